Context: an optimization exercise on an open-source flow, tuned for small area, a short achievable clock period and few clock cycles. The choices shown serve that exercise and are no tape-out recipe. Where RTL was checked, it was by simulation tests only, not by an equivalence proof against the original. Runs are listed by start time; runs that overlapped did not see each other's results, and the first one shown may already differ from the original design. The series may have gaps, and a smaller design here may also do less where the tests do not look. Function not checked in run 3: the RTL went through the layout flow alone. Power is estimated from default activity; no workload was simulated.

===== design.v =====
module cvid_yuv2rgb (
    input  wire [7:0] y,
    input  wire [7:0] u,
    input  wire [7:0] v,
    output wire [7:0] r,
    output wire [7:0] g,
    output wire [7:0] b
);
    wire signed [10:0] ys = $signed({3'b000, y});
    wire signed [10:0] us = $signed({3'b000, u}) - 11'sd128;
    wire signed [10:0] vs = $signed({3'b000, v}) - 11'sd128;
    wire signed [10:0] us_r = us + $signed({10'd0, us[10]});
    wire signed [10:0] uh = us_r >>> 1;
    wire signed [10:0] rs = ys + (vs <<< 1);
    wire signed [10:0] gs = ys - uh - vs;
    wire signed [10:0] bs = ys + (us <<< 1);
    function [7:0] clip;
        input signed [10:0] a;
        begin
            if (a < 0)
                clip = 8'd0;
            else if (a > 11'sd255)
                clip = 8'd255;
            else
                clip = a[7:0];
        end
    endfunction
    assign r = clip(rs);
    assign g = clip(gs);
    assign b = clip(bs);
endmodule
module cvid_engine (
    input  wire        clk,
    input  wire        rst,
    input  wire        cmd_valid,
    output wire        cmd_ready,
    input  wire [7:0]  cmd_id,
    input  wire [23:0] cmd_size,
    input  wire [15:0] cmd_width,
    input  wire [15:0] cmd_height,
    input  wire [15:0] cmd_top,
    input  wire [15:0] cmd_bottom,
    input  wire        in_valid,
    output wire        in_ready,
    input  wire [7:0]  in_data,
    output wire        cb_rd_en,
    output wire        cb_wr_en,
    output wire [8:0]  cb_addr,
    output wire [47:0] cb_wdata,
    input  wire [47:0] cb_rdata,
    output wire        px_valid,
    input  wire        px_ready,
    output wire [15:0] px_x,
    output wire [15:0] px_y,
    output wire [3:0]  px_mask,
    output wire [95:0] px_data
);
    localparam [4:0] S_IDLE   = 5'd0,
                     S_READ   = 5'd1,
                     S_L_ATT  = 5'd2,
                     S_L_FLAG = 5'd3,
                     S_L_DEC  = 5'd4,
                     S_L_WR   = 5'd5,
                     S_V_BLK  = 5'd6,
                     S_V_SKIP = 5'd7,
                     S_V_SKW  = 5'd8,
                     S_V_SKT  = 5'd9,
                     S_V_SEL  = 5'd10,
                     S_V_SLW  = 5'd11,
                     S_V_SLT  = 5'd12,
                     S_V_IDX  = 5'd13,
                     S_V_LOOK = 5'd14,
                     S_V_LCAP = 5'd15,
                     S_V_PNT  = 5'd16;
    reg  [4:0]  state;
    reg  [4:0]  ret_state;       
    reg  [2:0]  rd_cnt;          
    reg  [47:0] shreg;           
    reg  [7:0]  cid;
    reg  [23:0] rem;             
    reg  [15:0] width;
    reg  [15:0] height;
    reg  [15:0] bottom;
    reg  [8:0]  li;
    reg  [31:0] lflag;
    reg  [31:0] lmask;
    reg  [16:0] bx;
    reg  [16:0] by;
    reg  [31:0] skf, skm;
    reg  [31:0] slf, slm;
    reg         is_v1;
    reg  [1:0]  q;               
    reg  [47:0] ent0, ent1, ent2, ent3;
    wire        l_cond  = cid[0];
    wire        l_four  = cid[2];
    wire        l_v1    = cid[1];
    wire [2:0]  l_n     = l_four ? 3'd4 : 3'd6;
    wire        v_skipen = cid[0];
    wire        v_selen  = ~cid[1];
    wire is_loader = (cmd_id[7:3] == 5'b00100);
    wire is_vector = (cmd_id == 8'h30) || (cmd_id == 8'h31) || (cmd_id == 8'h32);
    wire [31:0] lmask_sh = lmask >> 1;
    wire [31:0] skm_sh   = skm >> 1;
    wire [31:0] slm_sh   = slm >> 1;
    wire        l_update = ~l_cond | ((lflag & lmask) != 32'd0);
    assign cmd_ready = (state == S_IDLE);
    assign in_ready  = (state == S_READ);
    reg [7:0] look_idx;
    always @(*) begin
        case (q)
            2'd0: look_idx = shreg[31:24];
            2'd1: look_idx = shreg[23:16];
            2'd2: look_idx = shreg[15:8];
            default: look_idx = shreg[7:0];
        endcase
        if (is_v1)
            look_idx = shreg[7:0];
    end
    assign cb_wr_en = (state == S_L_WR);
    assign cb_rd_en = (state == S_V_LOOK);
    assign cb_addr  = cb_wr_en ? {l_v1, li[7:0]} : {is_v1, look_idx};
    assign cb_wdata = l_four ? {shreg[31:0], 8'd128, 8'd128}
                             : {shreg[47:16], shreg[15:8] + 8'd128, shreg[7:0] + 8'd128};
    function [7:0] luma;
        input [47:0] e;
        input [1:0]  k;
        begin
            case (k)
                2'd0: luma = e[47:40];
                2'd1: luma = e[39:32];
                2'd2: luma = e[31:24];
                default: luma = e[23:16];
            endcase
        end
    endfunction
    wire        row_lo = q[1];       
    wire        row_od = q[0];       
    wire [47:0] e_left  = is_v1 ? ent0 : (row_lo ? ent2 : ent0);
    wire [47:0] e_right = is_v1 ? ent0 : (row_lo ? ent3 : ent1);
    wire [7:0] py0 = is_v1 ? luma(ent0, {row_lo, 1'b0}) : luma(e_left,  {row_od, 1'b0});
    wire [7:0] py1 = is_v1 ? luma(ent0, {row_lo, 1'b0}) : luma(e_left,  {row_od, 1'b1});
    wire [7:0] py2 = is_v1 ? luma(ent0, {row_lo, 1'b1}) : luma(e_right, {row_od, 1'b0});
    wire [7:0] py3 = is_v1 ? luma(ent0, {row_lo, 1'b1}) : luma(e_right, {row_od, 1'b1});
    wire [7:0] r0, g0, b0, r1, g1, b1, r2, g2, b2, r3, g3, b3;
    cvid_yuv2rgb u_c0 (.y(py0), .u(e_left[15:8]),  .v(e_left[7:0]),  .r(r0), .g(g0), .b(b0));
    cvid_yuv2rgb u_c1 (.y(py1), .u(e_left[15:8]),  .v(e_left[7:0]),  .r(r1), .g(g1), .b(b1));
    cvid_yuv2rgb u_c2 (.y(py2), .u(e_right[15:8]), .v(e_right[7:0]), .r(r2), .g(g2), .b(b2));
    cvid_yuv2rgb u_c3 (.y(py3), .u(e_right[15:8]), .v(e_right[7:0]), .r(r3), .g(g3), .b(b3));
    wire [16:0] row_y = by + {15'd0, q};
    wire        row_in = row_y < {1'b0, height};
    assign px_valid = (state == S_V_PNT);
    assign px_x     = bx[15:0];
    assign px_y     = row_y[15:0];
    assign px_data  = {r3, g3, b3, r2, g2, b2, r1, g1, b1, r0, g0, b0};
    assign px_mask  = {row_in && (bx + 17'd3 < {1'b0, width}),
                       row_in && (bx + 17'd2 < {1'b0, width}),
                       row_in && (bx + 17'd1 < {1'b0, width}),
                       row_in && (bx        < {1'b0, width})};
    always @(posedge clk) begin
        if (rst) begin
            state <= S_IDLE;
        end else begin
            case (state)
            S_IDLE: begin
                if (cmd_valid) begin
                    cid    <= cmd_id;
                    rem    <= cmd_size;
                    width  <= cmd_width;
                    height <= cmd_height;
                    bottom <= cmd_bottom;
                    li     <= 9'd0;
                    lflag  <= 32'd0;
                    lmask  <= 32'd0;
                    bx     <= 17'd0;
                    by     <= {1'b0, cmd_top};
                    skf    <= 32'd0;
                    skm    <= 32'd0;
                    slf    <= 32'd0;
                    slm    <= 32'd0;
                    if (is_loader)
                        state <= S_L_ATT;
                    else if (is_vector)
                        state <= S_V_BLK;
                end
            end
            S_READ: begin
                if (in_valid) begin
                    shreg  <= {shreg[39:0], in_data};
                    rem    <= rem - 24'd1;
                    rd_cnt <= rd_cnt - 3'd1;
                    if (rd_cnt == 3'd1)
                        state <= ret_state;
                end
            end
            S_L_ATT: begin
                if (li == 9'd256) begin
                    state <= S_IDLE;
                end else if (l_cond) begin
                    if (lmask_sh == 32'd0) begin
                        if (rem < 24'd4) begin
                            state <= S_IDLE;
                        end else begin
                            rd_cnt    <= 3'd4;
                            ret_state <= S_L_FLAG;
                            state     <= S_READ;
                        end
                    end else begin
                        lmask <= lmask_sh;
                        state <= S_L_DEC;
                    end
                end else begin
                    state <= S_L_DEC;
                end
            end
            S_L_FLAG: begin
                lflag <= shreg[31:0];
                lmask <= 32'h8000_0000;
                state <= S_L_DEC;
            end
            S_L_DEC: begin
                if (l_update) begin
                    if (rem < {21'd0, l_n}) begin
                        state <= S_IDLE;
                    end else begin
                        rd_cnt    <= l_n;
                        ret_state <= S_L_WR;
                        state     <= S_READ;
                    end
                end else begin
                    li    <= li + 9'd1;
                    state <= S_L_ATT;
                end
            end
            S_L_WR: begin
                li    <= li + 9'd1;
                state <= S_L_ATT;
            end
            S_V_BLK: begin
                if (by >= {1'b0, bottom}) begin
                    state <= S_IDLE;
                end else if (bx >= {1'b0, width}) begin
                    bx <= 17'd0;
                    by <= by + 17'd4;
                end else if (v_skipen) begin
                    state <= S_V_SKIP;
                end else begin
                    state <= S_V_SEL;
                end
            end
            S_V_SKIP: begin
                if (skm_sh == 32'd0) begin
                    if (rem < 24'd4) begin
                        state <= S_IDLE;
                    end else begin
                        rd_cnt    <= 3'd4;
                        ret_state <= S_V_SKW;
                        state     <= S_READ;
                    end
                end else begin
                    skm   <= skm_sh;
                    state <= S_V_SKT;
                end
            end
            S_V_SKW: begin
                skf   <= shreg[31:0];
                skm   <= 32'h8000_0000;
                state <= S_V_SKT;
            end
            S_V_SKT: begin
                if ((skf & skm) != 32'd0) begin
                    bx    <= bx + 17'd4;
                    state <= S_V_BLK;
                end else begin
                    state <= S_V_SEL;
                end
            end
            S_V_SEL: begin
                if (!v_selen) begin
                    is_v1 <= 1'b1;
                    state <= S_V_IDX;
                end else if (slm_sh == 32'd0) begin
                    if (rem < 24'd4) begin
                        state <= S_IDLE;
                    end else begin
                        rd_cnt    <= 3'd4;
                        ret_state <= S_V_SLW;
                        state     <= S_READ;
                    end
                end else begin
                    slm   <= slm_sh;
                    state <= S_V_SLT;
                end
            end
            S_V_SLW: begin
                slf   <= shreg[31:0];
                slm   <= 32'h8000_0000;
                state <= S_V_SLT;
            end
            S_V_SLT: begin
                is_v1 <= ((slf & slm) == 32'd0);
                state <= S_V_IDX;
            end
            S_V_IDX: begin
                if (rem < (is_v1 ? 24'd1 : 24'd4)) begin
                    state <= S_IDLE;
                end else begin
                    rd_cnt    <= is_v1 ? 3'd1 : 3'd4;
                    ret_state <= S_V_LOOK;
                    state     <= S_READ;
                    q         <= 2'd0;
                end
            end
            S_V_LOOK: begin
                state <= S_V_LCAP;
            end
            S_V_LCAP: begin
                case (q)
                    2'd0: ent0 <= cb_rdata;
                    2'd1: ent1 <= cb_rdata;
                    2'd2: ent2 <= cb_rdata;
                    default: ent3 <= cb_rdata;
                endcase
                q <= q + 2'd1;
                if (is_v1 || q == 2'd3) begin
                    q     <= 2'd0;
                    state <= S_V_PNT;
                end else begin
                    state <= S_V_LOOK;
                end
            end
            S_V_PNT: begin
                if (px_ready) begin
                    q <= q + 2'd1;
                    if (q == 2'd3) begin
                        bx    <= bx + 17'd4;
                        state <= S_V_BLK;
                    end
                end
            end
            default: state <= S_IDLE;
            endcase
        end
    end
endmodule

===== run.sh =====
#!/bin/bash
# synth_recipe.tcl (not shown) runs the flow's synth.tcl, then flattens the netlist and writes it again
# the make line also repeats each setting of config.mk as NAME=value (left out here)
make -C /OpenROAD-flow-scripts/flow DESIGN_CONFIG=/design/flow/config.mk WORK_HOME=/design/flow/orfs CLKGATE_MAP_FILE= SYNTH_SCRIPT=/design/flow/synth_recipe.tcl finish

===== config.mk =====
export PLATFORM = sky130hd
export DESIGN_NAME = cvid_engine
export DESIGN_NICKNAME = cvid_engine
export VERILOG_FILES = /design/flow/design.v
export SDC_FILE = /design/flow/constraint.sdc
export NUM_CORES = 4
export LEC_CHECK = 0
export CAP_MARGIN = 20
export CORE_MARGIN = 2
export CORE_UTILIZATION = 40
export SLEW_MARGIN = 20

===== constraint.sdc =====
create_clock -name core_clock -period 9.0 [get_ports {clk}]
set_input_delay 1.8000 -clock core_clock [delete_from_list [all_inputs] [get_ports {clk}]]
set_output_delay 1.8000 -clock core_clock [all_outputs]
set_load 0.01 [all_outputs]

==> flow_summary_export.csv, run 1 <==
group,metric,value,unit
outcome,status,"no timing/DRC/antenna violations",
synthesis,synth.avg_cell_area,11.92,sq um
worst_setup_path,cp_common_cell,"ha_1",
sta,tns,0,ns
worst_setup_path,endpoint_kind,"primary output",
sta,finalCriticalPeriod,8.560,ns
floorplanning,core_area,77590,sq um
worst_setup_path,critical_path_class,"register to primary output",
worst_setup_path,critical_path_peak_fanout,7,
global_route,grt_pass1_wl,140.3,mm
detailed_routing,wl_per_cell,22.90,microns
min_path,hp-class,"register to register",
synthesis,synthFlopType,"edfxtp_1",
power_and_ir_drop,vdd_drop_max,158.1,uV
sta,worst_slew_margin_rel,33.88,%
synthesis,seq_area_frac_synth,53.60,%
floorplanning,rows,102,
layout,layout_common_cells,"edfxtp_1, clkdlybuf4s50_1, ha_1",
worst_setup_path,crit_chain,"inv_2, mux2i_2, inv_1, ha_1, xnor2_1, inv_1, ha_1, a21o_1, maj3_2, a221oi_4, xnor2_1, ha_1, or2_2, a21oi_1, a21oi_1, a221oi_1, xor2_1, a311oi_1, clkdlybuf4s50_1",
detailed_routing,dr_total_vias,22440,
layout,layout.cells.most_common,"edfxtp_1",
detailed_routing,viasPerCell,5.499,
global_route,use_met3,3.740,%
sta,hold_violations,0,
power_and_ir_drop,power.density,194.1,nW/um^2
sta,finalMaxSlewViolations,0,
worst_setup_path,slowest_stage,"clkdlybuf4s50_1",
layout,drive_above_1_share,8.797,%
cts,cts_buffers,60,
cts,cts_sinks,563,
synthesis,syn_inst,2638,
synthesis,ys_warn_count,2,
global_route,antenna_found_initial,11,
sta,setup_viol,0,
detailed_routing,drtPass1Iterations,5,
global_route,grt.total_usage,22.64,%
global_route,grt_max_degree,67,
cts,clock_latency,0.65,ns
sta,whs,0.4467,ns
synthesis,synth_enable_flop_cells,558,
global_route,grtUsageMet2,37.58,%
worst_setup_path,critPathMaxStageDelay,0.59,ns
global_route,grt_overflow,0,
synthesis,ys_seq_elements,563,
worst_setup_path,worstSetupStartpointType,"register",
synthesis,synth_area,31450,sq um
detailed_routing,drt-initial-drc-count,1952,
placed_design,place_hpwl,69.50,mm
floorplanning,initial_core_util,40.53,%
placed_design,gp_congestion,0.9004,
layout,layout.nets,3342,
sta,worst_pin_slew,0.9815,ns
floorplanning,die_h,284.4,microns
flow_run,max-cap-violations,0,
cts,clk_path_buf_depth,3,
detailed_routing,postRouteAntennaNets,0,
placed_design,io_buffers,348,
sta,rsz0062_at_grt,"false",
detailed_routing,drcViolationCount,0,
global_route,grt_pass1_vias,22550,
cts,clk_pin_slew,0.06,ns
global_route,met1_usage,30.55,%
cts,cts_root_buffer,"clkbuf_16",
synthesis,ys_async_sr_fraction,0,%
power_and_ir_drop,leakagePower,14.42,nW
detailed_routing,routed_wl,93.45,mm
floorplanning,die_w,284.4,microns
sta,fmax,116.8,MHz
global_route,grt_busiest_layer,"met2",
sta,finalClockSkew,0.05927,ns
cts,cts_tree,"done",
worst_setup_path,cp.required,7.20,ns
synthesis,yosysUniqueCellTypes,90,
floorplanning,io_pins,351,
layout,syn2layout_area_growth,21.73,%
cts,h-tree-depth,2,
sta,min_period_over_period,95.11,%
worst_setup_path,crit_arrival,6.76,ns
floorplanning,die-area,80880,sq um
==> sequential cells by signal, indices dropped and copies added (netlist names), 4 cells and up <==
name	count
lflag	32
ent2	48
slf	32
lmask	32
bx	15
rem	24
skm	32
state	5
shreg	48
li	9
skf	32
slm	32
bottom	16
width	16
ent3	48
height	16
ret_state	4
ent0	48
ent1	48
by	17
==> synth_stat cells (29+ instances only) <==
library cell	count	area [sq um]
edfxtp_1	558	16760
xnor2_1	104	910.9
mux2i_1	48	480.5
and3_1	110	688.2
xor2_1	50	437.9
nor3_1	30	150.1
fa_1	29	580.6
mux2_2	45	506.7
nor2_1	140	525.5
a21oi_1	157	785.8
o21a_1	52	390.4
nor2b_1	39	244.0
clkbuf_1	70	262.8
o21ai_0	82	410.4
inv_1	169	634.4
and2_1	116	725.7
ha_1	171	2140
a21o_1	61	457.9
nor4_1	37	231.5
nand3_1	40	200.2
nand2_1	153	574.3
==> worst max-delay path, delay by kind of cell (launching register included) <==
kind | cells | cell delay, ns
AND/OR/NAND/NOR | 1 | 0.32
AO/OA/AOI/OAI | 6 | 1.63
XOR/XNOR | 3 | 0.69
adder cells (fa/ha/maj) | 4 | 1.28
buffers and inverters | 4 | 1.15
multiplexers | 1 | 0.45
flip-flops | 1 | 0.57
==> per-layer routing <==
| metal | part of all wire (%) | vias to the layer above |
|---|---|---|
| li1 | - | 10480 |
| met1 | 43 | 11090 |
| met2 | 48 | 697 |
| met3 | 6.1 | 159 |
| met4 | 2.5 | 12 |
| met5 | 0.087 | - |
==> final timing paths <==
check	from	to	slack, ns	cells after the start
setup / recovery	is_v1$_SDFFCE_PN1P_	px_data[59]	0.44	19
hold / removal	shreg[39]$_DFFE_PP_	shreg[47]$_DFFE_PP_	0.45	0
setup reg to reg	state[0]$_SDFFE_PP0P_	shreg[44]$_DFFE_PP_	5.33	7
hold reg to reg	shreg[39]$_DFFE_PP_	shreg[47]$_DFFE_PP_	0.45	0
==> layout make-up <==
type,count,area [sq um]
well taps,1040,1301
clock buffers,72,1577
clock inverters,40,531.8
repair buffers,390,3799
multi-input cells,1793,13540
inverters,177,664.4
flip-flops and latches,563,16860
fillers,6906,39310
diodes,5,12.51
==> report_power, final <==
| part | switching, mW | total (mW) | internal [mW] | leakage, nW |
|---|---|---|---|---|
| Combinational | 0.717 | 1.21 | 0.498 | 8.15 |
| Sequential | 0.288 | 3.61 | 3.32 | 5.24 |
| Clock | 1.07 | 2.61 | 1.54 | 1.03 |
==> through the flow <==
stage / std cells / total power, mW / utilization (%) / setup slack [ns] / area (sq um)
3_5_place_dp: 3961 / 4.867 / 46.57 / 1.004 / 36130
6_report: 4080 / 7.431 / 49.34 / 0.4398 / 38280
5_1_grt: 4079 / 7.739 / 49.34 / 0.05668 / 38280
2_1_floorplan: 2639 / 4.289 / - / 1.749 / 31450
3_3_place_gp: 3960 / 4.828 / 46.55 / 1.229 / 36120
4_1_cts: 4073 / 7.485 / 49.28 / 0.2737 / 38240
==> cells by family after synthesis <==
| group | count (synthesis) | synth area share (%) |
|---|---|---|
| muxes | 128 | 5.303 |
| other | 1 | 0.01192 |
| xor gates and xnor gates | 156 | 4.432 |
| AOI/OAI and AO/OA | 548 | 11.59 |
| adders and majority gates | 202 | 8.717 |
| DFF | 563 | 53.60 |
| and+or+nand+nor | 757 | 12.66 |
| buffers and inverters | 283 | 3.696 |
==> what timing repair did <==
item	in CTS	in global routing
resized for setup	0	4
setup buffers	0	2
endpoints found under the setup margin	0	16
hold buffers	0	0
Testbench counts, summed over its fixed seeds: cycles 391,836.
==> inputs of run 2 (changes only) <==
==> design.v (replaced) <==
module cvid_yuv2rgb (
    input  wire [7:0]  y0,
    input  wire [7:0]  y1,
    input  wire [7:0]  u,
    input  wire [7:0]  v,
    output wire [23:0] rgb0,
    output wire [23:0] rgb1
);
    wire [7:0]        uh = ({1'b0, u} + {8'd0, ~u[7]}) >> 1;
    wire signed [9:0] cg = 10'sd192 - $signed({2'b00, v}) - $signed({2'b00, uh});
    function [7:0] clip_hi;           
        input [9:0] s;
        begin
            if (s[9])      clip_hi = 8'd255;
            else if (s[8]) clip_hi = s[7:0];
            else           clip_hi = 8'd0;
        end
    endfunction
    function [7:0] clip_s;            
        input signed [9:0] s;
        begin
            if (s[9])      clip_s = 8'd0;
            else if (s[8]) clip_s = 8'd255;
            else           clip_s = s[7:0];
        end
    endfunction
    wire [9:0] r0s = {2'b00, y0} + {1'b0, v, 1'b0};
    wire [9:0] b0s = {2'b00, y0} + {1'b0, u, 1'b0};
    wire [9:0] r1s = {2'b00, y1} + {1'b0, v, 1'b0};
    wire [9:0] b1s = {2'b00, y1} + {1'b0, u, 1'b0};
    wire signed [9:0] g0s = $signed({2'b00, y0}) + cg;
    wire signed [9:0] g1s = $signed({2'b00, y1}) + cg;
    assign rgb0 = {clip_hi(r0s), clip_s(g0s), clip_hi(b0s)};
    assign rgb1 = {clip_hi(r1s), clip_s(g1s), clip_hi(b1s)};
endmodule
module cvid_engine (
    input  wire        clk,
    input  wire        rst,
    input  wire        cmd_valid,
    output wire        cmd_ready,
    input  wire [7:0]  cmd_id,
    input  wire [23:0] cmd_size,
    input  wire [15:0] cmd_width,
    input  wire [15:0] cmd_height,
    input  wire [15:0] cmd_top,
    input  wire [15:0] cmd_bottom,
    input  wire        in_valid,
    output wire        in_ready,
    input  wire [7:0]  in_data,
    output wire        cb_rd_en,
    output wire        cb_wr_en,
    output wire [8:0]  cb_addr,
    output wire [47:0] cb_wdata,
    input  wire [47:0] cb_rdata,
    output wire        px_valid,
    input  wire        px_ready,
    output wire [15:0] px_x,
    output wire [15:0] px_y,
    output wire [3:0]  px_mask,
    output wire [95:0] px_data
);
    localparam [1:0] M_IDLE = 2'd0, M_LOAD = 2'd1, M_VEC = 2'd2;
    reg  [1:0]  mode;
    reg  [2:0]  cid;             
    reg  [23:0] rem;             
    reg  [15:0] width;
    reg  [15:0] height;
    reg  [15:0] bottom;
    reg  [2:0]  bcnt;            
    reg         iword;           
    reg         wsel;            
    reg  [32:0] sk;
    reg  [32:0] sl;
    reg  [13:0] bx;
    reg  [15:0] by;
    reg         vdone;           
    reg         fb;              
    reg         fv1;             
    reg  [13:0] pbx;
    reg  [16:0] py;
    reg  [1:0]  prow;
    reg         pact;
    reg         pv1;
    reg  [47:0] P, Q, S;         
    reg         sfull;
    reg  [1:0]  cbst;            
    wire cond  = cid[0];         
    wire selen = ~cid[1];
    wire four  = cid[2];
    wire l_act = (mode == M_LOAD);
    wire v_act = (mode == M_VEC);
    wire rem_hz  = (rem[23:3] == 21'd0);
    wire rem_z   = rem_hz & (rem[2:0] == 3'd0);
    wire rem_lt4 = rem_hz & ~rem[2];
    wire rem_lt6 = rem_hz & ~(rem[2] & rem[1]);
    wire sk_empty = (sk[31:0] == 32'd0);
    wire sl_empty = (sl[31:0] == 32'd0);
    wire sk_bit   = sk[32];
    wire sl_bit   = sl[32];
    wire idle_item = (bcnt == 3'd0);
    wire xfer       = pact & px_ready;
    wire last_row   = pv1 ? (prow == 2'd3) : prow[0];
    wire paint_free = ~pact | (px_ready & last_row);
    wire pairload   = sfull & (cbst == 2'b10) & paint_free;
    wire [1:0] nrow = xfer ? prow + 2'd1 : prow;
    wire newblk     = pairload & ~nrow[1];
    wire sload      = cbst[0] & ~sfull;
    wire cb_free    = cbst[1] ? (~cbst[0] & pairload) : (~cbst[0] | ~sfull);
    wire li_done  = bx[8];
    wire l_needw  = cond & sk_empty;
    wire l_zero   = cond & ~sk_empty & ~sk_bit;
    wire l_short  = four ? rem_lt4 : rem_lt6;
    wire l_dec    = l_act & idle_item;
    wire l_fin    = l_dec & (li_done | (l_needw ? rem_lt4 : (~l_zero & l_short)));
    wire l_startw = l_dec & ~li_done & l_needw & ~rem_lt4;
    wire l_starte = l_dec & ~li_done & ~l_needw & ~l_zero & ~l_short;
    wire l_zskip  = l_act & ~li_done & l_zero & (idle_item | ~iword);
    wire v_dec    = v_act & idle_item & ~fb & ~vdone;
    wire v_needsk = cond & sk_empty;
    wire v_skip   = cond & ~sk_empty & sk_bit;
    wire v_needsl = selen & sl_empty;
    wire v1       = ~selen | ~sl_bit;
    wire v_short  = v1 ? rem_z : rem_lt4;
    wire v_stop   = v_dec & (v_needsk ? rem_lt4 :
                             v_skip   ? 1'b0 :
                             v_needsl ? rem_lt4 : v_short);
    wire v_startw = v_dec & ~rem_lt4 & (v_needsk | (~v_skip & v_needsl));
    wire v_skipdo = v_dec & v_skip;
    wire v_commit = v_dec & ~v_needsk & ~v_skip & ~v_needsl & ~v_short;
    wire start_w    = l_startw | v_startw;
    wire start_item = start_w | l_starte | v_commit;
    wire in_item    = ~idle_item & (iword | l_act | cb_free);
    assign in_ready = in_item | start_w | l_starte | (v_commit & cb_free);
    wire take       = in_ready & in_valid;
    wire [2:0] start_cnt = start_w  ? 3'd4 :
                           l_starte ? (four ? 3'd4 : 3'd6) :
                           (v1 ? 3'd1 : 3'd4);
    wire take_word = take & (start_w | (~idle_item & iword));
    wire word_sl   = start_w ? v_startw & ~v_needsk : wsel;
    wire take_ent  = take & l_act & (l_starte | (~idle_item & ~iword));
    wire rd        = take & (v_commit | (v_act & ~idle_item & ~iword));
    wire [1:0] rd_role = v_commit ? (v1 ? 2'b11 : 2'b01)
                                  : (fv1 ? 2'b11 : {bcnt[0], ~bcnt[0]});
    wire        adv    = v_skipdo | newblk;
    wire [14:0] nbx    = {1'b0, bx} + 15'd1;
    wire        wrap   = ({nbx, 2'b00} >= {1'b0, width});
    wire [16:0] nby    = {1'b0, by} + 17'd4;
    wire        by_end = (nby >= {1'b0, bottom});
    wire v_fin = v_act & (vdone | v_stop) & ~fb & idle_item & ~sfull &
                 (cbst == 2'b00) & (~pact | (xfer & last_row));
    assign cmd_ready = (mode == M_IDLE);
    wire is_loader = (cmd_id[7:3] == 5'b00100);
    wire is_vector = (cmd_id == 8'h30) || (cmd_id == 8'h31) || (cmd_id == 8'h32);
    always @(posedge clk) begin
        if (rst) begin
            mode  <= M_IDLE;
            bcnt  <= 3'd0;
            fb    <= 1'b0;
            pact  <= 1'b0;
            prow  <= 2'd0;
            sfull <= 1'b0;
            cbst  <= 2'b00;
        end else begin
            if (cmd_ready) begin
                if (cmd_valid)
                    mode <= is_loader ? M_LOAD : is_vector ? M_VEC : M_IDLE;
            end else if (l_fin | v_fin) begin
                mode <= M_IDLE;
            end
            if (start_item)
                bcnt <= start_cnt - {2'd0, take};
            else if (take)
                bcnt <= bcnt - 3'd1;
            if (v_commit)
                fb <= 1'b1;
            else if (newblk)
                fb <= 1'b0;
            if (pairload)
                pact <= 1'b1;
            else if (xfer & last_row)
                pact <= 1'b0;
            if (newblk)
                prow <= 2'd0;
            else if (xfer)
                prow <= prow + 2'd1;
            if (sload)
                sfull <= 1'b1;
            else if (pairload)
                sfull <= 1'b0;
            if (rd)
                cbst <= rd_role;
            else if (sload)
                cbst <= {cbst[1], 1'b0};
            else if (pairload)
                cbst <= 2'b00;
        end
    end
    always @(posedge clk) begin
        if (cmd_ready) begin
            cid    <= cmd_id[2:0];
            rem    <= cmd_size;
            width  <= cmd_width;
            height <= cmd_height;
            bottom <= cmd_bottom;
            bx     <= 14'd0;
            by     <= cmd_top;
            vdone  <= (cmd_top >= cmd_bottom) || (cmd_width == 16'd0);
            sk     <= 33'd0;
            sl     <= 33'd0;
        end else begin
            if (take)
                rem <= rem - 24'd1;
            if (start_item)
                iword <= start_w;
            if (start_w)
                wsel <= word_sl;
            if (take_word & ~word_sl)
                sk <= {sk[24:1], in_data, 1'b1};
            else if (l_zskip | (l_starte & cond) | v_skipdo | (v_commit & cond))
                sk <= {sk[31:0], 1'b0};
            if (take_word & word_sl)
                sl <= {sl[24:1], in_data, 1'b1};
            else if (v_commit & selen)
                sl <= {sl[31:0], 1'b0};
            if (l_starte | l_zskip) begin
                bx <= bx + 14'd1;
            end else if (adv) begin
                if (wrap) begin
                    bx <= 14'd0;
                    by <= nby[15:0];
                    if (by_end)
                        vdone <= 1'b1;
                end else begin
                    bx <= nbx[13:0];
                end
            end
            if (v_stop)
                vdone <= 1'b1;
            if (v_commit)
                fv1 <= v1;
        end
        if (l_starte | newblk)
            pbx <= bx;
        if (newblk) begin
            py  <= {1'b0, by};
            pv1 <= fv1;
        end else if (xfer) begin
            py  <= py + 17'd1;
        end
        if (take_ent)
            P <= {P[39:0], in_data};
        else if (pairload)
            P <= S;
        if (pairload)
            Q <= cb_rdata;
        if (sload)
            S <= cb_rdata;
    end
    assign cb_rd_en = rd;
    assign cb_wr_en = take_ent & (bcnt == 3'd1);
    assign cb_addr  = l_act ? {cid[1], pbx[7:0]}
                            : {(v_commit ? v1 : fv1), in_data};
    assign cb_wdata = four ? {P[23:0], in_data, 8'h80, 8'h80}
                           : {P[39:8], P[7:0] ^ 8'h80, in_data ^ 8'h80};
    function [7:0] luma;
        input [47:0] e;
        input [1:0]  k;
        begin
            case (k)
                2'd0: luma = e[47:40];
                2'd1: luma = e[39:32];
                2'd2: luma = e[31:24];
                default: luma = e[23:16];
            endcase
        end
    endfunction
    wire       hsel = pv1 ? prow[1] : prow[0];
    wire [7:0] py0 = luma(P, {hsel, 1'b0});
    wire [7:0] py1 = luma(P, {hsel, ~pv1});
    wire [7:0] py2 = luma(Q, {hsel, pv1});
    wire [7:0] py3 = luma(Q, {hsel, 1'b1});
    wire [23:0] c0, c1, c2, c3;
    cvid_yuv2rgb u_l (.y0(py0), .y1(py1), .u(P[15:8]), .v(P[7:0]), .rgb0(c0), .rgb1(c1));
    cvid_yuv2rgb u_r (.y0(py2), .y1(py3), .u(Q[15:8]), .v(Q[7:0]), .rgb0(c2), .rgb1(c3));
    wire row_in = ~py[16] & (py[15:0] < height);
    wire col_lt = (pbx < width[15:2]);
    wire col_eq = (pbx == width[15:2]);
    assign px_valid = pact;
    assign px_x     = {pbx, 2'b00};
    assign px_y     = py[15:0];
    assign px_data  = {c3, c2, c1, c0};
    assign px_mask  = {row_in & (col_lt | (col_eq & (width[1:0] > 2'd3))),
                       row_in & (col_lt | (col_eq & (width[1:0] > 2'd2))),
                       row_in & (col_lt | (col_eq & (width[1:0] > 2'd1))),
                       row_in & (col_lt | (col_eq & (width[1:0] > 2'd0)))};
endmodule
==> run 2 against run 1 <==
Compared with the run above:
- synthesized cell count down 15%
- final cell count down 17%
- critical path depth down 2
- design area down 24%
- worst setup slack better by 1.1 ns
- global-route usage up 0.24 points
- flip-flop and latch count down 200
- critical path type unchanged
- critical endpoint is now px_data[87]
- largest cell class is now multi-input gates
- highest routed layer is now met4
==> flow_summary_export.csv, run 2 <==
group,metric,value,unit
placed_design,place_hpwl,54.21,mm
worst_setup_path,slowest_stage,"mux2i_2",
cts,h-tree-depth,2,
synthesis,yosysMostFrequentCell,"edfxtp_1",
worst_setup_path,endpoint_kind,"primary output",
cts,cts_sinks,363,
global_route,grt_pass1_vias,18140,
floorplanning,die_w,247.0,microns
power_and_ir_drop,seqPwrFrac,45.0,%
synthesis,synth_adder_area_share,11.57,%
sta,worst_pin_slew,1.032,ns
outcome,status,"no timing/DRC/antenna violations",
synthesis,yosys.area.top_type,"edfxtp_1",
worst_setup_path,cp.required,7.20,ns
floorplanning,core_area,58690,sq um
synthesis,synth.avg_cell_area,10.53,sq um
global_route,grt_pass1_wl,106.6,mm
synthesis,synthFlopType,"edfxtp_1",
detailed_routing,dr_total_vias,18450,
floorplanning,die-area,60990,sq um
synthesis,synth_area_leaders,"edfxtp_1, ha_1, dfxtp_1",
synthesis,synth_enable_flop_cells,270,
cts,cts_setup_buffers,0,
min_path,hp-class,"register to register",
power_and_ir_drop,finalPower,4.135,mW
flow_run,max-cap-violations,0,
sta,tns,0,ns
layout,design_area,29240,sq um
layout,layout.cells.most_common,"clkdlybuf4s50_1",
layout,reg_top3,"P: 48 flops, Q: 48 flops, S: 48 flops",
placed_design,io_buffers,348,
cts,cts_tree,"done",
worst_setup_path,critical_path_peak_fanout,34,
layout,syn2layout_area_growth,23.82,%
sta,worst_slew_margin_rel,31.02,%
sta,rsz0062_at_grt,"false",
power_and_ir_drop,swShare,23.53,%
worst_setup_path,crit_arrival,5.70,ns
worst_setup_path,worstSetupStartpointType,"register",
placed_design,gp_congestion,0.9017,
global_route,grt_overflow,0,
power_and_ir_drop,combPwrFrac,10.7,%
power_and_ir_drop,leakagePower,11.26,nW
layout,drive_above_1_share,7.743,%
power_and_ir_drop,power.density,141.4,nW/um^2
synthesis,synthTopCellsByCount,"edfxtp_1, ha_1, nor2_1",
detailed_routing,drtPass1Iterations,5,
worst_setup_path,crit_chain,"buf_4, mux2i_2, buf_4, mux2i_1, inv_1, ha_1, inv_1, fa_1, nor2b_1, o21ai_0, a21boi_0, o21ai_0, nand2b_1, a31oi_1, xor2_1, o21a_1, clkdlybuf4s50_1",
synthesis,synth_top_area_share,34.33,%
detailed_routing,postRouteAntennaNets,0,
synthesis,yosysUniqueCellTypes,73,
global_route,antenna_found_initial,2,
synthesis,syn_inst,2242,
sta,hold_violations,0,
global_route,grt_busiest_layer,"met2",
synthesis,yosys.area_share.simple,10.62,%
cts,cts-resized-gates,0,
sta,min_period_over_period,83.35,%
sta,finalMaxSlewViolations,0,
power_and_ir_drop,p_int,3.162,mW
layout,layout.nets,2930,
floorplanning,die_h,247.0,microns
synthesis,ys_warn_count,2,
cts,cts_hold_buf,0,
cts,cts_buffers,42,
detailed_routing,routed_wl,71.68,mm
sta,finalClockSkew,0.03544,ns
synthesis,synth_area,23610,sq um
floorplanning,rows,89,
layout,layout_common_cells,"clkdlybuf4s50_1, edfxtp_1, ha_1",
synthesis,synth-xor-area-share,6.565,%
synthesis,seq_area_frac_synth,42.22,%
detailed_routing,viasPerCell,5.473,
sta,finalCriticalPeriod,7.501,ns
global_route,grtUsageMet2,37.80,%
power_and_ir_drop,vdd_drop_max,107.1,uV
worst_setup_path,critPathMaxStageDelay,0.72,ns
global_route,grt.total_usage,22.88,%
floorplanning,initial_core_util,40.24,%
worst_setup_path,critical_path_class,"register to primary output",
global_route,met1_usage,31.69,%
power_and_ir_drop,power_frac_clock,44.3,%
global_route,use_met3,3.288,%
layout,n_fill_cell,5286,
detailed_routing,drcViolationCount,0,
detailed_routing,drt-initial-drc-count,1262,
power_and_ir_drop,p_sw,0.9731,mW
synthesis,ys_async_sr_fraction,0,%
synthesis,synth_comb_area_leader,"compound AO/OA/AOI/OAI gates",
cts,clock_latency,0.57,ns
synthesis,synth.area.mux_share,8.817,%
synthesis,ys_seq_elements,363,
placed_design,placed_cell_area,27730,sq um
cts,clk_path_buf_depth,3,
sta,fmax,133.3,MHz
detailed_routing,wl_per_cell,21.27,microns
sta,setup_viol,0,
cts,clk_pin_slew,0.06,ns
synthesis,synth-compound-area-share,16.00,%
cts,cts_root_buffer,"clkbuf_16",
global_route,grt_max_degree,66,
floorplanning,io_pins,351,
-- run 2: cell types whose count changed after synthesis, sizes merged, moves of 28 or more --
cell and delta:
mux2i +33, mux2 +56, inv -48, edfxtp -288, nor2 +28, o21ai +53
o31ai +32, a211oi +43, dfxtp +88, and2 -111, nand2 -46, and3 -98
-- run 2: final cells by class --
| class | instances | area (sq um) | share of cell area [%] |
|---|---|---|---|
| inverter | 127 | 479.2 | 1.639 |
| tap | 773 | 967.2 | 3.308 |
| clock buffer | 47 | 1091 | 3.732 |
| clock inverter | 30 | 384.1 | 1.314 |
| timing repair buffer | 367 | 3638 | 12.44 |
| antenna | 1 | 2.502 | 0.008559 |
| multi-input combinational | 1662 | 12710 | 43.46 |
| sequential | 363 | 9970 | 34.10 |
-- run 2: metrics by stage --
step / std cells / util [%] / worst slack [ns] / hold WS [ns]
2_1_floorplan: 2243 / - / 2.851 / 0.4264
3_3_place_gp: 3291 / 47.26 / 1.784 / 0.4384
3_5_place_dp: 3291 / 47.26 / 1.730 / 0.4416
6_report: 3370 / 49.82 / 1.499 / 0.4583
5_1_grt: 3369 / 49.82 / 1.078 / 0.4624
4_1_cts: 3368 / 49.77 / 1.474 / 0.4543
-- run 2: path summary, 6_finish.rpt --
check	start	endpoint	slack, ns	cells past startpoint
worst max-delay path	pv1$_DFFE_PP_	px_data[87]	1.50	17
worst min-delay path	fv1$_DFFE_PN_	pv1$_DFFE_PP_	0.46	0
worst max register to register	prow[1]$_SDFF_PP0_	bx[6]$_SDFFE_PP0P_	4.06	12
worst min register to register	fv1$_DFFE_PN_	pv1$_DFFE_PP_	0.46	0
-- run 2: power groups by stage --
stage               logic [mW]  clock network, mW  registers, mW
floorplan                0.243                  0           1.88
global placement         0.432                  0           1.89
detailed placement       0.439                  0           1.89
CTS                      0.442               1.87           1.86
global route             0.480               1.93           1.86
finish                   0.444               1.83           1.86
-- run 2: worst max-delay path: cells and delay by family, from the launching register on --
family	cells	cell delay (ns)
fa+ha+maj	2	0.46
simple gates	2	0.19
buf+inv	5	1.42
mux	2	1.18
compound gates	5	1.02
xor+xnor	1	0.54
flops	1	0.32
-- run 2: layer usage --
metal / up-vias / routed length (microns) / part of all wire (%)
li1: 8873 / - / -
met1: 9014 / 33010 / 46
met2: 481 / 33950 / 47
met3: 77 / 3358 / 4.7
met4: 0 / 1363 / 1.9
met5: - / 0 / 0
-- run 2: cell families (layout without fill, tap and decap cells) --
kind of cell               after synthesis  after routing
AOI/OAI and AO/OA                      567            567
and+or+nand+nor                        512            512
DFF                                    363            363
buffers and inverters                  218            571
adders and majority gates              210            210
muxes                                  194            194
xor gates and xnor gates               177            177
other                                    1              3
Testbench counts for the RTL of run 2, summed over its fixed seeds: cycles 158,398.
==> inputs of run 3 (changes only) <==
--- a/design.v
+++ b/design.v
@@ -4,9 +4,8 @@
     input  wire [7:0]  u,
     input  wire [7:0]  v,
+    input  wire [8:0]  g,
     output wire [23:0] rgb0,
     output wire [23:0] rgb1
 );
-    wire [7:0]        uh = ({1'b0, u} + {8'd0, ~u[7]}) >> 1;
-    wire signed [9:0] cg = 10'sd192 - $signed({2'b00, v}) - $signed({2'b00, uh});
     function [7:0] clip_hi;           
         input [9:0] s;
@@ -18,5 +17,5 @@
     endfunction
     function [7:0] clip_s;            
-        input signed [9:0] s;
+        input [9:0] s;
         begin
             if (s[9])      clip_s = 8'd0;
@@ -29,6 +28,6 @@
     wire [9:0] r1s = {2'b00, y1} + {1'b0, v, 1'b0};
     wire [9:0] b1s = {2'b00, y1} + {1'b0, u, 1'b0};
-    wire signed [9:0] g0s = $signed({2'b00, y0}) + cg;
-    wire signed [9:0] g1s = $signed({2'b00, y1}) + cg;
+    wire [9:0] g0s = {2'b00, y0} + {g[8], g};
+    wire [9:0] g1s = {2'b00, y1} + {g[8], g};
     assign rgb0 = {clip_hi(r0s), clip_s(g0s), clip_hi(b0s)};
     assign rgb1 = {clip_hi(r1s), clip_s(g1s), clip_hi(b1s)};
@@ -71,5 +70,5 @@
     reg         wsel;            
     reg  [32:0] sk;
-    reg  [32:0] sl;
+    reg  [40:0] sl;              
     reg  [13:0] bx;
     reg  [15:0] by;
@@ -82,5 +81,7 @@
     reg         pact;
     reg         pv1;
-    reg  [47:0] P, Q, S;         
+    reg         hsel;            
+    reg  [47:0] P, Q, S;
+    reg  [8:0]  gP, gQ;          
     reg         sfull;
     reg  [1:0]  cbst;            
@@ -116,5 +117,6 @@
     wire l_starte = l_dec & ~li_done & ~l_needw & ~l_zero & ~l_short;
     wire l_zskip  = l_act & ~li_done & l_zero & (idle_item | ~iword);
-    wire v_dec    = v_act & idle_item & ~fb & ~vdone;
+    wire v_decw   = v_act & idle_item & ~vdone & (~fb | ~(wrap & by_end));
+    wire v_dec    = v_decw & ~fb;
     wire v_needsk = cond & sk_empty;
     wire v_skip   = cond & ~sk_empty & sk_bit;
@@ -122,9 +124,8 @@
     wire v1       = ~selen | ~sl_bit;
     wire v_short  = v1 ? rem_z : rem_lt4;
-    wire v_stop   = v_dec & (v_needsk ? rem_lt4 :
-                             v_skip   ? 1'b0 :
-                             v_needsl ? rem_lt4 : v_short);
-    wire v_startw = v_dec & ~rem_lt4 & (v_needsk | (~v_skip & v_needsl));
-    wire v_skipdo = v_dec & v_skip;
+    wire v_wstop  = v_decw & rem_lt4 & (v_needsk | (~v_skip & v_needsl));
+    wire v_stop   = v_wstop | (v_dec & ~v_needsk & ~v_skip & ~v_needsl & v_short);
+    wire v_startw = v_decw & ~rem_lt4 & (v_needsk | (~v_skip & v_needsl));
+    wire v_skipdo = v_act & ~vdone & ~fb & (idle_item | ~iword) & v_skip;
     wire v_commit = v_dec & ~v_needsk & ~v_skip & ~v_needsl & ~v_short;
     wire start_w    = l_startw | v_startw;
@@ -219,8 +220,10 @@
             else if (l_zskip | (l_starte & cond) | v_skipdo | (v_commit & cond))
                 sk <= {sk[31:0], 1'b0};
-            if (take_word & word_sl)
-                sl <= {sl[24:1], in_data, 1'b1};
-            else if (v_commit & selen)
-                sl <= {sl[31:0], 1'b0};
+            if ((take_word & word_sl) | take_ent) begin
+                sl[40:25] <= sl[32:17];
+                sl[24:17] <= (take_ent & four) ? in_data : sl[16:9];
+                sl[16:0]  <= {sl[8:1], in_data, 1'b1};
+            end else if (v_commit & selen)
+                sl[32:0] <= {sl[31:0], 1'b0};
             if (l_starte | l_zskip) begin
                 bx <= bx + 14'd1;
@@ -243,24 +246,39 @@
             pbx <= bx;
         if (newblk) begin
-            py  <= {1'b0, by};
-            pv1 <= fv1;
+            py   <= {1'b0, by};
+            pv1  <= fv1;
+            hsel <= 1'b0;
         end else if (xfer) begin
-            py  <= py + 17'd1;
+            py   <= py + 17'd1;
+            hsel <= pv1 ? (prow[1] ^ prow[0]) : ~prow[0];
         end
-        if (take_ent)
-            P <= {P[39:0], in_data};
-        else if (pairload)
+        if (pairload)
             P <= S;
         if (pairload)
-            Q <= cb_rdata;
+            gP <= green(S[15:8], S[7:0]);
+        if (pairload) begin
+            Q  <= cb_rdata;
+            gQ <= green(cb_rdata[15:8], cb_rdata[7:0]);
+        end
         if (sload)
             S <= cb_rdata;
     end
+    function [8:0] green;
+        input [7:0] u;
+        input [7:0] v;
+        reg   [7:0] uh;
+        begin
+            uh    = ({1'b0, u} + {8'd0, ~u[7]}) >> 1;
+            green = 9'd192 - {1'b0, v} - {1'b0, uh};
+        end
+    endfunction
     assign cb_rd_en = rd;
     assign cb_wr_en = take_ent & (bcnt == 3'd1);
     assign cb_addr  = l_act ? {cid[1], pbx[7:0]}
                             : {(v_commit ? v1 : fv1), in_data};
-    assign cb_wdata = four ? {P[23:0], in_data, 8'h80, 8'h80}
-                           : {P[39:8], P[7:0] ^ 8'h80, in_data ^ 8'h80};
+    assign cb_wdata = {sl[40:17],
+                       four ? in_data : sl[16:9],
+                       four ? 8'h80 : sl[8:1] ^ 8'h80,
+                       four ? 8'h80 : in_data ^ 8'h80};
     function [7:0] luma;
         input [47:0] e;
@@ -275,5 +293,4 @@
         end
     endfunction
-    wire       hsel = pv1 ? prow[1] : prow[0];
     wire [7:0] py0 = luma(P, {hsel, 1'b0});
     wire [7:0] py1 = luma(P, {hsel, ~pv1});
@@ -281,6 +298,6 @@
     wire [7:0] py3 = luma(Q, {hsel, 1'b1});
     wire [23:0] c0, c1, c2, c3;
-    cvid_yuv2rgb u_l (.y0(py0), .y1(py1), .u(P[15:8]), .v(P[7:0]), .rgb0(c0), .rgb1(c1));
-    cvid_yuv2rgb u_r (.y0(py2), .y1(py3), .u(Q[15:8]), .v(Q[7:0]), .rgb0(c2), .rgb1(c3));
+    cvid_yuv2rgb u_l (.y0(py0), .y1(py1), .u(P[15:8]), .v(P[7:0]), .g(gP), .rgb0(c0), .rgb1(c1));
+    cvid_yuv2rgb u_r (.y0(py2), .y1(py3), .u(Q[15:8]), .v(Q[7:0]), .g(gQ), .rgb0(c2), .rgb1(c3));
     wire row_in = ~py[16] & (py[15:0] < height);
     wire col_lt = (pbx < width[15:2]);
==> flow/run.sh (new file) <==
#!/bin/bash
# The standard layout (standard.sh: the ORFS flow, unchanged synthesis),
# with plain buf_1 cells as the input and output port buffers instead of the
# delay buffers buffer_ports picks by default.
set -euo pipefail
export BUFFER_PORTS_ARGS="-buffer_cell sky130_fd_sc_hd__buf_1"
bash standard.sh > standard.log 2>&1
==> standard.sh (new file) <==
#!/bin/bash
# synth_recipe.tcl (not shown) runs the flow's synth.tcl, then flattens the netlist and writes it again
# the make line also repeats each setting of config.mk as NAME=value (left out here)
make -C /OpenROAD-flow-scripts/flow DESIGN_CONFIG=/design/flow/config.mk WORK_HOME=/design/flow/orfs CLKGATE_MAP_FILE= SYNTH_SCRIPT=/design/flow/synth_recipe.tcl "${@:-finish}"
removed: run.sh
==> run 3 against run 2 <==
Compared with the run above:
- still clean
- flip-flop and latch count up 27
- wire length shrank 6.3%
- sequential power increased by 7%
- clock power up 8%
- hold slack lost 0.063 ns
- clock skew down 0.0092 ns
- utilization fell by 3.3 points
- design area is 7.9% lower
- critical path type unchanged
- largest power group unchanged
- highest routed layer is now met5
==> flow_summary_export.csv, run 3 <==
group,metric,value,unit
synthesis,ys_seq_elements,390,
detailed_routing,postRouteAntennaNets,0,
cts,cts_tree,"done",
layout,layout_common_cells,"buf_1, edfxtp_1, ha_1",
cts,h-tree-depth,2,
min_path,hp-class,"register to register",
layout,drive_above_1_share,6.245,%
synthesis,synth_area,23530,sq um
cts,clk_pin_slew,0.06,ns
sta,finalMaxSlewViolations,0,
cts,cts-resized-gates,0,
outcome,status,"no timing/DRC/antenna violations",
detailed_routing,drcViolationCount,0,
global_route,grt_pass1_vias,17780,
detailed_routing,routed_wl,67.15,mm
global_route,antenna_found_initial,7,
worst_setup_path,cp.required,7.20,ns
synthesis,synth.avg_cell_area,10.26,sq um
cts,cts_hold_buf,0,
layout,layout.nets,2965,
sta,fmax,147.4,MHz
layout,layout.cells.most_common,"buf_1",
sta,hold_violations,0,
sta,whs,0.3955,ns
detailed_routing,wl_per_cell,19.77,microns
power_and_ir_drop,leakagePower,10.32,nW
synthesis,ys_async_sr_fraction,0,%
sta,min_period_over_period,75.37,%
power_and_ir_drop,seqPwrFrac,43.5,%
worst_setup_path,worstSetupStartpointType,"register",
worst_setup_path,ff2ff_setup_slack,3.75,ns
floorplanning,io_pins,351,
placed_design,place_hpwl,50.58,mm
sta,setup_viol,0,
synthesis,syn_inst,2293,
detailed_routing,dr_total_vias,18580,
worst_setup_path,critical_path_class,"register to primary output",
placed_design,dpl_worst_slack,2.707,ns
detailed_routing,drt-initial-drc-count,1160,
synthesis,synth_area_leaders,"edfxtp_1, ha_1, dfxtp_1",
synthesis,synth_top_area_share,36.75,%
cts,cts_buffers,46,
floorplanning,initial_core_util,40.63,%
sta,finalCriticalPeriod,6.784,ns
global_route,grt_max_degree,84,
worst_setup_path,crit_arrival,4.98,ns
placed_design,io_buffers,348,
layout,reg_top3,"P: 48 flops, Q: 48 flops, S: 48 flops",
power_and_ir_drop,combPwrFrac,13.5,%
floorplanning,core_area,57920,sq um
worst_setup_path,cp_num_buf_inv,2,
worst_setup_path,endpoint_kind,"primary output",
worst_setup_path,critPathTopFamily,"compound AO/OA/AOI/OAI gates",
synthesis,synthFlopType,"edfxtp_1",
detailed_routing,viasPerCell,5.469,
power_and_ir_drop,vdd_drop_max,130.7,uV
power_and_ir_drop,swShare,26.60,%
floorplanning,rows,88,
power_and_ir_drop,power.density,170.2,nW/um^2
worst_setup_path,slowest_stage,"or3_1",
floorplanning,die-area,60780,sq um
layout,syn2layout_area_growth,14.41,%
sta,finalClockSkew,0.02625,ns
synthesis,synthTopCellsByCount,"edfxtp_1, ha_1, nand2_1",
cts,clock_latency,0.58,ns
power_and_ir_drop,p_int,3.364,mW
global_route,grt_pass1_wl,101.9,mm
global_route,grt.total_usage,21.59,%
cts,clk_path_buf_depth,3,
worst_setup_path,critical_path_peak_fanout,9,
cts,cts_sinks,390,
cts,cts_setup_buffers,0,
sta,rsz0062_at_grt,"false",
power_and_ir_drop,finalPower,4.583,mW
synthesis,yosys.area.top_type,"edfxtp_1",
sta,worst_slew_margin_rel,29.54,%
worst_setup_path,critPathMaxStageDelay,0.51,ns
power_and_ir_drop,p_sw,1.219,mW
detailed_routing,drtPass1Iterations,5,
cts,cts_root_buffer,"clkbuf_16",
sta,worst_pin_slew,1.056,ns
synthesis,yosysMostFrequentCell,"edfxtp_1",
power_and_ir_drop,power_frac_clock,43.0,%
worst_setup_path,crit_chain,"ha_1, and3_1, nand3_1, nor2_1, nand3_1, xnor2_1, ha_1, a21o_1, a21oi_1, o31ai_1, or3_1, a211oi_1, o31a_1, o21ai_1, inv_1, buf_1",
synthesis,synth_enable_flop_cells,288,
global_route,grt_overflow,0,
sta,worst_slack,2.216,ns
floorplanning,die_w,246.5,microns
sta,tns,0,ns
placed_design,gp_congestion,0.9222,
flow_run,max-cap-violations,0,
floorplanning,die_h,246.5,microns
synthesis,ys_warn_count,2,
synthesis,yosysUniqueCellTypes,83,
synthesis,seq_area_frac_synth,45.43,%
==> run 3: power groups by stage <==
stage	sequential, mW	clock [mW]	combinational [mW]
global route	2.00	2.08	0.683
detailed placement	2.03	0	0.614
global placement	2.03	0	0.601
floorplan	2.02	0	0.430
CTS	1.99	2.02	0.619
finish	1.99	1.97	0.620
==> run 3: area by class of cell <==
class / count / area, sq um
clock buffers: 55 / 1246
multi-input cells: 1597 / 11510
diodes: 6 / 15.01
fillers: 5465 / 30990
flip-flops and latches: 390 / 10690
clock inverters: 31 / 346.6
inverters: 187 / 706.9
repair buffers: 366 / 1454
well taps: 765 / 957.2
==> run 3: per-layer routing <==
layer	part of all wire (%)	GRT usage (%)	wire length, microns
met1	44	29.61	29660
met2	47	34.79	31820
met3	5.4	3.105	3625
met4	3.0	7.530	2006
met5	0.060	0	40
==> run 3: metrics by stage <==
step           std cells  cell area, sq um  utilization, %
3_3_place_gp        3304             25290           43.66
3_5_place_dp        3304             25300           43.68
2_1_floorplan       2294             23540               -
4_1_cts             3390             26890           46.43
5_1_grt             3395             26920           46.48
6_report            3397             26920           46.49
==> run 3: logic make-up (layout without fill, tap and decap cells) <==
kind of cell	after synthesis	after routing	synth area share, %
AO/OA/AOI/OAI	556	556	15.73
XOR/XNOR	157	157	5.844
adder cells (fa/ha/maj)	220	220	12.14
buffers and inverters	307	639	5.844
flip-flops	390	390	45.43
multiplexers	45	45	2.451
other	1	8	0.01594
AND/OR/NAND/NOR	617	617	12.54
==> run 3: worst paths after layout <==
path,from,endpoint,cells past startpoint
setup / recovery,bx[0]$_SDFFE_PP0P_,cb_rd_en,16
hold / removal,S[44]$_DFFE_PP_,P[44]$_DFFE_PP_,0
setup reg to reg,bx[0]$_SDFFE_PP0P_,sk[27]$_SDFFE_PP0P_,15
hold reg to reg,S[44]$_DFFE_PP_,P[44]$_DFFE_PP_,0
==> inputs of run 4 (changes only) <==
--- a/design.v
+++ b/design.v
@@ -74,4 +74,5 @@
     reg  [15:0] by;
     reg         vdone;           
+    reg         vnext;           
     reg         fb;              
     reg         fv1;             
@@ -117,6 +118,6 @@
     wire l_starte = l_dec & ~li_done & ~l_needw & ~l_zero & ~l_short;
     wire l_zskip  = l_act & ~li_done & l_zero & (idle_item | ~iword);
-    wire v_decw   = v_act & idle_item & ~vdone & (~fb | ~(wrap & by_end));
-    wire v_dec    = v_decw & ~fb;
+    wire v_decw   = v_act & idle_item & ~vdone & (~fb | vnext);
+    wire v_dec    = v_act & idle_item & ~vdone & ~fb;
     wire v_needsk = cond & sk_empty;
     wire v_skip   = cond & ~sk_empty & sk_bit;
@@ -243,4 +244,5 @@
                 fv1 <= v1;
         end
+        vnext <= ~(wrap & by_end);
         if (l_starte | newblk)
             pbx <= bx;
--- a/config.mk
+++ b/config.mk
@@ -9,3 +9,4 @@
 export CORE_MARGIN = 2
 export CORE_UTILIZATION = 40
+export SETUP_SLACK_MARGIN = 3
 export SLEW_MARGIN = 20
==> run 4 against run 3 <==
Compared with the run above:
- synthesized cell count shrank 1.7%
- non-clock buffer count grew 3
- global-route usage is essentially flat
- combinational power shrank 12%
- worst setup slack gained 0.97 ns
- still clean
- clock power shrank 6%
- first-iteration DRC count shrank 19%
==> flow_summary_export.csv, run 4 <==
group,metric,value,unit
global_route,grt.total_usage,21.62,%
sta,finalMaxSlewViolations,0,
worst_setup_path,crit_chain,"or4_4, or4_1, or4_1, o21a_4, o41ai_4, inv_2, and4b_1, buf_1",
synthesis,syn_inst,2255,
synthesis,synth_area_leaders,"edfxtp_1, ha_1, dfxtp_1",
floorplanning,io_pins,351,
global_route,grt_pass1_wl,101.0,mm
floorplanning,die_w,246.7,microns
worst_setup_path,slowest_stage,"or4_1",
layout,multi_input_area,11660,sq um
worst_setup_path,worstSetupStartpointType,"register",
synthesis,yosysUniqueCellTypes,73,
layout,n_fill_cell,5402,
synthesis,synth_top_area_share,36.69,%
synthesis,yosysMostFrequentCell,"edfxtp_1",
power_and_ir_drop,vdd_drop_max,131.7,uV
cts,cts_hold_buf,0,
synthesis,synthFlopType,"edfxtp_1",
layout,layout.nets,2938,
cts,clock_latency,0.58,ns
cts,h-tree-depth,2,
min_path,hp-class,"register to register",
detailed_routing,routed_wl,67.30,mm
detailed_routing,viasPerCell,5.333,
worst_setup_path,critPathTopFamily,"simple AND/OR/NAND/NOR gates",
synthesis,seq_area_frac_synth,45.44,%
flow_run,max-cap-violations,0,
sta,fmax,172.1,MHz
detailed_routing,drt-initial-drc-count,935,
detailed_routing,dr_total_vias,17950,
power_and_ir_drop,power.density,162.2,nW/um^2
worst_setup_path,critical_path_peak_fanout,6,
cts,clk_path_buf_depth,3,
floorplanning,core_area,58030,sq um
floorplanning,die_h,246.7,microns
power_and_ir_drop,leakagePower,10.53,nW
worst_setup_path,crit_arrival,4.01,ns
sta,rsz0062_at_grt,"true",
floorplanning,initial_core_util,40.62,%
synthesis,yosys.area.top_type,"edfxtp_1",
cts,cts_tree,"done",
floorplanning,rows,88,
detailed_routing,postRouteAntennaNets,0,
synthesis,ys_async_sr_fraction,0,%
worst_setup_path,critPathMaxStageDelay,0.71,ns
detailed_routing,drtPass1Iterations,5,
sta,setup_viol,0,
layout,layout_common_cells,"buf_1, edfxtp_1, ha_1",
placed_design,gp_congestion,0.9328,
cts,cts_sinks,391,
synthesis,synthTopCellsByCount,"edfxtp_1, ha_1, inv_1",
synthesis,synth_area,23570,sq um
placed_design,io_buffers,348,
sta,worst_pin_slew,1.051,ns
synthesis,synth_enable_flop_cells,288,
sta,worst_slew_margin_rel,29.92,%
sta,min_period_over_period,64.55,%
sta,finalClockSkew,0.03700,ns
layout,layout.cells.most_common,"buf_1",
worst_setup_path,endpoint_kind,"primary output",
worst_setup_path,cp_common_cell,"or4_1",
sta,finalCriticalPeriod,5.809,ns
sta,tns,0,ns
global_route,grt_max_degree,79,
layout,final_util,46.67,%
cts,cts_buffers,45,
sta,hold_violations,0,
global_route,grt_pass1_vias,17560,
cts,clk_pin_slew,0.07,ns
synthesis,ys_warn_count,2,
global_route,grt_overflow,0,
outcome,status,"no timing/DRC/antenna violations",
detailed_routing,wl_per_cell,20.00,microns
layout,syn2layout_area_growth,14.90,%
layout,reg_top3,"P: 48 flops, Q: 48 flops, S: 48 flops",
placed_design,place_hpwl,51.48,mm
worst_setup_path,cp.required,7.20,ns
worst_setup_path,critical_path_class,"register to primary output",
floorplanning,die-area,60880,sq um
detailed_routing,drcViolationCount,0,
global_route,antenna_found_initial,5,
synthesis,ys_seq_elements,391,
layout,drive_above_1_share,7.852,%
layout,ff_latch_area,10710,sq um
worst_setup_path,cp_num_buf_inv,2,
synthesis,synth.avg_cell_area,10.45,sq um
cts,cts_root_buffer,"clkbuf_16",
run 4: cell types whose count changed in the layout (fill, tap and decap cells not counted), moves of 27 or more:
cell,previous run,this run
nor2_1,134,171
o211ai_1,36,9
o21ai_0,109,144
nor3_1,60,21
a311oi_1,30,1
mux2i_1,16,51
run 4: timing repair:
action / CTS / global route
endpoints found under the setup margin: 75 / 74
hold endpoints to repair: 0 / 0
setup buffers: 2 / 5
pin swaps: 1 / 3
gates resized for setup: 14 / 23
run 4: area by class of cell:
| type | count | area share [%] |
|---|---|---|
| Clock inverter | 17 | 0.5452 |
| Sequential cell | 391 | 39.56 |
| Tap cell | 765 | 3.535 |
| Clock buffer | 67 | 5.004 |
| Timing Repair Buffer | 369 | 5.572 |
| Antenna cell | 2 | 0.01848 |
| Inverter | 193 | 2.694 |
| Multi-Input combinational cell | 1561 | 43.07 |
run 4: path summary, 6_finish.rpt:
check | from | to | slack, ns | cells past startpoint
worst max register to register | pv1$_DFFE_PP_ | by[14]$_DFFE_PP_ | 4.32 | 9
worst max-delay path | rem[3]$_DFFE_PP_ | cb_wr_en | 3.19 | 8
worst min-delay path | S[21]$_DFFE_PP_ | P[21]$_DFFE_PP_ | 0.41 | 0
worst min register to register | S[21]$_DFFE_PP_ | P[21]$_DFFE_PP_ | 0.41 | 0
run 4: report_power, final:
part           leakage, nW  internal [mW]  total (mW)  switching (mW)
clock                0.741           1.10        1.85           0.750
combinational         6.22          0.214       0.548           0.334
sequential            3.57           1.96        1.99          0.0300
total                 10.5           3.28        4.39            1.11
run 4: stage by stage:
stage          hold slack, ns  setup WS [ns]  power [mW]  cell area, sq um  cells
2_1_floorplan          0.4003          3.155       2.371             23580   2256
3_3_place_gp           0.4018          3.163       2.547             25320   3272
3_5_place_dp           0.4045          3.018       2.561             25330   3272
4_1_cts                0.4100          3.010       4.425             26900   3358
5_1_grt                0.4255          2.951       4.567             27080   3365
6_report               0.4142          3.191       4.393             27080   3365
run 4: cells by family after synthesis:
logic type	Yosys count	synth area share [%]
AOI/OAI and AO/OA	517	14.88
xor gates and xnor gates	165	6.132
adders and majority gates	220	12.13
buffers and inverters	304	5.829
DFF	391	45.44
muxes	84	4.104
other	1	0.01591
and+or+nand+nor	573	11.48
run 4: per-layer routing:
| layer | global-route usage, % | routed length (microns) |
|---|---|---|
| met2 | 35.21 | 31310 |
| met4 | 7.831 | 2324 |
| met3 | 3.104 | 3537 |
| met1 | 29.29 | 30110 |
| met5 | 0 | 27 |
Testbench counts for the RTL of run 4, summed over its fixed seeds: cycles 157,287.
==> inputs of run 5 (changes only) <==
--- a/design.v
+++ b/design.v
@@ -60,8 +60,33 @@
 );
     localparam [1:0] M_IDLE = 2'd0, M_LOAD = 2'd1, M_VEC = 2'd2;
+    function [16:0] inc17;               
+        input [15:0] a;
+        integer i;
+        reg c;
+        begin
+            c = 1'b1;
+            for (i = 0; i < 16; i = i + 1) begin
+                inc17[i] = a[i] ^ c;
+                c = c & a[i];
+            end
+            inc17[16] = c;
+        end
+    endfunction
+    function ge17;                       
+        input [16:0] a;
+        input [16:0] b;
+        integer i;
+        reg bo;
+        begin
+            bo = 1'b0;
+            for (i = 0; i < 17; i = i + 1)
+                bo = (~a[i] & b[i]) | (~(a[i] ^ b[i]) & bo);
+            ge17 = ~bo;
+        end
+    endfunction
     reg  [1:0]  mode;
     reg  [2:0]  cid;             
     reg  [23:0] rem;             
-    reg  [15:0] width;
+    reg  [15:0] wm1;             
     reg  [15:0] height;
     reg  [15:0] bottom;
@@ -82,5 +107,4 @@
     reg         pact;
     reg         pv1;
-    reg         hsel;            
     reg  [47:0] P, Q, S;
     reg  [8:0]  gP, gQ;          
@@ -92,10 +116,7 @@
     wire l_act = (mode == M_LOAD);
     wire v_act = (mode == M_VEC);
+    reg  rem_z, rem_lt4, rem_lt6;
+    reg  sk_empty, sl_empty;
     wire rem_hz  = (rem[23:3] == 21'd0);
-    wire rem_z   = rem_hz & (rem[2:0] == 3'd0);
-    wire rem_lt4 = rem_hz & ~rem[2];
-    wire rem_lt6 = rem_hz & ~(rem[2] & rem[1]);
-    wire sk_empty = (sk[31:0] == 32'd0);
-    wire sl_empty = (sl[31:0] == 32'd0);
     wire sk_bit   = sk[32];
     wire sl_bit   = sl[32];
@@ -108,5 +129,9 @@
     wire newblk     = pairload & ~nrow[1];
     wire sload      = cbst[0] & ~sfull;
-    wire cb_free    = cbst[1] ? (~cbst[0] & pairload) : (~cbst[0] | ~sfull);
+    wire [47:0] v1_left  = {cb_rdata[47:40], cb_rdata[47:40], cb_rdata[31:24], cb_rdata[31:24], cb_rdata[15:0]};
+    wire [47:0] v1_right = {cb_rdata[39:32], cb_rdata[39:32], cb_rdata[23:16], cb_rdata[23:16], cb_rdata[15:0]};
+    wire cb_free_s  = (cbst == 2'b00) | ((cbst == 2'b01) & ~sfull) | ((cbst == 2'b10) & sfull & ~pact);
+    wire cb_free_r  = (cbst == 2'b10) & sfull & pact & last_row;
+    wire cb_free    = cb_free_s | (px_ready & cb_free_r);
     wire li_done  = bx[8];
     wire l_needw  = cond & sk_empty;
@@ -132,6 +157,7 @@
     wire start_w    = l_startw | v_startw;
     wire start_item = start_w | l_starte | v_commit;
-    wire in_item    = ~idle_item & (iword | l_act | cb_free);
-    assign in_ready = in_item | start_w | l_starte | (v_commit & cb_free);
+    wire rd_want    = v_commit | (v_act & ~idle_item & ~iword);    
+    wire in_nord    = (~idle_item & (iword | l_act)) | start_w | l_starte;
+    assign in_ready = in_nord | (rd_want & cb_free_s) | (rd_want & cb_free_r & px_ready);
     wire take       = in_ready & in_valid;
     wire [2:0] start_cnt = start_w  ? 3'd4 :
@@ -141,12 +167,14 @@
     wire word_sl   = start_w ? v_startw & ~v_needsk : wsel;
     wire take_ent  = take & l_act & (l_starte | (~idle_item & ~iword));
-    wire rd        = take & (v_commit | (v_act & ~idle_item & ~iword));
+    wire rd        = in_valid & ((rd_want & cb_free_s) | (rd_want & cb_free_r & px_ready));
     wire [1:0] rd_role = v_commit ? (v1 ? 2'b11 : 2'b01)
                                   : (fv1 ? 2'b11 : {bcnt[0], ~bcnt[0]});
     wire        adv    = v_skipdo | newblk;
-    wire [14:0] nbx    = {1'b0, bx} + 15'd1;
-    wire        wrap   = ({nbx, 2'b00} >= {1'b0, width});
-    wire [16:0] nby    = {1'b0, by} + 17'd4;
-    wire        by_end = (nby >= {1'b0, bottom});
+    wire [16:0] nbx17  = inc17({2'b00, bx});
+    wire [14:0] nbx    = nbx17[14:0];
+    wire        wrap   = (bx == wm1[15:2]);
+    wire [16:0] nby14  = inc17({2'b00, by[15:2]});
+    wire [16:0] nby    = {nby14[14:0], by[1:0]};
+    wire        by_end = ge17(nby, {1'b0, bottom});
     wire v_fin = v_act & (vdone | v_stop) & ~fb & idle_item & ~sfull &
                  (cbst == 2'b00) & (~pact | (xfer & last_row));
@@ -202,5 +230,5 @@
             cid    <= cmd_id[2:0];
             rem    <= cmd_size;
-            width  <= cmd_width;
+            wm1    <= cmd_width - 16'd1;
             height <= cmd_height;
             bottom <= cmd_bottom;
@@ -209,24 +237,39 @@
             vdone  <= (cmd_top >= cmd_bottom) || (cmd_width == 16'd0);
             sk     <= 33'd0;
-            sl     <= 33'd0;
+            sl     <= 41'd0;
+            sk_empty <= 1'b1;
+            sl_empty <= 1'b1;
+            rem_z    <= (cmd_size == 24'd0);
+            rem_lt4  <= (cmd_size < 24'd4);
+            rem_lt6  <= (cmd_size < 24'd6);
         end else begin
-            if (take)
-                rem <= rem - 24'd1;
+            if (take) begin
+                rem     <= rem - 24'd1;
+                rem_z   <= rem_hz & (rem[2:0] == 3'd1);
+                rem_lt4 <= rem_hz & (rem[2:0] <= 3'd4);
+                rem_lt6 <= rem_hz & (rem[2:0] <= 3'd6);
+            end
             if (start_item)
                 iword <= start_w;
             if (start_w)
                 wsel <= word_sl;
-            if (take_word & ~word_sl)
-                sk <= {sk[24:1], in_data, 1'b1};
-            else if (l_zskip | (l_starte & cond) | v_skipdo | (v_commit & cond))
-                sk <= {sk[31:0], 1'b0};
+            if (take_word & ~word_sl) begin
+                sk       <= {sk[24:1], in_data, 1'b1};
+                sk_empty <= 1'b0;
+            end else if (l_zskip | (l_starte & cond) | v_skipdo | (v_commit & cond)) begin
+                sk       <= {sk[31:0], 1'b0};
+                sk_empty <= (sk[30:0] == 31'd0);
+            end
             if ((take_word & word_sl) | take_ent) begin
                 sl[40:25] <= sl[32:17];
                 sl[24:17] <= (take_ent & four) ? in_data : sl[16:9];
                 sl[16:0]  <= {sl[8:1], in_data, 1'b1};
-            end else if (v_commit & selen)
-                sl[32:0] <= {sl[31:0], 1'b0};
+                sl_empty  <= 1'b0;
+            end else if (v_commit & selen) begin
+                sl[32:0]  <= {sl[31:0], 1'b0};
+                sl_empty  <= (sl[30:0] == 31'd0);
+            end
             if (l_starte | l_zskip) begin
-                bx <= bx + 14'd1;
+                bx <= nbx[13:0];
             end else if (adv) begin
                 if (wrap) begin
@@ -248,21 +291,23 @@
             pbx <= bx;
         if (newblk) begin
-            py   <= {1'b0, by};
-            pv1  <= fv1;
-            hsel <= 1'b0;
+            py  <= {1'b0, by};
+            pv1 <= fv1;
         end else if (xfer) begin
-            py   <= py + 17'd1;
-            hsel <= pv1 ? (prow[1] ^ prow[0]) : ~prow[0];
+            py  <= inc17(py[15:0]) | {py[16], 16'd0};
         end
         if (pairload)
             P <= S;
+        else if (xfer & (~pv1 | (prow == 2'd1)))
+            P[47:32] <= P[31:16];
         if (pairload)
             gP <= green(S[15:8], S[7:0]);
         if (pairload) begin
-            Q  <= cb_rdata;
+            Q  <= (newblk & fv1) ? v1_right : cb_rdata;
             gQ <= green(cb_rdata[15:8], cb_rdata[7:0]);
+        end else if (xfer & (~pv1 | (prow == 2'd1))) begin
+            Q[47:32] <= Q[31:16];
         end
         if (sload)
-            S <= cb_rdata;
+            S <= cbst[1] ? v1_left : cb_rdata;
     end
     function [8:0] green;
@@ -276,40 +321,27 @@
     endfunction
     assign cb_rd_en = rd;
-    assign cb_wr_en = take_ent & (bcnt == 3'd1);
+    assign cb_wr_en = in_valid & l_act & ~iword & (bcnt == 3'd1);
     assign cb_addr  = l_act ? {cid[1], pbx[7:0]}
-                            : {(v_commit ? v1 : fv1), in_data};
+                            : {(idle_item ? v1 : fv1), in_data};
     assign cb_wdata = {sl[40:17],
                        four ? in_data : sl[16:9],
                        four ? 8'h80 : sl[8:1] ^ 8'h80,
                        four ? 8'h80 : in_data ^ 8'h80};
-    function [7:0] luma;
-        input [47:0] e;
-        input [1:0]  k;
-        begin
-            case (k)
-                2'd0: luma = e[47:40];
-                2'd1: luma = e[39:32];
-                2'd2: luma = e[31:24];
-                default: luma = e[23:16];
-            endcase
-        end
-    endfunction
-    wire [7:0] py0 = luma(P, {hsel, 1'b0});
-    wire [7:0] py1 = luma(P, {hsel, ~pv1});
-    wire [7:0] py2 = luma(Q, {hsel, pv1});
-    wire [7:0] py3 = luma(Q, {hsel, 1'b1});
+    wire [7:0] py0 = P[47:40];
+    wire [7:0] py1 = P[39:32];
+    wire [7:0] py2 = Q[47:40];
+    wire [7:0] py3 = Q[39:32];
     wire [23:0] c0, c1, c2, c3;
     cvid_yuv2rgb u_l (.y0(py0), .y1(py1), .u(P[15:8]), .v(P[7:0]), .g(gP), .rgb0(c0), .rgb1(c1));
     cvid_yuv2rgb u_r (.y0(py2), .y1(py3), .u(Q[15:8]), .v(Q[7:0]), .g(gQ), .rgb0(c2), .rgb1(c3));
     wire row_in = ~py[16] & (py[15:0] < height);
-    wire col_lt = (pbx < width[15:2]);
-    wire col_eq = (pbx == width[15:2]);
+    wire col_last = (pbx == wm1[15:2]);
     assign px_valid = pact;
     assign px_x     = {pbx, 2'b00};
     assign px_y     = py[15:0];
     assign px_data  = {c3, c2, c1, c0};
-    assign px_mask  = {row_in & (col_lt | (col_eq & (width[1:0] > 2'd3))),
-                       row_in & (col_lt | (col_eq & (width[1:0] > 2'd2))),
-                       row_in & (col_lt | (col_eq & (width[1:0] > 2'd1))),
-                       row_in & (col_lt | (col_eq & (width[1:0] > 2'd0)))};
+    assign px_mask  = {row_in & (~col_last | (wm1[1:0] == 2'd3)),
+                       row_in & (~col_last | wm1[1]),
+                       row_in & (~col_last | (wm1[1:0] != 2'd0)),
+                       row_in};
 endmodule
==> run 5 against run 4 <==
Compared with the run above:
- critical path depth increased by 1
- design area is 0.24% lower
- non-clock buffer count decreased by 8
- clock skew decreased by 0.019 ns
- synthesized cell count grew 0.13%
- via count up 0.62%
- flip-flop and latch count increased by 4
==> flow_summary_export.csv, run 5 <==
group,metric,value,unit
worst_setup_path,startpoint,"Q[33]$_DFFE_PP_",
floorplanning,rows,89,
power_and_ir_drop,leakagePower,10.52,nW
cts,cts-resized-gates,0,
detailed_routing,postRouteAntennaNets,0,
power_and_ir_drop,vdd_drop_max,148.6,uV
outcome,status,"no timing/DRC/antenna violations",
flow_run,max-cap-violations,0,
synthesis,synth_top_area_share,36.96,%
sta,hold_violations,0,
layout,multi_input_area,11610,sq um
global_route,grt_pass1_wl,95.71,mm
global_route,grt_pass1_vias,17300,
placed_design,placed_cell_area,25440,sq um
layout,syn2layout_area_growth,14.24,%
sta,rsz0062_at_grt,"false",
worst_setup_path,cp_num_buf_inv,1,
synthesis,synth_area_leaders,"edfxtp_1, ha_1, dfxtp_1",
worst_setup_path,critical_path_class,"register to primary output",
detailed_routing,routed_wl,63.32,mm
synthesis,yosys.area.top_type,"edfxtp_1",
placed_design,gp_congestion,0.8901,
cts,clk_pin_slew,0.06,ns
detailed_routing,drcViolationCount,0,
layout,layout.nets,2938,
worst_setup_path,reg2reg_from,"by[2]$_DFFE_PP_",
detailed_routing,viasPerCell,5.367,
worst_setup_path,cp_common_cell,"a21oi_1",
cts,cts_buffers,45,
detailed_routing,drt-initial-drc-count,1128,
worst_setup_path,critPathTopFamily,"compound AO/OA/AOI/OAI gates",
sta,whs,0.4178,ns
worst_setup_path,cp.required,7.20,ns
floorplanning,core_area,58690,sq um
layout,layout_common_cells,"buf_1, edfxtp_1, ha_1",
synthesis,synth_area,23650,sq um
layout,n_fill_cell,5468,
global_route,grt_max_degree,93,
sta,worst_pin_slew,1.174,ns
worst_setup_path,endpoint_kind,"primary output",
sta,tns,0,ns
synthesis,synthTopCellsByCount,"edfxtp_1, ha_1, nor2_1",
worst_setup_path,crit_arrival,3.50,ns
synthesis,yosysUniqueCellTypes,79,
cts,cts_sinks,395,
floorplanning,initial_core_util,40.29,%
detailed_routing,dr_total_vias,18060,
synthesis,synthFlopType,"edfxtp_1",
sta,finalCriticalPeriod,5.298,ns
synthesis,ys_warn_count,2,
layout,final_util,46.03,%
detailed_routing,drtPass1Iterations,5,
cts,cts_tree,"done",
layout,layout.cells.most_common,"buf_1",
worst_setup_path,slowest_stage,"a311oi_1",
sta,setup_viol,0,
min_path,hp-class,"register to register",
cts,clk_path_buf_depth,3,
floorplanning,die_w,247.1,microns
sta,finalMaxSlewViolations,0,
synthesis,yosysMostFrequentCell,"edfxtp_1",
worst_setup_path,reg2reg_depth,20,
sta,fmax,188.8,MHz
worst_setup_path,critical_path_depth,9,
layout,drive_above_1_share,7.731,%
cts,cts_hold_buf,0,
layout,reg_top3,"P: 48 flops, Q: 48 flops, S: 48 flops",
worst_setup_path,critical_path_peak_fanout,8,
synthesis,seq_area_frac_synth,45.76,%
floorplanning,die-area,61070,sq um
cts,clock_latency,0.57,ns
worst_setup_path,crit_chain,"ha_1, a21o_1, a21oi_1, nand2b_1, a21boi_0, or4_1, a311oi_1, a21oi_1, buf_1",
placed_design,place_hpwl,47.72,mm
synthesis,syn_inst,2258,
floorplanning,die_h,247.1,microns
synthesis,synth.avg_cell_area,10.47,sq um
synthesis,ys_seq_elements,395,
layout,ff_latch_area,10820,sq um
synthesis,ys_async_sr_fraction,0,%
floorplanning,io_pins,351,
cts,h-tree-depth,2,
cts,cts_root_buffer,"clkbuf_16",
worst_setup_path,crit_end,"px_data[83]",
worst_setup_path,ff2ff_setup_slack,4.60,ns
power_and_ir_drop,power.density,157.7,nW/um^2
synthesis,synth_enable_flop_cells,291,
worst_setup_path,critPathMaxStageDelay,0.77,ns
worst_setup_path,worstSetupStartpointType,"register",
global_route,grt.total_usage,20.05,%
sta,finalClockSkew,0.01788,ns
layout,design_area,27010,sq um
worst_setup_path,timing.rr.end,"vdone$_SDFFCE_PN1P_",
sta,worst_slew_margin_rel,19.69,%
detailed_routing,wl_per_cell,18.82,microns
cts,cts_setup_buffers,0,
global_route,antenna_found_initial,6,
global_route,grt_overflow,0,
placed_design,io_buffers,348,
sta,min_period_over_period,58.86,%
run 5: cell count changes after synthesis, sizes merged, moves of 28 or more:
cell	previous run	this run
a211oi	46	4
o21bai	40	5
mux2i	55	8
nand2	174	132
xnor2	108	67
mux2	21	81
inv	193	161
o21ai	154	182
o221a	1	32
run 5: worst min path at each step:
stage                         start         endpoint  slack [ns]  cells after the start
detailed placement  S[17]$_DFFE_PP_  P[17]$_DFFE_PP_        0.40                      0
global placement    S[25]$_DFFE_PP_  P[25]$_DFFE_PP_        0.40                      0
CTS                 S[24]$_DFFE_PP_  P[24]$_DFFE_PP_        0.42                      0
finish              S[31]$_DFFE_PP_  P[31]$_DFFE_PP_        0.42                      0
floorplan           S[16]$_DFFE_PP_  P[16]$_DFFE_PP_        0.40                      0
global route        S[24]$_DFFE_PP_  P[24]$_DFFE_PP_        0.42                      0
run 5: cells by family after synthesis:
family	Yosys count	synth area share (%)
and+or+nand+nor	580	12.00
AOI/OAI and AO/OA	538	14.57
DFF	395	45.76
xor gates and xnor gates	146	5.408
muxes	89	4.212
buffers and inverters	278	5.366
other	1	0.01586
adders and majority gates	231	12.67
run 5: metal layers:
layer | track usage, % | routed length (microns) | vias up
li1 | - | - | 8782
met5 | 0 | 57 | -
met4 | 6.396 | 1535 | 8
met3 | 3.299 | 4090 | 106
met2 | 35.06 | 31190 | 508
met1 | 25.14 | 26450 | 8652
run 5: worst reg2reg max path: cells and delay by family (launching register included):
family	cells	cell delay (ns)
compound gates	5	0.92
fa+ha+maj	13	2.60
buf+inv	1	0.05
flops	1	0.44
simple gates	1	0.06
run 5: area by class of cell:
type                       count  area share, %
antenna                        4        0.03705
tap                          773          3.580
sequential                   395          40.06
timing repair buffer         361          5.299
clock buffer                  53          4.511
clock inverter                31          1.278
multi-input combinational   1586          42.98
inverter                     161          2.256
run 5: through the flow:
stage | worst slack, ns | power, mW | instances
after floorplan | 3.791 | 2.246 | 2259
after global placement | 3.739 | 2.346 | 3274
after detailed placement | 3.697 | 2.354 | 3276
after CTS | 3.648 | 4.303 | 3360
after global routing | 3.427 | 4.406 | 3362
final | 3.702 | 4.260 | 3364
run 5: power breakdown:
part           internal, mW  switching, mW
combinational         0.111          0.198
sequential             1.98         0.0269
clock                  1.17          0.771
Testbench counts for the RTL of run 5, summed over its fixed seeds: cycles 157,287.
==> inputs of run 6 (changes only) <==
--- a/config.mk
+++ b/config.mk
@@ -9,4 +9,4 @@
 export CORE_MARGIN = 2
 export CORE_UTILIZATION = 40
-export SETUP_SLACK_MARGIN = 3
+export SETUP_SLACK_MARGIN = 4
 export SLEW_MARGIN = 20
==> run 6 against run 5 <==
Compared with the run above:
- utilization is 0.23 points higher
- critical path depth is 2 higher
- global-route usage hardly changed
- largest cell class unchanged
- register-to-register slack worse by 0.09 ns
- fmax is 6.1% higher
- still clean on timing, DRC and antenna
- synthesized cell count stayed put
- total power is 5.9% lower
- largest power group unchanged
- count of clock-buffer cells in the layout is 4 higher
- first-iteration DRC count is 0.80% higher
- sequential power hardly changed
==> flow_summary_export.csv, run 6 <==
group,metric,value,unit
outcome,status,"no timing/DRC/antenna violations",
min_path,min_path_cells,0,
global_route,grt_overflow,0,
worst_setup_path,critPathTopFamily,"compound AO/OA/AOI/OAI gates",
global_route,grt_max_degree,93,
sta,worst_slack,4.009,ns
synthesis,seq_area_frac_synth,45.76,%
global_route,grt_pass1_vias,17510,
floorplanning,rows,89,
synthesis,syn_inst,2258,
worst_setup_path,timing.rr.end,"vdone$_SDFFCE_PN1P_",
min_path,min_from,"S[21]$_DFFE_PP_",
cts,clk_path_buf_depth,3,
placed_design,placed_cells,3277,
synthesis,synth_enable_flop_cells,291,
floorplanning,die-area,61070,sq um
global_route,antenna_found_initial,6,
cts,cts_hold_buf,0,
synthesis,synth_top_area_share,36.96,%
synthesis,ys_async_sr_fraction,0,%
layout,ff_latch_area,10820,sq um
worst_setup_path,crit_chain,"buf_4, ha_1, a21o_1, a21oi_2, nand2b_4, a21boi_1, o41ai_2, xor2_1, buf_4, o31ai_2, buf_2",
layout,layout.cells.most_common,"buf_1",
cts,clk_pin_slew,0.06,ns
worst_setup_path,reg2reg_from,"by[2]$_DFFE_PP_",
detailed_routing,postRouteAntennaNets,0,
sta,hold_violations,0,
sta,setup_viol,0,
cts,cts_root_buffer,"clkbuf_16",
detailed_routing,drt-initial-drc-count,1137,
worst_setup_path,ff2ff_setup_slack,4.51,ns
sta,min_period_over_period,55.46,%
detailed_routing,dr_total_vias,18190,
worst_setup_path,cp.required,7.20,ns
placed_design,placed_cell_area,25430,sq um
worst_setup_path,critical_path_peak_fanout,6,
layout,layout.nets,2957,
synthesis,ys_warn_count,2,
floorplanning,die_w,247.1,microns
placed_design,dpl_worst_slack,3.690,ns
worst_setup_path,worstSetupStartpointType,"register",
min_path,hp-class,"register to register",
detailed_routing,routed_wl,64.37,mm
detailed_routing,drcViolationCount,0,
power_and_ir_drop,finalPower,4.008,mW
placed_design,gp_congestion,0.8980,
worst_setup_path,cp_common_cell,"buf_4",
synthesis,yosys.area.top_type,"edfxtp_1",
synthesis,yosysMostFrequentCell,"edfxtp_1",
synthesis,synthFlopType,"edfxtp_1",
layout,layout_common_cells,"buf_1, edfxtp_1, ha_1",
worst_setup_path,endpoint_kind,"primary output",
floorplanning,initial_core_util,40.29,%
worst_setup_path,reg2reg_depth,20,
detailed_routing,viasPerCell,5.386,
detailed_routing,wl_per_cell,19.05,microns
layout,drive_above_1_share,9.927,%
sta,worst_pin_slew,1.062,ns
power_and_ir_drop,vdd_drop_max,119.8,uV
cts,h-tree-depth,2,
synthesis,synthTopCellsByCount,"edfxtp_1, ha_1, nor2_1",
sta,tns,0,ns
cts,cts_sinks,395,
sta,finalClockSkew,0.01536,ns
min_path,hold_path_end,"P[21]$_DFFE_PP_",
cts,cts_tree,"done",
sta,whs,0.4160,ns
synthesis,ys_seq_elements,395,
worst_setup_path,slowest_stage,"edfxtp_1",
worst_setup_path,crit_arrival,3.19,ns
layout,multi_input_area,11840,sq um
synthesis,synth.avg_cell_area,10.47,sq um
worst_setup_path,cp_num_buf_inv,3,
layout,final_cells,3378,
floorplanning,io_pins,351,
detailed_routing,drtPass1Iterations,5,
global_route,grt.total_usage,20.10,%
power_and_ir_drop,leakagePower,10.61,nW
sta,rsz0062_at_grt,"true",
power_and_ir_drop,power.density,147.7,nW/um^2
worst_setup_path,critPathMaxStageDelay,0.51,ns
sta,finalCriticalPeriod,4.991,ns
global_route,grt_pass1_wl,96.12,mm
placed_design,io_buffers,348,
cts,cts_buffers,44,
sta,finalMaxSlewViolations,0,
sta,worst_slew_margin_rel,29.04,%
layout,reg_top3,"P: 48 flops, Q: 48 flops, S: 48 flops",
layout,n_fill_cell,5498,
floorplanning,die_h,247.1,microns
floorplanning,core_area,58690,sq um
layout,final_util,46.26,%
synthesis,yosysUniqueCellTypes,79,
synthesis,synth_area_leaders,"edfxtp_1, ha_1, dfxtp_1",
flow_run,max-cap-violations,0,
layout,syn2layout_area_growth,14.81,%
worst_setup_path,critical_path_class,"register to primary output",
sta,fmax,200.3,MHz
placed_design,place_hpwl,47.72,mm
synthesis,synth_area,23650,sq um
cts,clock_latency,0.56,ns
layout,design_area,27150,sq um
run 6: changes by cell type in the layout (fill, tap and decap cells not counted), sizes merged:
cell | before | now
buf | 361 | 374
bufinv | 7 | 1
clkbuf | 53 | 64
clkinv | 19 | 13
diode | 4 | 6
run 6: timing repair:
action / in CTS / in global routing
resized for setup: 9 / 79
setup buffers: 7 / 12
pin swaps: 5 / 20
endpoints found under the setup margin: 50 / 98
run 6: layout make-up:
| class | instances | area share (%) |
|---|---|---|
| clock inverter | 19 | 0.4747 |
| tap | 773 | 3.563 |
| inverter | 161 | 2.245 |
| sequential | 395 | 39.86 |
| clock buffer | 57 | 4.351 |
| antenna | 6 | 0.05531 |
| multi-input combinational | 1586 | 43.63 |
| timing repair buffer | 381 | 5.826 |
run 6: layer usage:
metal / vias to the layer above / global-route usage, % / share of wire (%) / wire (microns)
met3: 100 / 2.995 / 5.5 / 3521
li1: 8800 / - / - / -
met4: 6 / 6.644 / 2.5 / 1635
met1: 8812 / 25.68 / 42 / 27320
met2: 475 / 34.70 / 49 / 31850
met5: - / 0 / 0.061 / 39
run 6: worst max-delay path by stage:
stage                    startpoint          end  cells past startpoint
2_1_floorplan  mode[0]$_SDFFE_PP0P_    cmd_ready                      6
3_3_place_gp               px_ready     in_ready                      6
3_5_place_dp               px_ready     in_ready                      6
4_1_cts             P[34]$_DFFE_PP_  px_data[29]                     10
5_1_grt             Q[42]$_DFFE_PP_  px_data[71]                     11
6_report            Q[42]$_DFFE_PP_  px_data[71]                     11
run 6: where the power goes:
group	switching [mW]	total, mW	internal [mW]
logic	0.201	0.313	0.112
registers	0.0266	2.01	1.98
clock network	0.734	1.69	0.953
total	0.962	4.01	3.05
run 6: cells by family (layout without fill, tap and decap cells):
kind of cell             Yosys count  after routing  share of synthesized area, %
AO/OA/AOI/OAI                    538            538                         14.57
XOR/XNOR                         146            146                         5.408
adder cells (fa/ha/maj)          231            231                         12.67
buffers and inverters            278            618                         5.366
flip-flops                       395            395                         45.76
multiplexers                      89             89                         4.212
other                              1              8                       0.01586
AND/OR/NAND/NOR                  580            580                         12.00
==> inputs of run 7 (changes only) <==
--- a/design.v
+++ b/design.v
@@ -8,28 +8,26 @@
     output wire [23:0] rgb1
 );
-    function [7:0] clip_hi;           
-        input [9:0] s;
+    function [7:0] chan2;
+        input [7:0] yy;
+        input [7:0] c;
+        reg   [7:0] t;
+        reg   [7:0] s;
         begin
-            if (s[9])      clip_hi = 8'd255;
-            else if (s[8]) clip_hi = s[7:0];
-            else           clip_hi = 8'd0;
+            t = {1'b0, yy[7:1]} + {1'b0, c[6:0]};
+            s = {t[6:0], yy[0]};
+            chan2 = ({8{t[7]}} & s) | ({8{c[7]}} & ({8{t[7]}} | s));
         end
     endfunction
-    function [7:0] clip_s;            
-        input [9:0] s;
+    function [7:0] chang;
+        input [7:0] yy;
+        input [8:0] c;
+        reg   [8:0] t;
         begin
-            if (s[9])      clip_s = 8'd0;
-            else if (s[8]) clip_s = 8'd255;
-            else           clip_s = s[7:0];
+            t = {1'b0, yy} + {1'b0, c[7:0]};
+            chang = ({8{t[8]}} & t[7:0]) | ({8{~c[8]}} & ({8{t[8]}} | t[7:0]));
         end
     endfunction
-    wire [9:0] r0s = {2'b00, y0} + {1'b0, v, 1'b0};
-    wire [9:0] b0s = {2'b00, y0} + {1'b0, u, 1'b0};
-    wire [9:0] r1s = {2'b00, y1} + {1'b0, v, 1'b0};
-    wire [9:0] b1s = {2'b00, y1} + {1'b0, u, 1'b0};
-    wire [9:0] g0s = {2'b00, y0} + {g[8], g};
-    wire [9:0] g1s = {2'b00, y1} + {g[8], g};
-    assign rgb0 = {clip_hi(r0s), clip_s(g0s), clip_hi(b0s)};
-    assign rgb1 = {clip_hi(r1s), clip_s(g1s), clip_hi(b1s)};
+    assign rgb0 = {chan2(y0, v), chang(y0, g), chan2(y0, u)};
+    assign rgb1 = {chan2(y1, v), chang(y1, g), chan2(y1, u)};
 endmodule
 module cvid_engine (
--- a/config.mk
+++ b/config.mk
@@ -9,4 +9,6 @@
 export CORE_MARGIN = 2
 export CORE_UTILIZATION = 40
+export CTS_CLUSTER_DIAMETER = 100
+export CTS_CLUSTER_SIZE = 30
 export SETUP_SLACK_MARGIN = 4
 export SLEW_MARGIN = 20
==> run 7 against run 6 <==
Compared with the run above:
- wire length is 2.3% lower
- worst setup slack better by 0.089 ns
- highest routed layer unchanged
- synthesized cell count decreased by 4.0%
- critical path depth did not move
- still clean
- design area fell by 3.1%
- critical endpoint is now px_data[58]
==> flow_summary_export.csv, run 7 <==
group,metric,value,unit
sta,finalCriticalPeriod,4.902,ns
sta,worst_pin_slew,0.9438,ns
floorplanning,die_h,246.2,microns
sta,whs,0.4213,ns
floorplanning,rows,88,
worst_setup_path,reg2reg_from,"by[2]$_DFFE_PP_",
detailed_routing,drt-initial-drc-count,1101,
worst_setup_path,worstSetupStartpointType,"register",
worst_setup_path,slowest_stage,"edfxtp_1",
worst_setup_path,crit_arrival,3.10,ns
power_and_ir_drop,power.density,129.0,nW/um^2
synthesis,yosys.area.top_type,"edfxtp_1",
global_route,grt_max_degree,81,
synthesis,synthFlopType,"edfxtp_1",
sta,rsz0062_at_grt,"true",
worst_setup_path,reg2reg_depth,20,
min_path,hp-class,"register to register",
floorplanning,initial_core_util,40.59,%
synthesis,yosysMostFrequentCell,"edfxtp_1",
cts,cts_hold_buf,0,
detailed_routing,dr_total_vias,17430,
synthesis,ys_async_sr_fraction,0,%
worst_setup_path,endpoint_kind,"primary output",
worst_setup_path,crit_chain,"ha_2, fa_2, a21o_1, a21oi_2, o21bai_2, a2111oi_4, nor3_4, buf_4, nand2_4, o21ai_1, clkbuf_2",
placed_design,io_buffers,348,
synthesis,seq_area_frac_synth,46.12,%
cts,clock_latency,0.57,ns
sta,finalClockSkew,0.03220,ns
layout,n_fill_cell,5494,
power_and_ir_drop,p_sw,0.8413,mW
worst_setup_path,ff2ff_setup_slack,4.61,ns
power_and_ir_drop,vdd_drop_max,147.9,uV
power_and_ir_drop,power_frac_clock,33.9,%
synthesis,yosysUniqueCellTypes,75,
sta,tns,0,ns
synthesis,synth_enable_flop_cells,291,
layout,layout.nets,2836,
layout,syn2layout_area_growth,12.12,%
placed_design,place_hpwl,47.27,mm
synthesis,syn_inst,2168,
outcome,status,"no timing/DRC/antenna violations",
cts,cts_tree,"done",
cts,h-tree-depth,1,
detailed_routing,viasPerCell,5.399,
detailed_routing,postRouteAntennaNets,0,
layout,layout_common_cells,"buf_1, edfxtp_1, ha_1",
sta,fmax,204.0,MHz
worst_setup_path,critical_path_class,"register to primary output",
placed_design,gp_congestion,0.8849,
power_and_ir_drop,p_int,2.551,mW
synthesis,ys_seq_elements,395,
min_path,min_from,"S[31]$_DFFE_PP_",
power_and_ir_drop,swShare,24.80,%
layout,multi_input_area,11700,sq um
worst_setup_path,critical_path_peak_fanout,8,
cts,cts_buffers,21,
cts,cts_sinks,395,
worst_setup_path,cp.required,7.20,ns
min_path,min_path_cells,0,
sta,worst_slew_margin_rel,35.46,%
worst_setup_path,critPathMaxStageDelay,0.50,ns
floorplanning,io_pins,351,
floorplanning,core_area,57810,sq um
detailed_routing,drcViolationCount,0,
synthesis,synth_top_area_share,37.24,%
synthesis,ys_warn_count,2,
power_and_ir_drop,seqPwrFrac,59.0,%
global_route,grt_pass1_vias,17230,
floorplanning,die_w,246.2,microns
power_and_ir_drop,leakagePower,9.958,nW
synthesis,synth_area,23460,sq um
sta,min_period_over_period,54.47,%
synthesis,synth_area_leaders,"edfxtp_1, ha_1, dfxtp_1",
global_route,grt_pass1_wl,95.74,mm
layout,drive_above_1_share,7.964,%
worst_setup_path,timing.rr.end,"vdone$_SDFFCE_PN1P_",
global_route,grt_overflow,0,
synthesis,synth.avg_cell_area,10.82,sq um
sta,hold_violations,0,
layout,ff_latch_area,10820,sq um
synthesis,synthTopCellsByCount,"edfxtp_1, ha_1, nand2_1",
cts,cts_root_buffer,"clkbuf_16",
cts,clk_path_buf_depth,3,
sta,finalMaxSlewViolations,0,
layout,layout.cells.most_common,"buf_1",
detailed_routing,drtPass1Iterations,5,
flow_run,max-cap-violations,0,
power_and_ir_drop,combPwrFrac,7.1,%
global_route,grt.total_usage,20.06,%
global_route,antenna_found_initial,4,
detailed_routing,routed_wl,62.88,mm
cts,clk_pin_slew,0.11,ns
sta,setup_viol,0,
detailed_routing,wl_per_cell,19.48,microns
floorplanning,die-area,60610,sq um
layout,reg_top3,"P: 48 flops, Q: 48 flops, S: 48 flops",
min_path,hold_path_end,"P[31]$_DFFE_PP_",
[run 7: cell count changes after synthesis, sizes merged, moves of 38 or more]
cell / delta
maj3: +94
nand2: +49
nand3: +38
nor2: -50
nor2b: -46
o21ai: -104
[run 7: area by class of cell]
class	instances	area share [%]
Inverter	128	1.845
Multi-Input combinational cell	1521	44.46
Tap cell	765	3.639
Sequential cell	395	41.13
Clock buffer	25	2.055
Timing Repair Buffer	381	6.178
Clock inverter	11	0.6706
Antenna cell	2	0.01902
[run 7: cells by family after synthesis]
group | count (synthesis) | share of synthesized area, %
buffers and inverters | 253 | 5.045
DFF | 395 | 46.12
other | 1 | 0.01598
AOI/OAI and AO/OA | 408 | 11.33
xor gates and xnor gates | 153 | 5.711
and+or+nand+nor | 550 | 11.15
muxes | 83 | 3.856
adders and majority gates | 325 | 16.78
[run 7: worst max-delay path, delay by kind of cell (launching register included)]
family / cells / cell delay (ns)
simple gates: 2 / 0.20
fa+ha+maj: 2 / 0.59
buf+inv: 2 / 0.30
flops: 1 / 0.50
compound gates: 5 / 0.95
[run 7: through the flow]
step | cells | total power [mW] | utilization (%) | setup WS [ns] | instance area [sq um]
after floorplan | 2169 | 2.180 | - | 4.089 | 23470
after global placement | 3171 | 2.272 | 43.59 | 3.371 | 25200
after detailed placement | 3172 | 2.279 | 43.65 | 3.283 | 25230
after CTS | 3217 | 3.425 | 45.12 | 4.006 | 26080
after global routing | 3227 | 3.517 | 45.50 | 3.966 | 26300
final | 3228 | 3.392 | 45.51 | 4.098 | 26310
[run 7: worst max path at each step]
stage                     cells past startpoint                 start     endpoint  slack, ns
after detailed placement                      7              px_ready     in_ready       3.28
after global routing                         11       Q[40]$_DFFE_PP_  px_data[58]       3.97
after global placement                        7              px_ready     in_ready       3.37
final                                        11       Q[40]$_DFFE_PP_  px_data[58]       4.10
after CTS                                    10       Q[32]$_DFFE_PP_  px_data[86]       4.01
after floorplan                               6  mode[0]$_SDFFE_PP0P_    cmd_ready       4.09
[run 7: what timing repair did]
item | in CTS | in global routing
pin swaps | 4 | 7
setup buffers | 9 | 7
resized for setup | 22 | 41
setup endpoints to repair | 34 | 59
[run 7: layer usage]
layer | routed length, microns | GRT usage (%) | share of wire [%] | up-vias
met2 | 31330 | 35.29 | 50 | 533
li1 | - | - | - | 8422
met1 | 25420 | 24.55 | 40 | 8354
met3 | 3565 | 2.985 | 5.7 | 116
met4 | 2539 | 8.021 | 4.0 | 4
met5 | 25 | 0 | 0.040 | -
[run 7: power groups by stage]
stage | sequential (mW) | combinational, mW | clock [mW]
after floorplan | 2.03 | 0.145 | 0
after global placement | 2.04 | 0.229 | 0
after detailed placement | 2.04 | 0.236 | 0
after CTS | 2.00 | 0.240 | 1.18
after global routing | 2.01 | 0.270 | 1.24
final | 2.00 | 0.239 | 1.15
Testbench counts for the RTL of run 7, summed over its fixed seeds: cycles 157,287.
==> inputs of run 8 (changes only) <==
--- a/config.mk
+++ b/config.mk
@@ -6,7 +6,8 @@
 export NUM_CORES = 4
 export LEC_CHECK = 0
+export ABC_AREA = 1
 export CAP_MARGIN = 20
 export CORE_MARGIN = 2
-export CORE_UTILIZATION = 40
+export CORE_UTILIZATION = 60
 export CTS_CLUSTER_DIAMETER = 100
 export CTS_CLUSTER_SIZE = 30
==> run 8 against run 7 <==
Compared with the run above:
- still clean on timing, DRC and antenna
- utilization increased by 21 points
- register-to-register slack improved by 0.42 ns
- flip-flop and latch count unchanged
- non-clock buffer count decreased by 17
- clock skew decreased by 0.0096 ns
- synthesized cell count increased by 18%
- critical path depth decreased by 2
- combinational power decreased by 5%
- sequential power about the same
- total power decreased by 7.0%
- sequential share of layout area increased by 1.8 points
- worst setup slack got worse by 0.0089 ns
- critical path type is now input pin to primary output
- critical endpoint is now in_ready
- largest power group unchanged
==> flow_summary_export.csv, run 8 <==
group,metric,value,unit
cts,cts_tree,"done",
sta,finalClockSkew,0.02256,ns
cts,cts_buffers,17,
synthesis,yosysMostFrequentCell,"nand2_1",
cts,clk_path_buf_depth,3,
global_route,grt_max_degree,99,
min_path,hp-class,"register to register",
synthesis,yosysUniqueCellTypes,66,
layout,multi_input_area,10590,sq um
layout,final_util,66.57,%
synthesis,ys_seq_elements,395,
worst_setup_path,crit_arrival,3.11,ns
layout,syn2layout_area_growth,8.762,%
worst_setup_path,critical_path_class,"input pin to primary output",
detailed_routing,drt-initial-drc-count,1417,
global_route,grt_pass1_wl,90.73,mm
floorplanning,initial_core_util,61.20,%
sta,whs,0.4255,ns
floorplanning,die_w,200.5,microns
power_and_ir_drop,leakagePower,10.64,nW
detailed_routing,dr_total_vias,18490,
synthesis,synth_top_area_share,37.73,%
sta,worst_slack,4.089,ns
worst_setup_path,cp.required,7.20,ns
detailed_routing,wl_per_cell,17.38,microns
floorplanning,die-area,40190,sq um
layout,final_cells,3352,
cts,clk_pin_slew,0.11,ns
synthesis,ys_warn_count,2,
placed_design,io_buffers,348,
detailed_routing,drtPass1Iterations,5,
sta,rsz0062_at_grt,"false",
sta,hold_violations,0,
global_route,antenna_found_initial,3,
sta,tns,0,ns
global_route,grt_pass1_vias,17470,
layout,layout.cells.most_common,"nand2_1",
layout,reg_top3,"P: 48 flops, Q: 48 flops, S: 48 flops",
global_route,grt.total_usage,28.06,%
flow_run,max-cap-violations,0,
layout,layout_common_cells,"nand2_1, buf_1, inv_1",
synthesis,synthFlopType,"edfxtp_1",
synthesis,syn_inst,2548,
sta,finalCriticalPeriod,4.911,ns
placed_design,placed_cell_area,24570,sq um
power_and_ir_drop,finalPower,3.154,mW
outcome,status,"no timing/DRC/antenna violations",
placed_design,place_hpwl,44.41,mm
layout,ff_latch_area,10820,sq um
placed_design,gp_congestion,0.9273,
floorplanning,io_pins,351,
synthesis,synth.avg_cell_area,9.090,sq um
placed_design,dpl_worst_slack,2.921,ns
cts,clock_latency,0.53,ns
synthesis,synth_enable_flop_cells,291,
floorplanning,rows,71,
layout,layout.nets,3217,
synthesis,synth_area_leaders,"edfxtp_1, ha_1, dfxtp_1",
detailed_routing,viasPerCell,5.516,
synthesis,ys_async_sr_fraction,0,%
synthesis,yosys.area.top_type,"edfxtp_1",
floorplanning,die_h,200.5,microns
cts,h-tree-depth,1,
sta,min_period_over_period,54.57,%
worst_setup_path,critical_path_peak_fanout,44,
floorplanning,core_area,37840,sq um
worst_setup_path,endpoint_kind,"primary output",
layout,design_area,25190,sq um
layout,n_fill_cell,3199,
layout,drive_above_1_share,3.488,%
synthesis,synthTopCellsByCount,"nand2_1, inv_1, edfxtp_1",
synthesis,synth_area,23160,sq um
global_route,grt_overflow,0,
power_and_ir_drop,vdd_drop_max,144.2,uV
detailed_routing,postRouteAntennaNets,0,
worst_setup_path,worstSetupStartpointType,"input pin",
sta,finalMaxSlewViolations,0,
power_and_ir_drop,power.density,125.2,nW/um^2
detailed_routing,drcViolationCount,0,
sta,fmax,203.6,MHz
placed_design,placed_cells,3313,
cts,cts_sinks,395,
synthesis,seq_area_frac_synth,46.72,%
sta,worst_pin_slew,1.074,ns
sta,setup_viol,0,
cts,cts_root_buffer,"clkbuf_16",
detailed_routing,routed_wl,58.25,mm
sta,worst_slew_margin_rel,28.42,%
[run 8: worst paths after layout]
kind / start / endpoint / slack [ns] / cells after the start
worst max register to register: cbst[1]$_SDFFE_PP0P_ / Q[44]$_DFFE_PP_ / 5.03 / 10
worst max-delay path: px_ready / in_ready / 4.09 / 9
worst min-delay path: S[19]$_DFFE_PP_ / P[19]$_DFFE_PP_ / 0.43 / 0
worst min register to register: S[19]$_DFFE_PP_ / P[19]$_DFFE_PP_ / 0.43 / 0
[run 8: power breakdown]
| part | total, mW | internal [mW] | leakage (nW) | switching, mW |
|---|---|---|---|---|
| clock | 0.930 | 0.368 | 0.234 | 0.562 |
| sequential | 2.00 | 1.97 | 3.64 | 0.0215 |
| combinational | 0.228 | 0.0829 | 6.77 | 0.145 |
| total | 3.15 | 2.42 | 10.6 | 0.729 |
[run 8: cells by family after synthesis]
logic type | Yosys count | share of synthesized area [%]
DFF | 395 | 46.72
AOI/OAI and AO/OA | 466 | 11.56
adders and majority gates | 231 | 12.93
and+or+nand+nor | 917 | 16.49
buffers and inverters | 421 | 7.865
xor gates and xnor gates | 117 | 4.424
other | 1 | 0.01619
[run 8: layout make-up]
cell class              instances  area share [%]
diodes                          3         0.02980
clock buffers                  26           1.823
clock inverters                 2          0.1142
inverters                     318           4.778
multi-input cells            1733           42.05
flip-flops and latches        395           42.95
well taps                     511           2.538
repair buffers                364           5.717
[run 8: worst max-delay path, cell delays in order]
cell and delay, ns:
buf_1 0.09, o21ai_0 0.08, o21ai_1 0.11, nand2_1 0.12, buf_12 0.22, nand2_1 0.11
nand3_2 0.14, o2111ai_2 0.21, buf_1 0.19
[run 8: metal layers]
metal	global-route usage, %	wire length [microns]
met5	0	0
met4	9.683	1989
met3	3.036	3436
met2	48.19	27890
met1	37.18	24930
[run 8: repair_timing]
item                       4_1_cts  5_1_grt
cloned                           0        0
resized for setup                6       17
pin swaps                        0        2
hold buffers                     0        0
setup buffers                    1        7
setup endpoints to repair       48       39
==> inputs of run 9 (changes only) <==
--- a/config.mk
+++ b/config.mk
@@ -12,4 +12,4 @@
 export CTS_CLUSTER_DIAMETER = 100
 export CTS_CLUSTER_SIZE = 30
-export SETUP_SLACK_MARGIN = 4
+export SETUP_SLACK_MARGIN = 4.3
 export SLEW_MARGIN = 20
==> run 9 against run 8 <==
Compared with the run above:
- utilization grew 1.7 points
- wire length grew 2.5%
- critical path depth is the same
- largest cell class is now multi-input gates
- sequential share of layout area shrank 1.0 points
- clock skew is essentially flat
- critical endpoint unchanged
- design area grew 2.5%
- highest routed layer unchanged
==> flow_summary_export.csv, run 9 <==
group,metric,value,unit
synthesis,synth-compound-area-share,11.56,%
synthesis,ys_warn_count,2,
synthesis,synth.avg_cell_area,9.090,sq um
cts,cts_sinks,395,
cts,clock_latency,0.53,ns
worst_setup_path,worstSetupStartpointType,"input pin",
worst_setup_path,cp_common_cell,"o21ai_2",
synthesis,yosysUniqueCellTypes,66,
detailed_routing,drtPass1Iterations,5,
worst_setup_path,slowest_stage,"buf_2",
synthesis,synth_area_leaders,"edfxtp_1, ha_1, dfxtp_1",
detailed_routing,postRouteAntennaNets,0,
layout,n_fill_cell,3193,
synthesis,seq_area_frac_synth,46.72,%
placed_design,io_buffers,348,
layout,syn2layout_area_growth,11.47,%
layout,final_util,68.22,%
synthesis,synthTopCellsByCount,"nand2_1, inv_1, edfxtp_1",
global_route,grt_max_degree,90,
sta,worst_slew_margin_rel,33.78,%
outcome,status,"no timing/DRC/antenna violations",
flow_run,max-cap-violations,0,
detailed_routing,routed_wl,59.70,mm
synthesis,synth_enable_flop_cells,291,
placed_design,place_hpwl,44.80,mm
detailed_routing,drt-initial-drc-count,1327,
floorplanning,die_w,200.5,microns
floorplanning,die_h,200.5,microns
layout,drive_above_1_share,6.993,%
worst_setup_path,ff2ff_setup_slack,5.05,ns
cts,clk_pin_slew,0.11,ns
synthesis,synth_comb_area_leader,"simple AND/OR/NAND/NOR gates",
global_route,grt_pass1_vias,17830,
cts,h-tree-depth,1,
synthesis,synth_area,23160,sq um
global_route,antenna_found_initial,3,
worst_setup_path,reg2reg_from,"by[2]$_DFFE_PP_",
worst_setup_path,endpoint_kind,"primary output",
cts,cts_buffers,17,
synthesis,ys_async_sr_fraction,0,%
worst_setup_path,critical_path_class,"input pin to primary output",
synthesis,yosys.area_share.simple,16.49,%
floorplanning,die-area,40190,sq um
worst_setup_path,crit_arrival,2.84,ns
floorplanning,rows,71,
floorplanning,core_area,37840,sq um
worst_setup_path,timing.rr.end,"vdone$_SDFFCE_PN1P_",
layout,final_cells,3374,
power_and_ir_drop,finalPower,3.186,mW
synthesis,yosysMostFrequentCell,"nand2_1",
worst_setup_path,reg2reg_depth,20,
global_route,grt.total_usage,28.80,%
power_and_ir_drop,leakagePower,10.86,nW
sta,worst_pin_slew,0.9933,ns
layout,layout.nets,3238,
cts,cts_hold_buf,0,
floorplanning,io_pins,351,
placed_design,gp_congestion,0.9070,
floorplanning,initial_core_util,61.20,%
detailed_routing,dr_total_vias,18720,
cts,cts_root_buffer,"clkbuf_16",
worst_setup_path,critical_path_peak_fanout,3,
min_path,hp-class,"register to register",
sta,rsz0062_at_grt,"true",
min_path,min_path_cells,0,
layout,layout.cells.most_common,"nand2_1",
min_path,min_from,"S[31]$_DFFE_PP_",
synthesis,synth-xor-area-share,4.424,%
worst_setup_path,cp.required,7.20,ns
sta,whs,0.4283,ns
synthesis,synthFlopType,"edfxtp_1",
detailed_routing,drcViolationCount,0,
sta,finalMaxSlewViolations,0,
synthesis,synth.area.mux_share,0,%
sta,finalCriticalPeriod,4.644,ns
min_path,hold_path_end,"P[31]$_DFFE_PP_",
synthesis,synth_top_area_share,37.73,%
sta,tns,0,ns
power_and_ir_drop,vdd_drop_max,113.1,uV
global_route,grt_overflow,0,
sta,min_period_over_period,51.60,%
cts,clk_path_buf_depth,3,
layout,reg_top3,"P: 48 flops, Q: 48 flops, S: 48 flops",
detailed_routing,wl_per_cell,17.69,microns
worst_setup_path,crit_chain,"clkbuf_2, o21ai_2, o21ai_2, nand2_2, buf_12, nand2_4, nand3_4, o2111ai_4, buf_2",
cts,cts_tree,"done",
sta,hold_violations,0,
worst_setup_path,critPathMaxStageDelay,0.18,ns
sta,fmax,215.3,MHz
detailed_routing,viasPerCell,5.549,
synthesis,ys_seq_elements,395,
placed_design,placed_cells,3314,
synthesis,syn_inst,2548,
power_and_ir_drop,power.density,123.4,nW/um^2
layout,layout_common_cells,"nand2_1, buf_1, inv_1",
sta,finalClockSkew,0.02250,ns
global_route,grt_pass1_wl,92.96,mm
synthesis,synth_adder_area_share,12.93,%
sta,setup_viol,0,
synthesis,yosys.area.top_type,"edfxtp_1",
[run 9: worst max-delay path by stage]
| stage | from | end | slack (ns) | cells past startpoint |
|---|---|---|---|---|
| finish | px_ready | in_ready | 4.36 | 9 |
| global route | Q[40]$_DFFE_PP_ | px_data[63] | 4.22 | 11 |
| CTS | P[32]$_DFFE_PP_ | px_data[37] | 4.26 | 11 |
| detailed placement | px_ready | Q[47]$_DFFE_PP_ | 3.44 | 11 |
| global placement | px_ready | Q[46]$_DFFE_PP_ | 3.65 | 11 |
| floorplan | px_ready | cb_rd_en | 4.47 | 6 |
[run 9: stage by stage]
stage               worst slack (ns)  cell area, sq um
floorplan                      4.472             23170
global placement               3.654             24580
detailed placement             3.438             24580
CTS                            4.260             25380
global route                   4.216             25820
finish                         4.356             25820
[run 9: final cells by class]
| type | instances | area (sq um) | area share [%] |
|---|---|---|---|
| timing repair buffer | 385 | 1662 | 6.436 |
| sequential | 395 | 10820 | 41.91 |
| inverter | 318 | 1201 | 4.652 |
| tap | 511 | 639.4 | 2.476 |
| clock buffer | 26 | 459.2 | 1.779 |
| antenna | 3 | 7.507 | 0.02908 |
| clock inverter | 3 | 57.56 | 0.2229 |
| multi-input combinational | 1733 | 10970 | 42.49 |
[run 9: power breakdown]
group	internal (mW)	switching, mW	total, mW
Sequential	1.97	0.0202	1.99
Clock	0.398	0.562	0.960
Combinational	0.0856	0.146	0.232
Total	2.46	0.728	3.19
[run 9: kinds of logic (layout without fill, tap and decap cells)]
family | after synthesis | after routing
and+or+nand+nor | 917 | 917
AOI/OAI and AO/OA | 466 | 466
buffers and inverters | 421 | 732
DFF | 395 | 395
adders and majority gates | 231 | 231
xor gates and xnor gates | 117 | 117
other | 1 | 5
[run 9: repair_timing]
action,in CTS,in global routing
gates resized for setup,48,91
cloned,2,0
setup buffers,12,14
setup endpoints to repair,84,133
pin swaps,13,17
[run 9: critical path, delay by kind of cell]
| family | cells | cell delay [ns] |
|---|---|---|
| AND/OR/NAND/NOR | 3 | 0.27 |
| AO/OA/AOI/OAI | 3 | 0.34 |
| buffers and inverters | 3 | 0.43 |
[run 9: routing by layer]
| layer | track usage [%] | routed length, microns |
|---|---|---|
| met2 | 49.90 | 29010 |
| met3 | 3.458 | 3742 |
| met1 | 37.35 | 24800 |
| met4 | 10.45 | 2144 |
| met5 | 0 | 0 |

re-timing with driven ports:
The flow's constraints put no driver on any port. The routed layouts listed below were extracted and timed again, unchanged, in two steps.
Step 1, drivers: a clkbuf_16 drives clk and a buf_2 each remaining input, both assumed.
Step 2 moves the port delays by t, midway between the first and last clock arrival at a register: inputs arrive t later, outputs are due t later. That takes back most of the time a late clock gives input paths.
Three values: ideal ports, drivers, drivers and shift; two values: the first two.
run	t, ns	setup WS [ns]	hold slack, ns	worst setup path at the end	worst register clock-pin slew, ns
run 1	0.685	0.440 / 0.377 / 1.062	0.447 / 0.447 / 0.447	register to output	0.07 / 0.07
run 2	0.617	1.499 / 1.437 / 1.680	0.458 / 0.458 / 0.458	input to output	0.06 / 0.06
run 3	0.631	2.216 / 2.151 / 2.737	0.396 / 0.396 / 0.396	input to output	0.07 / 0.07
run 4	0.623	3.191 / 3.127 / 3.385	0.414 / 0.414 / 0.414	input to register	0.07 / 0.07
run 5	0.620	3.702 / 3.648 / 3.670	0.418 / 0.418 / 0.418	input to output	0.06 / 0.06
run 6	0.614	4.009 / 3.952 / 4.048	0.416 / 0.416 / 0.416	input to output	0.06 / 0.06
run 7	0.608	4.098 / 4.045 / 4.076	0.421 / 0.421 / 0.421	input to output	0.12 / 0.12
run 8	0.574	4.089 / 4.000 / 3.891	0.426 / 0.426 / 0.426	input to register	0.12 / 0.12
run 9	0.575	4.356 / 4.265 / 4.185	0.428 / 0.428 / 0.428	input to register	0.12 / 0.12
After both steps every run listed still meets setup and hold. The setup slack of run 8, which loses most, moves by -0.089 ns with the drivers and by -0.198 ns with both steps.
